This design comes from an exercise in tuning for small area, a short achievable clock period and few clock cycles per item on the open sky130 flow, not from production work. At most, simulation tests tie the RTL to the original design; equivalence was not proved. Runs are listed by start time; runs that overlapped did not see each other's results, and the first one shown may already differ from the original design. Not every run is shown, and edits may drop behaviour that the tests do not exercise. No functional check of the RTL was part of runs 3 to 5 and 11 to 13.

--- flow/config.mk ---
export PLATFORM = sky130hd
export DESIGN_NAME = anim_frame_encoder
export DESIGN_NICKNAME = anim_frame_encoder
export VERILOG_FILES = /design/flow/design.v
export SDC_FILE = /design/flow/constraint.sdc
export NUM_CORES = 4
export LEC_CHECK = 0
export CAP_MARGIN = 20
export CORE_MARGIN = 2
export CORE_UTILIZATION = 40
export SLEW_MARGIN = 20
--- flow/constraint.sdc ---
create_clock -name core_clock -period 8.0 [get_ports {clk}]
set_input_delay 1.6000 -clock core_clock [delete_from_list [all_inputs] [get_ports {clk}]]
set_output_delay 1.6000 -clock core_clock [all_outputs]
set_load 0.01 [all_outputs]
--- flow/design.v ---
module bit_writer (
    input  wire       clk,
    input  wire       rst,
    input  wire       fld_valid,
    output wire       fld_ready,
    input  wire [7:0] fld_data,
    input  wire [3:0] fld_width,
    input  wire       flush,
    output wire       out_valid,
    input  wire       out_ready,
    output wire [7:0] out_data,
    output wire       out_last
);
    reg [14:0] acc;    
    reg [3:0]  cnt;    
    wire [7:0] mask = (8'hff >> (4'd8 - fld_width));
    wire [14:0] fld_shifted = {7'd0, fld_data & mask} << cnt;
    assign fld_ready = (cnt < 4'd8);
    assign out_valid = (cnt >= 4'd8) || (flush && cnt != 4'd0);
    assign out_data  = acc[7:0];
    assign out_last  = flush && (cnt <= 4'd8);
    always @(posedge clk) begin
        if (rst) begin
            acc <= 15'd0;
            cnt <= 4'd0;
        end else if (out_valid && out_ready) begin
            acc <= acc >> 8;
            cnt <= (cnt >= 4'd8) ? (cnt - 4'd8) : 4'd0;
        end else if (fld_valid && fld_ready) begin
            acc <= acc | fld_shifted;
            cnt <= cnt + fld_width;
        end
    end
endmodule
module anim_frame_encoder #(
    parameter NPIX = 4096
) (
    input  wire       clk,
    input  wire       rst,
    input  wire       start,
    input  wire       literal,    
    input  wire [2:0] bpp,        
    output wire       busy,
    input  wire       pix_valid,
    output wire       pix_ready,
    input  wire [6:0] pix_cur,
    input  wire [6:0] pix_ref,
    output wire       out_valid,
    input  wire       out_ready,
    output wire [7:0] out_data,
    output wire       out_last
);
    localparam DEPTH   = 132;    
    localparam AW      = 8;
    localparam PW      = $clog2(NPIX + 1);
    localparam MIN_SAME = 4;
    localparam MAX_RUN  = 128;
    localparam MAX_SCAN = MAX_RUN + MIN_SAME - 2;    
    localparam S_IDLE  = 3'd0;
    localparam S_LIT   = 3'd1;    
    localparam S_SCAN  = 3'd2;    
    localparam S_SHDR  = 3'd3;    
    localparam S_DHDR  = 3'd4;    
    localparam S_DLIT  = 3'd5;    
    localparam S_FLUSH = 3'd6;    
    reg [2:0] state;
    reg [2:0] bpp_r;
    reg [7:0]    buf_mem [0:DEPTH-1];
    reg [AW-1:0] wr_ptr;
    reg [AW-1:0] rd_ptr;
    reg [AW-1:0] count;
    reg [PW-1:0] in_left;     
    reg [PW-1:0] pos_left;    
    reg [AW-1:0] scan_off;    
    reg          allm;        
    reg [2:0]    mrun;        
    reg [7:0]    run_n;       
    wire push = pix_valid && pix_ready;
    wire [AW:0]   scan_sum = {1'b0, rd_ptr} + {1'b0, scan_off};
    wire [AW-1:0] scan_idx = (scan_sum >= DEPTH) ? (scan_sum - DEPTH) : scan_sum[AW-1:0];
    wire          scan_eq  = buf_mem[scan_idx][7];
    wire [6:0]    head_pix = buf_mem[rd_ptr][6:0];
    reg        fld_valid;
    reg [7:0]  fld_data;
    reg [3:0]  fld_width;
    wire       fld_ready;
    wire       fld_take = fld_valid && fld_ready;
    always @(*) begin
        fld_valid = 1'b0;
        fld_data  = {1'b0, head_pix};
        fld_width = {1'b0, bpp_r};
        case (state)
            S_LIT, S_DLIT: fld_valid = (count != 0);
            S_SHDR: begin
                fld_valid = 1'b1;
                fld_data  = {run_n[6:0], 1'b0};
                fld_width = 4'd8;
            end
            S_DHDR: begin
                fld_valid = 1'b1;
                fld_data  = {run_n[6:0], 1'b1};
                fld_width = 4'd8;
            end
            default: ;
        endcase
    end
    bit_writer u_writer (
        .clk      (clk),
        .rst      (rst),
        .fld_valid(fld_valid),
        .fld_ready(fld_ready),
        .fld_data (fld_data),
        .fld_width(fld_width),
        .flush    (state == S_FLUSH),
        .out_valid(out_valid),
        .out_ready(out_ready),
        .out_data (out_data),
        .out_last (out_last)
    );
    assign busy      = (state != S_IDLE);
    assign pix_ready = busy && (in_left != 0) && (count < DEPTH);
    reg        dec_same;
    reg        dec_diff;
    reg [7:0]  dec_n;
    wire [2:0] mrun_next = scan_eq ? (mrun + 3'd1) : 3'd0;
    wire [PW-1:0] t_plus1 = scan_off + 1'b1;
    always @(*) begin
        dec_same = 1'b0;
        dec_diff = 1'b0;
        dec_n    = 8'd0;
        if (allm) begin
            if (scan_eq) begin
                if (t_plus1 == MAX_RUN || t_plus1 == pos_left) begin
                    dec_same = 1'b1;
                    dec_n    = t_plus1[7:0];
                end
            end else if (scan_off >= MIN_SAME) begin
                dec_same = 1'b1;
                dec_n    = scan_off;
            end else if (t_plus1 == pos_left) begin
                dec_diff = 1'b1;
                dec_n    = t_plus1[7:0];
            end
        end else begin
            if (mrun_next == MIN_SAME) begin
                dec_diff = 1'b1;
                dec_n    = scan_off - (MIN_SAME - 1);
            end else if (scan_off == MAX_SCAN) begin
                dec_diff = 1'b1;
                dec_n    = MAX_RUN;
            end else if (t_plus1 == pos_left) begin
                dec_diff = 1'b1;
                dec_n    = (pos_left > MAX_RUN) ? MAX_RUN : pos_left[7:0];
            end
        end
    end
    reg  [AW-1:0] pop_n;
    always @(*) begin
        pop_n = 0;
        case (state)
            S_LIT, S_DLIT: pop_n = fld_take ? 1 : 0;
            S_SHDR:        pop_n = fld_take ? run_n : 0;
            default: ;
        endcase
    end
    wire [AW:0]   rd_sum  = {1'b0, rd_ptr} + {1'b0, pop_n};
    wire [AW-1:0] rd_next = (rd_sum >= DEPTH) ? (rd_sum - DEPTH) : rd_sum[AW-1:0];
    always @(posedge clk) begin
        if (push)
            buf_mem[wr_ptr] <= {pix_cur == pix_ref, pix_cur};
    end
    always @(posedge clk) begin
        if (rst) begin
            state    <= S_IDLE;
            bpp_r    <= 3'd0;
            wr_ptr   <= 0;
            rd_ptr   <= 0;
            count    <= 0;
            in_left  <= 0;
            pos_left <= 0;
            scan_off <= 0;
            allm     <= 1'b1;
            mrun     <= 3'd0;
            run_n    <= 8'd0;
        end else begin
            if (push) begin
                wr_ptr  <= (wr_ptr == DEPTH - 1) ? 0 : wr_ptr + 1'b1;
                in_left <= in_left - 1'b1;
            end
            rd_ptr <= rd_next;
            count  <= count + push - pop_n;
            case (state)
                S_IDLE: begin
                    if (start) begin
                        bpp_r    <= bpp;
                        in_left  <= NPIX;
                        pos_left <= NPIX;
                        wr_ptr   <= 0;
                        rd_ptr   <= 0;
                        count    <= 0;
                        scan_off <= 0;
                        allm     <= 1'b1;
                        mrun     <= 3'd0;
                        state    <= literal ? S_LIT : S_SCAN;
                    end
                end
                S_LIT: begin
                    if (fld_take) begin
                        pos_left <= pos_left - 1'b1;
                        if (pos_left == 1)
                            state <= S_FLUSH;
                    end
                end
                S_SCAN: begin
                    if (pos_left < MIN_SAME) begin
                        run_n <= pos_left[7:0];
                        state <= S_DHDR;
                    end else if (scan_off < count) begin
                        if (dec_same) begin
                            run_n <= dec_n;
                            state <= S_SHDR;
                        end else if (dec_diff) begin
                            run_n <= dec_n;
                            state <= S_DHDR;
                        end else begin
                            scan_off <= scan_off + 1'b1;
                            mrun     <= mrun_next;
                            if (!scan_eq)
                                allm <= 1'b0;
                        end
                    end
                end
                S_SHDR: begin
                    if (fld_take) begin
                        pos_left <= pos_left - run_n;
                        scan_off <= 0;
                        allm     <= 1'b1;
                        mrun     <= 3'd0;
                        state    <= (pos_left == run_n) ? S_FLUSH : S_SCAN;
                    end
                end
                S_DHDR: begin
                    if (fld_take)
                        state <= S_DLIT;
                end
                S_DLIT: begin
                    if (fld_take) begin
                        pos_left <= pos_left - 1'b1;
                        run_n    <= run_n - 1'b1;
                        if (run_n == 1) begin
                            scan_off <= 0;
                            allm     <= 1'b1;
                            mrun     <= 3'd0;
                            state    <= (pos_left == 1) ? S_FLUSH : S_SCAN;
                        end
                    end
                end
                S_FLUSH: begin
                    if (out_valid && out_ready && out_last)
                        state <= S_IDLE;
                end
                default: state <= S_IDLE;
            endcase
        end
    end
endmodule
--- flow/run.sh ---
#!/bin/bash
# synth_recipe.tcl (not shown) runs the flow's synth.tcl, then flattens the netlist and writes it again
# the make line also repeats each setting of config.mk as NAME=value (left out here)
make -C /OpenROAD-flow-scripts/flow DESIGN_CONFIG=/design/flow/config.mk WORK_HOME=/design/flow/orfs CLKGATE_MAP_FILE= SYNTH_SCRIPT=/design/flow/synth_recipe.tcl finish
==> results.txt, run 1 <==
status=finished clean; Rel. slew slack=21.8%; final setup fails=0; Most used DFF post-synth=edfxtp_1; Async SR Flop Fraction=0%; worst setup margin=around 1.4 ns; share of cells above drive strength 1=between 20% and 30%; CTS tree=done; Post-Synthesis Cells=2788; Commonest cells post-synth=1056 x edfxtp_1, 343 x mux4_2, 262 x nor2_1; syn avg cell area=17.6 sq um; worst hold path stage count=1; EDFF count, synth=1056; clk sink count=roughly 1200; Clock Latency Late Sink=0.71 ns; Antenna Cells=0; Post-Syn Nets=2885; final slew viol count=0; Worst Skew=0.0325 ns; first-pass GRT wire length=179000 um; port bufs=34; fin crit period=6.63 ns; DRC=0; GPL Wtd Cong=about 0.88; worst slew pin tran=1.17 ns; antenna violations before repair=1; Mapped Area=0.0490 sq mm; most common cell in the netlist=edfxtp_1; sequential area share after synthesis=68.6%; vias in the first global route=26600; Yosys reg bits=roughly 1200; RSZ-0062 raised after global routing=no; critical path type=flip-flop to flip-flop; die height=354 um; Unique masters post-synth=87; Vias=26000; CP Max Fanout=32; wire length per cell=26.6 um; # Post-CTS Setup Buffers=0; pin count of the biggest net entering global routing=between 100 and 150; detail-routed via count per cell=5.72; Fill cells=10400; Synth area leaders=edfxtp_1 65%, mux4_2 16%, dfxtp_1 3.9%, nor2_1 2.0%, ha_1 1.8%; Detailed Routing Iterations Pass 1=5; die area=0.125 sq mm; Hold-fix buffers, CTS=0; Clock transition at path regs=0.06 ns; H-tree levels=3; YS warnings=2; DRT antenna net count=0; Placement Setup Slack=1.45 ns; Worst EP arrival=7.22 ns; MaxCap Viol Count=0; Startpoint Class=flip-flop; Critical Path RT=roughly 8.6 ns; root buffer cell=clkbuf_16; final period utilization=82.9%; Crit. End Element=flip-flop; I/O pin count=35; Chip Width=354 um; Hold Path Class=flip-flop to flip-flop; share of Yosys cell area claimed by the top area cell type=64.7%; Detailed Place HPWL=between 70000 and 80000 um; total CTS buffers=around 120; wirelength, routed=121000 um; Peak Freq=approximately 150 MHz; area delta synth->final=11.9%; Clock Tree Buf Depth=3; CORE AREA=0.122 sq mm; worst r2r path cells=18; CTS resizes=0; total grt overflow=0; Total GRT Usage=just under 20%; worst hold slack=0.465 ns; NumNets Final=2917; Final Hold Viols=0; Initial Util=40.3%; # rows=approximately 130; 1st-iter DRT viols=around 2900; total negative slack=0 ns; leading area contributor after synthesis=edfxtp_1
==> metrics by stage <==
step           cells  utilization, %  area (sq um)
4_1_cts         4546            45.1         54800
5_1_grt         4546            45.1         54800
2_1_floorplan   2788               -         49000
3_3_place_gp    4327            41.9         51000
6_report        4546            45.1         54800
3_5_place_dp    4327            41.9         51000
==> final cells by class <==
class / count / area, sq um / area share [%]
sequential: 1151 / 33600 / 61.3
clock buffer: 141 / 3040 / 5.54
inverter: 64 / 240 / 0.438
timing repair buffer: 65 / 568 / 1.04
multi-input combinational: 1422 / 14600 / 26.5
clock inverter: 78 / 781 / 1.42
tap: 1625 / 2030 / 3.71
==> sequential cells by signal, indices dropped and copies added (netlist names) <==
| signal | cells |
|---|---|
| allm | 1 |
| wr_ptr | 8 |
| bpp_r | 3 |
| u_writer.acc | 15 |
| run_n | 8 |
| count | 8 |
| in_left | 13 |
| scan_off | 8 |
| buf_mem | 1056 |
| state | 3 |
| rd_ptr | 8 |
| mrun | 3 |
| pos_left | 13 |
| u_writer.cnt | 4 |
==> kinds of logic (layout without fill, tap and decap cells) <==
logic type / after synthesis / count (layout) / synth area share, %
flops: 1151 / 1151 / 68.6
mux: 390 / 390 / 16.8
simple gates: 582 / 582 / 5.41
fa+ha+maj: 74 / 74 / 1.97
buf+inv: 215 / 348 / 1.83
xor+xnor: 74 / 74 / 1.32
compound gates: 302 / 302 / 4.15
==> worst paths after layout <==
path	startpoint	end	slack (ns)
worst max register to register	rd_ptr[0]$_SDFF_PP0_	run_n[1]$_SDFFE_PP0P_	1.37
worst min-delay path	u_writer.acc[14]$_SDFFE_PP0N_	u_writer.acc[14]$_SDFFE_PP0N_	0.47
worst min register to register	u_writer.acc[14]$_SDFFE_PP0N_	u_writer.acc[14]$_SDFFE_PP0N_	0.47
worst max-delay path	rd_ptr[0]$_SDFF_PP0_	run_n[1]$_SDFFE_PP0P_	1.37
==> layer usage <==
metal / GRT usage (%) / part of all wire [%]
met4: 5.29 / 2.3
met5: 0 / 0
met2: 31.4 / 48
met1: 27.0 / 43
met3: 2.98 / 6.0
==> placed cells by master (no fill, tap or decap), drive strengths merged, types with 12 or more instances in the layout <==
cell type,synthesis,routed
a21o,24,24
mux2i,34,34
clkinv,0,56
nand3,30,30
and3,13,13
nor3,38,38
a211oi,14,14
o211ai,13,13
bufinv,0,12
mux4,343,343
inv,64,67
nand2b,16,16
o21ai,54,54
buf,59,38
or3,15,15
nor2,263,263
a21oi,92,92
clkdlybuf4s50,0,27
clkbuf,92,141
dfxtp,95,95
xnor2,43,43
nand4,21,21
nand2,124,124
ha,69,69
edfxtp,1056,1056
xor2,31,31
nor2b,16,16
mux2,13,13
==> critical path, stage by stage (launching register included) <==
cell and delay [ns]:
dfxtp_4 0.76, ha_4 0.23, inv_1 0.06, fa_2 0.34
nand2b_1 0.21, and2_1 0.43, ha_1 0.32, nand2_1 0.08
nor3b_1 0.05, mux2_2 0.29, a2111o_1 0.45, a21bo_1 0.36
a21o_1 0.27, mux2_2 0.25, o211ai_2 0.10, o311ai_4 0.90
nand2_1 0.60, o221a_2 0.47, o41ai_1 0.29
Testbench counts, summed over its fixed seeds: cycles 308,673, pixels 262,144.
Power of run 1 is not shown: the default activity estimate is doubtful for this run.
==> run 2, diff against run 1 <==
==> flow/design.v (replaced) <==
module bit_writer (
    input  wire        clk,
    input  wire        rst,
    input  wire        f_valid,
    output wire        f_ready,
    input  wire [14:0] f_data,
    input  wire [3:0]  f_width,
    input  wire        flush,
    output wire        out_valid,
    input  wire        out_ready,
    output wire [7:0]  out_data,
    output wire        out_last
);
    reg        F_v;
    reg [14:0] F_d;
    reg [3:0]  F_w;
    reg [29:0] acc;    
    reg [4:0]  c;      
    reg        e0_v, e1_v, e0_l, e1_l;
    reg [7:0]  e0_d, e1_d;
    wire fl    = flush & ~F_v;
    wire room  = ~e1_v;
    wire avail = (c > 5'd8) | (fl & (c != 5'd0));
    wire emit  = avail & room;
    wire lastb = fl & (c <= 5'd8);
    wire [4:0] c1 = emit ? (c[4] | c[3] ? c - 5'd8 : 5'd0) : c;
    wire take  = F_v & (c1 <= 5'd15);
    assign f_ready = ~F_v | take;
    wire [29:0] acc1 = emit ? {8'd0, acc[29:8]} : acc;
    wire [29:0] ins  = {15'd0, F_d} << c1;
    wire pop = e0_v & out_ready;
    assign out_valid = e0_v;
    assign out_data  = e0_d;
    assign out_last  = e0_l;
    always @(posedge clk) begin
        if (rst) begin
            F_v  <= 1'b0;
            acc  <= 30'd0;
            c    <= 5'd0;
            e0_v <= 1'b0;
            e1_v <= 1'b0;
        end else begin
            if (f_ready) begin
                F_v <= f_valid;
                F_d <= f_data;
                F_w <= f_width;
            end
            acc <= take ? (acc1 | ins) : acc1;
            c   <= take ? c1 + {1'b0, F_w} : c1;
            if (~e0_v | pop) begin
                if (e1_v) begin
                    e0_v <= 1'b1;
                    e0_d <= e1_d;
                    e0_l <= e1_l;
                    e1_v <= 1'b0;
                end else begin
                    e0_v <= emit;
                    e0_d <= acc[7:0];
                    e0_l <= lastb;
                end
            end else if (emit) begin
                e1_v <= 1'b1;
                e1_d <= acc[7:0];
                e1_l <= lastb;
            end
        end
    end
endmodule
module anim_frame_encoder #(
    parameter NPIX = 4096
) (
    input  wire       clk,
    input  wire       rst,
    input  wire       start,
    input  wire       literal,
    input  wire [2:0] bpp,
    output wire       busy,
    input  wire       pix_valid,
    output wire       pix_ready,
    input  wire [6:0] pix_cur,
    input  wire [6:0] pix_ref,
    output wire       out_valid,
    input  wire       out_ready,
    output wire [7:0] out_data,
    output wire       out_last
);
    localparam N  = 132;               
    localparam PW = $clog2(NPIX + 1);
    localparam M_START = 2'd0;         
    localparam M_SAME  = 2'd1;         
    localparam M_DIFF  = 2'd2;         
    reg        busy_r;
    reg        lit_r;
    reg [2:0]  bpp_r;
    wire       start_take = start & ~busy_r;
    reg        q0_v, q1_v;
    reg [6:0]  q0_val, q1_val;
    reg        q0_eq, q1_eq;
    reg [PW-1:0] in_left;              
    reg        in_nz;                  
    assign pix_ready = ~q1_v & in_nz;
    wire take   = pix_valid & pix_ready;
    wire new_eq = (pix_cur == pix_ref);
    wire all_in = ~in_nz & ~q0_v;      
    reg [7*N-1:0] rval;
    reg [N-1:0]   rstop;
    reg [7:0]     cnt;                 
    reg [7:0]     d;                   
    reg           h1, h2, h3;          
    wire [6:0] v = rval[7*(N-1) +: 7];
    wire       s = rstop[N-1];
    wire [127:0] f;
    assign f[0] = 1'b0;
    genvar gk;
    generate
        for (gk = 1; gk < 128; gk = gk + 1) begin : g_f
            assign f[gk] = rstop[N - 2 - gk];
        end
    endgenerate
    wire        enc_f_n;
    wire [6:0]  enc_k_n;
    ffs128 u_ffs (.x(f), .found(enc_f_n), .idx(enc_k_n));
    reg        enc_f;
    reg [6:0]  enc_k;
    reg        snapok;
    reg [1:0]    mode;
    reg [6:0]    len;                  
    reg [7:0]    left;                 
    reg          s1, s2;               
    reg [PW-1:0] rem;                  
    reg          ex_done;
    wire f_ready;
    wire is_head = (d == 8'd0) & (cnt != 8'd0);
    wire fin_ok  = (cnt >= 8'd4) | all_in;
    wire rem1    = (rem == 1);
    wire [7:0] ldiff = enc_f ? {1'b0, enc_k} :
                       ((rem <= 128) ? rem[7:0] : 8'd128);
    wire valid_d = enc_f | snapok;
    wire [7:0] len1 = {1'b0, len} + 8'd1;
    wire eqn     = (len1 <= 8'd3) | s2;
    wire sclose  = len1[7] | rem1 | ~eqn;
    reg        cons;
    reg        fv;
    reg [14:0] fd;
    reg [3:0]  fw;
    wire lit_take = lit_r & busy_r & q0_v & f_ready & ~ex_done;
    always @(*) begin
        cons = 1'b0;
        fv   = 1'b0;
        fd   = {8'd0, v};
        fw   = {1'b0, bpp_r};
        if (lit_r) begin
            fv = lit_take;
            fd = {8'd0, q0_val};
        end else if (is_head) begin
            case (mode)
                M_START: if (fin_ok) begin
                    if (s) begin
                        cons = 1'b1;
                    end else if (valid_d & f_ready) begin
                        cons = 1'b1;
                        fv   = 1'b1;
                        fd   = {v, ldiff[6:0], 1'b1};
                        fw   = 4'd8 + {1'b0, bpp_r};
                    end
                end
                M_SAME: if (fin_ok) begin
                    if (~sclose) begin
                        cons = 1'b1;
                    end else if (f_ready) begin
                        cons = 1'b1;
                        fv   = 1'b1;
                        fd   = {7'd0, len1[6:0], 1'b0};
                        fw   = 4'd8;
                    end
                end
                default: if (f_ready) begin
                    cons = 1'b1;
                    fv   = 1'b1;
                end
            endcase
        end
    end
    wire live    = (d < cnt);
    wire ins_ok  = cons ? ((cnt == N) | (cnt == 8'd1)) : ((cnt == 8'd0) | (d == cnt));
    wire ins     = q0_v & ~lit_r & busy_r & ins_ok;
    wire pop_q   = ins | lit_take;
    bit_writer u_writer (
        .clk      (clk),
        .rst      (rst),
        .f_valid  (fv),
        .f_ready  (f_ready),
        .f_data   (fd),
        .f_width  (fw),
        .flush    (ex_done),
        .out_valid(out_valid),
        .out_ready(out_ready),
        .out_data (out_data),
        .out_last (out_last)
    );
    assign busy = busy_r;
    wire [6:0] vin = ins ? q0_val : v;
    wire       sin = ~ins & live & ~cons & s;
    always @(posedge clk) begin
        rval  <= {rval[7*(N-1)-1:0], vin};
        rstop <= {rstop[N-2:3], (ins ? (h1 & h2 & h3 & q0_eq) : rstop[2]), rstop[1:0], sin};
        enc_f <= enc_f_n;
        enc_k <= enc_k_n;
    end
    always @(posedge clk) begin
        if (rst) begin
            busy_r  <= 1'b0;
            lit_r   <= 1'b0;
            bpp_r   <= 3'd1;
            q0_v    <= 1'b0;
            q1_v    <= 1'b0;
            in_left <= NPIX;
            in_nz   <= 1'b1;
            cnt     <= 8'd0;
            d       <= 8'd0;
            mode    <= M_START;
            ex_done <= 1'b0;
            snapok  <= 1'b0;
        end else begin
            snapok <= (cons ? (cnt >= N) : (cnt >= N - 1)) | all_in;
            if (~q0_v | pop_q) begin
                if (q1_v) begin
                    q0_val <= q1_val;
                    q0_eq  <= q1_eq;
                    q1_v   <= take;
                    q1_val <= pix_cur;
                    q1_eq  <= new_eq;
                end else begin
                    q0_v   <= take;
                    q0_val <= pix_cur;
                    q0_eq  <= new_eq;
                end
            end else if (take) begin
                q1_v   <= 1'b1;
                q1_val <= pix_cur;
                q1_eq  <= new_eq;
            end
            if (take) begin
                in_left <= in_left - 1'b1;
                in_nz   <= (in_left != 1);
            end
            cnt <= cnt - cons + ins;
            if (cons)
                d <= ((cnt == 8'd1) & ins) ? 8'd1 : 8'd0;
            else if ((cnt == 8'd0) & ins)
                d <= 8'd1;
            else
                d <= (d == N - 1) ? 8'd0 : d + 8'd1;
            if (ins) begin
                h3 <= h2;
                h2 <= h1;
                h1 <= q0_eq;
            end
            if (cons | lit_take) begin
                rem <= rem - 1'b1;
                if (rem1)
                    ex_done <= 1'b1;
            end
            if (cons) begin
                s2 <= s1;
                s1 <= s;
                case (mode)
                    M_START: begin
                        if (s) begin
                            mode <= M_SAME;
                            len  <= 7'd1;
                        end else if (ldiff != 8'd1) begin
                            mode <= M_DIFF;
                            left <= ldiff - 8'd1;
                        end
                    end
                    M_SAME: begin
                        if (sclose) mode <= M_START;
                        else        len  <= len1[6:0];
                    end
                    default: begin
                        left <= left - 8'd1;
                        if (left == 8'd1) mode <= M_START;
                    end
                endcase
            end
            if (start_take) begin
                busy_r  <= 1'b1;
                lit_r   <= literal;
                bpp_r   <= bpp;
                in_left <= NPIX - take;
                in_nz   <= (NPIX - take) != 0;
                rem     <= NPIX;
                mode    <= M_START;
                ex_done <= 1'b0;
                cnt     <= 8'd0;
                h1      <= 1'b0;
                h2      <= 1'b0;
                h3      <= 1'b0;
            end
            if (out_valid & out_ready & out_last) begin
                busy_r  <= 1'b0;
                in_left <= NPIX;
                in_nz   <= 1'b1;
            end
        end
    end
endmodule
module ffs128 (
    input  wire [127:0] x,
    output wire         found,
    output wire [6:0]   idx
);
    wire [63:0] f1; wire [63:0]  i1;
    wire [31:0] f2; wire [63:0]  i2;
    wire [15:0] f3; wire [47:0]  i3;
    wire [7:0]  f4; wire [31:0]  i4;
    wire [3:0]  f5; wire [19:0]  i5;
    wire [1:0]  f6; wire [11:0]  i6;
    genvar n;
    generate
        for (n = 0; n < 64; n = n + 1) begin : l1
            assign f1[n] = x[2*n] | x[2*n+1];
            assign i1[n] = ~x[2*n];
        end
        for (n = 0; n < 32; n = n + 1) begin : l2
            assign f2[n] = f1[2*n] | f1[2*n+1];
            assign i2[2*n +: 2] = f1[2*n] ? {1'b0, i1[2*n]} : {1'b1, i1[2*n+1]};
        end
        for (n = 0; n < 16; n = n + 1) begin : l3
            assign f3[n] = f2[2*n] | f2[2*n+1];
            assign i3[3*n +: 3] = f2[2*n] ? {1'b0, i2[4*n +: 2]} : {1'b1, i2[4*n+2 +: 2]};
        end
        for (n = 0; n < 8; n = n + 1) begin : l4
            assign f4[n] = f3[2*n] | f3[2*n+1];
            assign i4[4*n +: 4] = f3[2*n] ? {1'b0, i3[6*n +: 3]} : {1'b1, i3[6*n+3 +: 3]};
        end
        for (n = 0; n < 4; n = n + 1) begin : l5
            assign f5[n] = f4[2*n] | f4[2*n+1];
            assign i5[5*n +: 5] = f4[2*n] ? {1'b0, i4[8*n +: 4]} : {1'b1, i4[8*n+4 +: 4]};
        end
        for (n = 0; n < 2; n = n + 1) begin : l6
            assign f6[n] = f5[2*n] | f5[2*n+1];
            assign i6[6*n +: 6] = f5[2*n] ? {1'b0, i5[10*n +: 5]} : {1'b1, i5[10*n+5 +: 5]};
        end
    endgenerate
    assign found = f6[0] | f6[1];
    assign idx   = f6[0] ? {1'b0, i6[5:0]} : {1'b1, i6[11:6]};
endmodule
==> run 2 against run 1 <==
Still clean. Non-clock buffer count is 25 lower. Sequential cell count grew 78. Clock skew rose by 0.023 ns. Via count decreased by 38%. Synthesized cell count decreased by 17%. Worst hold slack lost 0.18 ns. Fmax increased by 46%. Register-to-register slack improved by 2.1 ns. Count of clock-buffer cells in the layout rose by 10. Die area decreased by 34%. Largest cell class unchanged.
==> results.txt, run 2 <==
clk sink count=1229 (+6.8%); Min-Delay Endpoint=rval[875]$_DFF_P_; most common cell in the netlist=dfxtp_1; most common cell after layout, fill and taps aside=dfxtp_1; Vias=16200 (-38%); met1 GRT Util=17.1% (-9.9 points); Antenna Cells=0 (unchanged); Synth area leaders=dfxtp_1 72%, edfxtp_1 8.1%, nor2_1 1.8%, nand2_1 1.7%, a21oi_1 1.5%; 1st-iter DRT viols=881 (-69%); commonest cells after routing, fill and taps aside=1143 x dfxtp_1, 152 x nor2_1, 142 x nand2_1; CTS resizes=0 (unchanged); I/O pin count=35 (unchanged); Hold Path Class=flip-flop to flip-flop; Clock transition at path regs=0.07 ns (about the same); total CTS buffers=109 (-6.0%); Initial Util=40.4% (+0.17 points); worst r2r path cells=19 (+1); sequential area share after synthesis=79.7% (+11 points); first-pass GRT wire length=82300 um (-54%); GPL Wtd Cong=0.852 (-2.9%); H-tree levels=3 (unchanged); critical path type=flip-flop to flip-flop; Worst EP arrival=5.07 ns (-2.15 ns); die height=287 um (-19%); EDFF count, synth=86 (-92%); Detailed Routing Iterations Pass 1=6 (+1); final period utilization=56.6% (-26 points); CP Max Fanout=13 (-59%); area delta synth->final=16.9%; final setup fails=0 (unchanged); Clock Latency Late Sink=0.67 ns (-0.04 ns); detail-routed via count per cell=4.55 (-20%); R2R setup slack=3.47 ns (+2.10 ns); NumNets Final=2487 (-15%); worst hold path stage count=0 (-1); pin count of the biggest net entering global routing=63 (-54%); fin crit period=4.53 ns (-2.10 ns); DRT antenna net count=0 (unchanged); # rows=103 (-20%); Most used DFF post-synth=dfxtp_1; worst hold path startpoint=rval[868]$_DFF_P_; GR Util met2=17.9% (-13 points); # Post-CTS Setup Buffers=0 (unchanged); root buffer cell=clkbuf_16; Top Registers=rval: 924 flops, rstop: 132 flops, u_writer.acc: 30 flops; total grt overflow=0 (unchanged); reg2reg start=len[0]$_SDFFCE_PN1P_; Rel. slew slack=28.4% (+6.5 points); Clock Tree Buf Depth=3 (unchanged); Largest register FFs=924 (-13%); leading area contributor after synthesis=dfxtp_1; status=finished clean; Detailed Place HPWL=31600 um (-59%); Startpoint Class=flip-flop; wirelength, routed=49800 um (-59%); Hold-fix buffers, CTS=0 (unchanged); antenna violations before repair=3 (+2); Yosys reg bits=1229 (+6.8%); wire length per cell=14.0 um (-47%); Worst Skew=0.0558 ns (+0.0234 ns); port bufs=34 (unchanged); share of cells above drive strength 1=9.86% (-11 points); total negative slack=0 ns (unchanged); dpl cells=3362 (-22%); Final Hold Viols=0 (unchanged); die area=0.0822 sq mm (-34%); Critical R2R Capture=cnt[7]$_SDFF_PP0_; Chip Width=287 um (-19%); Unique masters post-synth=83 (-4.6%); final slew viol count=0 (unchanged); vias in the first global route=16200 (-39%); CORE AREA=0.0790 sq mm (-35%); Post-Synthesis Cells=2318 (-17%); CTS tree=done; Mapped Area=0.0320 sq mm (-35%); register with the most flip-flops=rval; Finished Layout Cells=3565 (-22%); Commonest cells post-synth=1143 x dfxtp_1, 152 x nor2_1, 142 x nand2_1; DRC=0 (unchanged); Critical Path RT=8.54 ns (-0.05 ns); Total GRT Usage=12.2% (-7.0 points); Post-Syn Nets=2382 (-17%); RSZ-0062 raised after global routing=no; syn avg cell area=13.8 sq um (-22%); MaxCap Viol Count=0 (unchanged); Peak Freq=221 MHz (+46%); share of Yosys cell area claimed by the top area cell type=71.6% (+6.9 points); busiest grt layer=met2; YS warnings=2 (unchanged); Crit. End Element=flip-flop; worst slew pin tran=1.07 ns (-0.0954 ns); Async SR Flop Fraction=0% (unchanged); M3 GR Usage=2.70% (-0.28 points)
## run 2: changes by cell type after synthesis, sizes merged, moves of 25 or more
cell	before	now
buf	59	11
mux2	13	38
edfxtp	1056	86
dfxtp	95	1143
nor2	263	152
mux4	343	0
ha	69	39
clkbuf	92	35
## run 2: per-stage QoR
step	cell area, sq um	hold WS (ns)	setup WS (ns)	util (%)
after CTS	37300	0.283	3.47	47.3
after global placement	33500	0.312	3.44	42.4
after global routing	37300	0.286	3.05	47.3
final	37300	0.286	3.47	47.3
after detailed placement	33500	0.312	3.43	42.4
after floorplan	32000	0.310	3.95	-
## run 2: worst max path at each step
stage                              start                end
finish              len[0]$_SDFFCE_PN1P_  cnt[7]$_SDFF_PP0_
global route        len[0]$_SDFFCE_PN1P_  cnt[7]$_SDFF_PP0_
CTS                 len[0]$_SDFFCE_PN1P_  cnt[7]$_SDFF_PP0_
detailed placement  len[0]$_SDFFCE_PN1P_  cnt[7]$_SDFF_PP0_
global placement    len[0]$_SDFFCE_PN1P_  cnt[6]$_SDFF_PP0_
floorplan           len[0]$_SDFFCE_PN1P_  cnt[6]$_SDFF_PP0_
## run 2: layout make-up
cell class / count / area [sq um]
Tap cell: 1050 / 1310
Inverter: 73 / 277
Timing Repair Buffer: 40 / 380
Clock buffer: 151 / 3140
Sequential cell: 1229 / 25500
Clock inverter: 52 / 723
Multi-Input combinational cell: 970 / 6040
Fill cell: 6792 / 41700
## run 2: layer usage
metal | vias up | wire [um]
met3 | 106 | 2420
li1 | 8092 | -
met5 | - | 0
met1 | 7686 | 24700
met2 | 331 | 21000
met4 | 0 | 1650
## run 2: cell families after synthesis
logic type | share of synthesized area, %
buf+inv | 1.45
mux | 1.80
compound gates | 6.34
fa+ha+maj | 1.68
simple gates | 7.69
xor+xnor | 1.34
flops | 79.7
## run 2: critical path, cell delays in order, from the launching register on
cell      delay, ns
edfxtp_1       0.45
ha_1           0.30
a21boi_0       0.20
a21oi_1        0.09
o311ai_0       0.59
and3_4         0.34
o311a_4        0.24
mux2i_4        0.39
inv_4          0.14
ha_1           0.25
inv_1          0.06
ha_1           0.21
a21o_1         0.18
a21oi_1        0.22
o21bai_1       0.09
a21oi_1        0.23
o21bai_1       0.09
a21oi_1        0.17
xnor2_1        0.13
nor2_1         0.05
Testbench counts for the RTL of run 2, summed over its fixed seeds: cycles 269,844, pixels 262,144.
Power of run 2 is not shown: the default activity estimate is doubtful for this run.
==> run 3, diff against run 2 <==
--- a/flow/design.v
+++ b/flow/design.v
@@ -25,7 +25,10 @@
     wire lastb = fl & (c <= 5'd8);
     wire [4:0] c1 = emit ? (c[4] | c[3] ? c - 5'd8 : 5'd0) : c;
     wire take  = F_v & (c1 <= 5'd15);
-    assign f_ready = ~F_v | take;
+    reg  rdy_r;
+    assign f_ready = ~F_v | rdy_r;
+    wire [4:0] c_n    = take ? c1 + {1'b0, F_w} : c1;
+    wire       e1_v_n = e1_v ? ~(~e0_v | pop) : (emit & e0_v & ~pop);
     wire [29:0] acc1 = emit ? {8'd0, acc[29:8]} : acc;
     wire [29:0] ins  = {15'd0, F_d} << c1;
     wire pop = e0_v & out_ready;
@@ -35,6 +38,7 @@
     always @(posedge clk) begin
         if (rst) begin
             F_v  <= 1'b0;
+            rdy_r <= 1'b1;
             acc  <= 30'd0;
             c    <= 5'd0;
             e0_v <= 1'b0;
@@ -44,9 +48,12 @@
                 F_v <= f_valid;
                 F_d <= f_data;
                 F_w <= f_width;
+            end else if (take) begin
+                F_v <= 1'b0;
             end
-            acc <= take ? (acc1 | ins) : acc1;
-            c   <= take ? c1 + {1'b0, F_w} : c1;
+            acc   <= take ? (acc1 | ins) : acc1;
+            c     <= c_n;
+            rdy_r <= (c_n <= 5'd15) | (~e1_v_n & (c_n <= 5'd23));
             if (~e0_v | pop) begin
                 if (e1_v) begin
                     e0_v <= 1'b1;
@@ -98,7 +105,8 @@
     reg        q0_eq, q1_eq;
     reg [PW-1:0] in_left;              
     reg        in_nz;                  
-    assign pix_ready = ~q1_v & in_nz;
+    reg        pix_ready_r;
+    assign pix_ready = pix_ready_r;
     wire take   = pix_valid & pix_ready;
     wire new_eq = (pix_cur == pix_ref);
     wire all_in = ~in_nz & ~q0_v;      
@@ -130,15 +138,16 @@
     reg [PW-1:0] rem;                  
     reg          ex_done;
     wire f_ready;
-    wire is_head = (d == 8'd0) & (cnt != 8'd0);
+    reg  is_head;                      
+    reg  rem1;                         
+    reg  rem_le;                       
     wire fin_ok  = (cnt >= 8'd4) | all_in;
-    wire rem1    = (rem == 1);
     wire [7:0] ldiff = enc_f ? {1'b0, enc_k} :
-                       ((rem <= 128) ? rem[7:0] : 8'd128);
+                       (rem_le ? rem[7:0] : 8'd128);
     wire valid_d = enc_f | snapok;
     wire [7:0] len1 = {1'b0, len} + 8'd1;
-    wire eqn     = (len1 <= 8'd3) | s2;
-    wire sclose  = len1[7] | rem1 | ~eqn;
+    wire eqn     = (len <= 7'd2) | s2;
+    wire sclose  = (&len) | rem1 | ~eqn;
     reg        cons;
     reg        fv;
     reg [14:0] fd;
@@ -181,10 +190,14 @@
             endcase
         end
     end
+    wire [7:0] cnt_m1 = cnt - 8'd1;
+    wire [7:0] cnt_p1 = cnt + 8'd1;
+    wire [7:0] d_p1   = (d == N - 1) ? 8'd0 : d + 8'd1;
     wire live    = (d < cnt);
     wire ins_ok  = cons ? ((cnt == N) | (cnt == 8'd1)) : ((cnt == 8'd0) | (d == cnt));
     wire ins     = q0_v & ~lit_r & busy_r & ins_ok;
     wire pop_q   = ins | lit_take;
+    wire q1_v_n  = (~q0_v | pop_q) ? (q1_v & take) : (q1_v | take);
     bit_writer u_writer (
         .clk      (clk),
         .rst      (rst),
@@ -218,6 +231,8 @@
             in_nz   <= 1'b1;
             cnt     <= 8'd0;
             d       <= 8'd0;
+            is_head <= 1'b0;
+            pix_ready_r <= 1'b1;
             mode    <= M_START;
             ex_done <= 1'b0;
             snapok  <= 1'b0;
@@ -244,20 +259,24 @@
                 in_left <= in_left - 1'b1;
                 in_nz   <= (in_left != 1);
             end
-            cnt <= cnt - cons + ins;
+            pix_ready_r <= ~q1_v_n & (take ? (in_left != 1) : in_nz);
+            cnt <= (cons == ins) ? cnt : (cons ? cnt_m1 : cnt_p1);
             if (cons)
                 d <= ((cnt == 8'd1) & ins) ? 8'd1 : 8'd0;
             else if ((cnt == 8'd0) & ins)
                 d <= 8'd1;
             else
-                d <= (d == N - 1) ? 8'd0 : d + 8'd1;
+                d <= d_p1;
             if (ins) begin
                 h3 <= h2;
                 h2 <= h1;
                 h1 <= q0_eq;
             end
+            is_head <= cons ? (cnt >= 8'd2) : ((cnt != 8'd0) & (d == N - 1));
             if (cons | lit_take) begin
-                rem <= rem - 1'b1;
+                rem    <= rem - 1'b1;
+                rem1   <= (rem == 2);
+                rem_le <= (rem <= 129);
                 if (rem1)
                     ex_done <= 1'b1;
             end
@@ -291,6 +310,9 @@
                 in_left <= NPIX - take;
                 in_nz   <= (NPIX - take) != 0;
                 rem     <= NPIX;
+                rem1    <= (NPIX == 1);
+                rem_le  <= (NPIX <= 128);
+                is_head <= 1'b0;
                 mode    <= M_START;
                 ex_done <= 1'b0;
                 cnt     <= 8'd0;
@@ -302,6 +324,7 @@
                 busy_r  <= 1'b0;
                 in_left <= NPIX;
                 in_nz   <= 1'b1;
+                pix_ready_r <= 1'b1;
             end
         end
     end
==> run 3 against run 2 <==
Still clean on timing, DRC and antenna. Register-to-register slack better by 0.76 ns. Sequential share of layout area is 0.24 points lower. Core utilization is 0.30 points lower. Final area is 0.82% higher. Fmax is 20% higher. Critical path type unchanged. Critical endpoint is now u_writer.rdy_r$_SDFF_PP1_. Largest cell class unchanged.
==> results.txt, run 3 <==
RSZ-0062 raised after global routing=no; metal3 WL=2900 um (+20%); total CTS buffers=108 (-0.92%); Hold Path Class=flip-flop to flip-flop; status=finished clean; total negative slack=0 ns (unchanged); Vias=16600 (+2.6%); antenna violations before repair=0 (-3); Clock Latency Late Sink=0.66 ns (about the same); Unique masters post-synth=80 (-3.6%); Finished Layout Cells=3625 (+1.7%); I/O pin count=35 (unchanged); final slew viol count=0 (unchanged); dpl cells=3421 (+1.8%); most common cell after layout, fill and taps aside=dfxtp_1; 1st-iter DRT viols=1315 (+49%); syn avg cell area=13.6 sq um (-1.4%); share of cells above drive strength 1=9.67% (-0.19 points); M1 wire length=27100 um (+9.5%); CTS tree=done; wirelength, routed=53300 um (+7.0%); die height=288 um (+0.48%); detailed-routed wire length on met2=22000 um (+4.7%); Crit. End Element=flip-flop; MaxCap Viol Count=0 (unchanged); Post-Synthesis Cells=2373 (+2.4%); Commonest cells post-synth=1146 x dfxtp_1, 174 x nor2_1, 152 x nand2_1; Worst EP arrival=4.29 ns (-0.78 ns); leading area contributor after synthesis=dfxtp_1; total grt overflow=0 (unchanged); CORE AREA=0.0802 sq mm (+1.5%); Clock transition at path regs=0.07 ns (about the same); Top Registers=rval: 924 flops, rstop: 132 flops, u_writer.acc: 30 flops; area delta synth->final=16.7%; NumNets Final=2523 (+1.4%); DRC=0 (unchanged); Placed Area=0.0338 sq mm (+0.97%); Largest register FFs=924 (unchanged); fin crit period=3.76 ns (-0.764 ns); root buffer cell=clkbuf_16; Rel. slew slack=29.8% (+1.4 points); final setup fails=0 (unchanged); Final Hold Viols=0 (unchanged); Startpoint Class=flip-flop; Chip Width=288 um (+0.48%); sequential area share after synthesis=79.3% (-0.41 points); H-tree levels=3 (unchanged); YS warnings=2 (unchanged); share of Yosys cell area claimed by the top area cell type=71.1% (-0.51 points); Fill cells=7111 (+4.7%); commonest cells after routing, fill and taps aside=1146 x dfxtp_1, 174 x nor2_1, 152 x nand2_1; Most used DFF post-synth=dfxtp_1; register with the most flip-flops=rval; port bufs=34 (unchanged); CTS resizes=0 (unchanged); Hold-fix buffers, CTS=0 (unchanged); GPL Wtd Cong=0.881 (+3.4%); Mapped Area=0.0323 sq mm (+0.99%); design area=0.0376 sq mm (+0.82%); Synth area leaders=dfxtp_1 71%, edfxtp_1 8.2%, nor2_1 2.0%, nand2_1 1.8%, a21oi_1 1.3%; Post-Syn Nets=2425 (+1.8%); most common cell in the netlist=dfxtp_1; Async SR Flop Fraction=0% (unchanged); Clock Tree Buf Depth=3 (unchanged); worst hold slack=0.297 ns (+0.0107 ns); detail-routed via count per cell=4.59 (+0.94%); EDFF count, synth=88 (+2.3%); wire length per cell=14.7 um (+5.2%); R2R setup slack=4.24 ns (+0.76 ns); Initial Util=40.3% (-0.19 points); vias in the first global route=16400 (+1.7%); first-pass GRT wire length=87300 um (+6.1%); highest metal used=met4; Critical Path RT=8.53 ns (about the same); Detailed Routing Iterations Pass 1=5 (-1); Yosys reg bits=1234 (+0.41%); pin count of the biggest net entering global routing=56 (-11%); DRT antenna net count=0 (unchanged); Worst Skew=0.0414 ns (-0.0144 ns); CP Max Fanout=19 (+6); Antenna Cells=0 (unchanged); # Post-CTS Setup Buffers=0 (unchanged); Total GRT Usage=13.0% (+0.78 points); Detailed Place HPWL=33500 um (+5.9%); # rows=104 (+0.97%); final period utilization=47.0% (-9.5 points); Peak Freq=266 MHz (+20%); worst slew pin tran=1.05 ns (-0.0274 ns); critical path type=flip-flop to flip-flop; clk sink count=1234 (+0.41%); die area=0.0830 sq mm (+0.97%)
[run 3: changes by cell type in the layout (fill, tap and decap cells not counted), moves of 11 or more]
cell,change
o21ai_0,+28
nor2_1,+22
mux2i_1,+21
o22ai_1,-20
a21oi_1,-14
inv_1,-14
ha_1,-11
mux2_2,-11
[run 3: per-layer routing]
layer  vias up  global-route usage (%)
met4         0                    4.94
li1       8315                       -
met3        98                    2.96
met1      7882                    19.0
met2       348                    18.7
met5         -                       0
[run 3: cell type report]
type                            count  area (sq um)  area share, %
Clock buffer                      151          3130           8.31
Clock inverter                     53           717           1.90
Inverter                           58           218          0.578
Multi-Input combinational cell   1026          6260           16.6
Sequential cell                  1234         25600           68.0
Tap cell                         1060          1330           3.52
Timing Repair Buffer               43           403           1.07
[run 3: worst paths after layout]
| check | endpoint | cells after the start | start |
|---|---|---|---|
| max reg2reg | u_writer.rdy_r$_SDFF_PP1_ | 10 | u_writer.e1_v$_SDFFE_PP0P_ |
| min | rval[469]$_DFF_P_ | 0 | rval[462]$_DFF_P_ |
| max | u_writer.rdy_r$_SDFF_PP1_ | 10 | u_writer.e1_v$_SDFFE_PP0P_ |
| min reg2reg | rval[469]$_DFF_P_ | 0 | rval[462]$_DFF_P_ |
[run 3: cells by family after synthesis]
logic type	count (synthesis)	share of synthesized area [%]
and+or+nand+nor	564	8.35
DFF	1234	79.3
xor gates and xnor gates	42	1.14
AOI/OAI and AO/OA	331	6.77
buffers and inverters	113	1.34
adders and majority gates	30	1.18
muxes	59	1.93
[run 3: stage by stage]
step                      worst slack [ns]  util (%)
after floorplan                       4.55         -
after global placement                4.35      42.2
after detailed placement              4.23      42.2
after CTS                             4.31      47.0
after global routing                  4.00      47.0
final                                 4.24      47.0
[run 3: critical path, stage by stage (launching register included)]
cell       delay [ns]
dfxtp_1          0.54
or3_1            0.56
o21ai_1          0.81
inv_2            0.41
ha_1             0.42
a21o_1           0.17
a21oi_1          0.17
xnor2_1          0.14
nand3_1          0.09
a21oi_1          0.20
o2bb2ai_1        0.09
Power of run 3 is not shown: the default activity estimate is doubtful for this run.
==> run 4, diff against run 3 <==
--- a/flow/design.v
+++ b/flow/design.v
@@ -135,15 +135,14 @@
     reg [6:0]    len;                  
     reg [7:0]    left;                 
     reg          s1, s2;               
-    reg [PW-1:0] rem;                  
     reg          ex_done;
     wire f_ready;
     reg  is_head;                      
-    reg  rem1;                         
-    reg  rem_le;                       
+    wire rem1   = all_in & (cnt == 8'd1);    
+    wire rem_le = all_in & (cnt <= 8'd128);
     wire fin_ok  = (cnt >= 8'd4) | all_in;
     wire [7:0] ldiff = enc_f ? {1'b0, enc_k} :
-                       (rem_le ? rem[7:0] : 8'd128);
+                       (rem_le ? cnt : 8'd128);
     wire valid_d = enc_f | snapok;
     wire [7:0] len1 = {1'b0, len} + 8'd1;
     wire eqn     = (len <= 7'd2) | s2;
@@ -273,13 +272,8 @@
                 h1 <= q0_eq;
             end
             is_head <= cons ? (cnt >= 8'd2) : ((cnt != 8'd0) & (d == N - 1));
-            if (cons | lit_take) begin
-                rem    <= rem - 1'b1;
-                rem1   <= (rem == 2);
-                rem_le <= (rem <= 129);
-                if (rem1)
-                    ex_done <= 1'b1;
-            end
+            if ((cons & rem1) | (lit_take & ~in_nz & ~q1_v))
+                ex_done <= 1'b1;
             if (cons) begin
                 s2 <= s1;
                 s1 <= s;
@@ -309,9 +303,6 @@
                 bpp_r   <= bpp;
                 in_left <= NPIX - take;
                 in_nz   <= (NPIX - take) != 0;
-                rem     <= NPIX;
-                rem1    <= (NPIX == 1);
-                rem_le  <= (NPIX <= 128);
                 is_head <= 1'b0;
                 mode    <= M_START;
                 ex_done <= 1'b0;
--- a/flow/config.mk
+++ b/flow/config.mk
@@ -8,4 +8,5 @@
 export CAP_MARGIN = 20
 export CORE_MARGIN = 2
 export CORE_UTILIZATION = 40
+export SETUP_SLACK_MARGIN = 5.0
 export SLEW_MARGIN = 20
==> run 4 against run 3 <==
Clock skew is 0.028 ns higher. Fmax rose by 28%. Worst hold slack lost 0.017 ns. Final area down 1.2%. Synthesized cell count fell by 3.8%. Cell count shrank 2.5%. First-iteration DRC count shrank 22%. Critical path depth fell by 9. Critical path type is now flip-flop to primary output. Largest cell class unchanged.
==> results.txt, run 4 <==
register with the most flip-flops=rval; Yosys reg bits=1219 (-1.2%); status=finished clean; H-tree levels=3 (unchanged); worst hold path stage count=0 (unchanged); Unique masters post-synth=94 (+18%); Commonest cells post-synth=1146 x dfxtp_1, 152 x nor2_1, 112 x nand2_1; Detailed Place HPWL=31300 um (-6.5%); Clock Latency Late Sink=0.68 ns (+0.02 ns); Largest register FFs=924 (unchanged); MaxCap Viol Count=0 (unchanged); port bufs=34 (unchanged); antenna violations before repair=1 (+1); Hold Path Class=flip-flop to flip-flop; Chip Width=286 um (-0.68%); final slew viol count=0 (unchanged); dpl cells=3314 (-3.1%); RSZ-0062 raised after global routing=yes; total negative slack=0 ns (unchanged); Vias=16200 (-2.9%); 1st-iter DRT viols=1023 (-22%); # rows=103 (-0.96%); Min-Delay Endpoint=rval[630]$_DFF_P_; DRC=0 (unchanged); wirelength, routed=51000 um (-4.4%); die height=286 um (-0.68%); wire length per cell=14.4 um (-2.0%); design area=0.0372 sq mm (-1.2%); NumNets Final=2438 (-3.4%); commonest cells after routing, fill and taps aside=1138 x dfxtp_1, 149 x nor2_1, 112 x nand2_1, 112 x clkbuf_16, 85 x a21oi_1; share of cells above drive strength 1=12.2% (+2.6 points); Hold-fix buffers, CTS=0 (unchanged); first-pass GRT wire length=84400 um (-3.3%); area delta synth->final=16.9%; Crit. End Element=primary output; YS warnings=2 (unchanged); clk sink count=1219 (-1.2%); pin count of the biggest net entering global routing=62 (+11%); DRT antenna net count=0 (unchanged); Critical Path RT=6.40 ns (-2.13 ns); family with the most delay on the worst path=flip-flops; worst slew pin tran=0.869 ns (-0.176 ns); die area=0.0818 sq mm (-1.4%); most common cell in the netlist=dfxtp_1; I/O pin count=35 (unchanged); Cell Chain, Critical Path=clkdlybuf4s15_1; Post-Syn Nets=2330 (-3.9%); CP Max Fanout=2 (-17); total grt overflow=0 (unchanged); leading area contributor after synthesis=dfxtp_1; CORE AREA=0.0789 sq mm (-1.6%); Clock Tree Buf Depth=3 (unchanged); Most used DFF post-synth=dfxtp_1; Rel. slew slack=41.8% (+12 points); final setup fails=0 (unchanged); most common cell after layout, fill and taps aside=dfxtp_1; Worst EP arrival=1.35 ns (-2.94 ns); Worst Skew=0.0692 ns (+0.0278 ns); Top Registers=rval: 924 flops, rstop: 132 flops, u_writer.acc: 30 flops; EDFF count, synth=73 (-17%); Finished Layout Cells=3536 (-2.5%); R2R setup slack=5.18 ns (+0.94 ns); Peak Freq=339 MHz (+28%); Antenna Cells=0 (unchanged); Fill cells=6902 (-2.9%); Initial Util=40.3% (+0.095 points); syn avg cell area=13.9 sq um (+2.6%); Detailed Routing Iterations Pass 1=7 (+2); total CTS buffers=109 (+0.93%); Synth area leaders=dfxtp_1 72%, edfxtp_1 6.9%, nor2_1 1.8%, mux2i_1 1.5%, a21oi_1 1.3%; final period utilization=36.8% (-10 points); root buffer cell=clkbuf_16; share of Yosys cell area claimed by the top area cell type=72.1% (+0.99 points); worst hold path startpoint=rval[623]$_DFF_P_; Slowest-stage cell, CP=dfxtp_4; worst r2r path cells=8 (-2); detail-routed via count per cell=4.57 (-0.43%); reg2reg start=len[0]$_SDFFCE_PN1P_; GPL Wtd Cong=0.814 (-7.6%); Placed Area=0.0332 sq mm (-1.7%); Post-Synthesis Cells=2282 (-3.8%); Total GRT Usage=12.6% (-0.39 points); Mapped Area=0.0318 sq mm (-1.4%); vias in the first global route=16200 (-1.4%); sequential area share after synthesis=79.0% (-0.31 points); Async SR Flop Fraction=0% (unchanged); Critical R2R Capture=q1_val[0]$_DFFE_PP_; critical path type=flip-flop to primary output; Clock transition at path regs=0.07 ns (about the same); worst path bufs/invs=1 (unchanged); Final Hold Viols=0 (unchanged); Startpoint Class=flip-flop; fin crit period=2.95 ns (-0.816 ns); crit-path max cell delay=0.41 ns (-0.40 ns); CTS tree=done
run 4: cell count changes after synthesis, sizes merged, moves of 8 or more:
cell	previous run	this run
clkbuf	43	35
edfxtp	88	73
nand3	37	24
nor2	174	155
nand2	153	113
buf	12	21
mux2i	33	50
o21ai	80	62
run 4: layer usage:
layer / wire, um / global-route usage [%] / up-vias
met4: 1190 / 4.52 / 0
met5: 0 / 0 / -
met3: 2370 / 2.70 / 93
met1: 26700 / 18.9 / 7696
met2: 20800 / 17.8 / 337
li1: - / - / 8039
run 4: final cells by class:
cell class,count,area (sq um),share of cell area [%]
repair buffers,53,467,1.25
clock buffers,156,3180,8.54
flip-flops and latches,1219,25100,67.6
inverters,61,234,0.629
well taps,1050,1310,3.53
clock inverters,51,573,1.54
multi-input cells,946,6280,16.9
run 4: logic make-up after synthesis:
kind of cell    share of synthesized area [%]
buf+inv                                  1.64
compound gates                           6.45
simple gates                             8.00
fa+ha+maj                                1.04
xor+xnor                                0.963
mux                                      2.93
flops                                    79.0
run 4: repair_timing:
| item | CTS | global route |
|---|---|---|
| endpoints found under the setup margin | 102 | 59 |
| gates resized for setup | 35 | 14 |
| setup buffers | 4 | 11 |
| pin swaps | 2 | 2 |
| endpoints found under the hold margin | 0 | 0 |
run 4: how the worst max path moves through the flow:
stage                                       from                        to  depth (start not counted)  slack, ns
after global placement                     start  in_left[11]$_SDFFE_PP0P_                          6       3.76
after detailed placement                   start   in_left[9]$_SDFFE_PP0P_                          6       3.74
after CTS                    busy_r$_SDFFE_PP0P_                      busy                          1       5.00
after global routing         cnt[1]$_SDFFE_PP0P_       cnt[4]$_SDFFE_PP0P_                          9       4.99
after floorplan                              rst      len[0]$_SDFFCE_PN1P_                          3       5.02
final                     pix_ready_r$_SDFF_PP1_                 pix_ready                          1       5.05
run 4: per-stage QoR:
step           hold slack, ns  utilization (%)  setup slack, ns
2_1_floorplan           0.310                -             5.02
3_3_place_gp            0.310             42.1             3.76
3_5_place_dp            0.312             42.1             3.74
4_1_cts                 0.278             47.0             5.00
5_1_grt                 0.299             47.2             4.99
6_report                0.280             47.2             5.05
Power of run 4 is not shown: the default activity estimate is doubtful for this run.
==> run 5, diff against run 4 <==
--- a/flow/config.mk
+++ b/flow/config.mk
@@ -5,6 +5,7 @@
 export SDC_FILE = /design/flow/constraint.sdc
 export NUM_CORES = 4
 export LEC_CHECK = 0
+export ABC_CLOCK_PERIOD_IN_PS = 2800
 export CAP_MARGIN = 20
 export CORE_MARGIN = 2
 export CORE_UTILIZATION = 40
==> run 5 against run 4 <==
Via count did not move. Synthesized cell count did not move. Global-route usage did not move. Die area did not move. Final area did not move. Worst hold slack did not move. Critical path type unchanged. Wire length did not move. Core utilization did not move. Sequential cell count did not move.
==> results.txt, run 5 <==
Finished Layout Cells=3536 (unchanged); antenna violations before repair=1 (unchanged); Total GRT Usage=12.6% (unchanged); Yosys reg bits=1219 (unchanged); vias in the first global route=16200 (unchanged); Synth area leaders=dfxtp_1 72%, edfxtp_1 6.9%, nor2_1 1.8%, mux2i_1 1.5%, a21oi_1 1.3%; area delta synth->final=16.9% (unchanged); crit-path max cell delay=0.41 ns (about the same); met1 GRT Util=18.9% (unchanged); Cell Chain, Critical Path=clkdlybuf4s15_1; Initial Util=40.3% (unchanged); Hold Path Class=flip-flop to flip-flop; share of Yosys cell area claimed by the top area cell type=72.1% (unchanged); DRT antenna net count=0 (unchanged); total CTS buffers=109 (unchanged); pin count of the biggest net entering global routing=62 (unchanged); # rows=103 (unchanged); first-pass GRT wire length=84400 um (unchanged); GR Util met2=17.8% (unchanged); Placement Setup Slack=3.74 ns (unchanged); Clock transition at path regs=0.07 ns (about the same); sequential area share after synthesis=79.0% (unchanged); EDFF count, synth=73 (unchanged); Post-Synthesis Cells=2282 (unchanged); Peak Freq=339 MHz (unchanged); status=finished clean; GPL Wtd Cong=0.814 (unchanged); wire length per cell=14.4 um (unchanged); Hold-fix buffers, CTS=0 (unchanged); most common cell after layout, fill and taps aside=dfxtp_1; Detailed Place HPWL=31300 um (unchanged); Most used DFF post-synth=dfxtp_1; Largest register FFs=924 (unchanged); critical path type=flip-flop to primary output; clk sink count=1219 (unchanged); Commonest cells post-synth=1146 x dfxtp_1, 152 x nor2_1, 112 x nand2_1; Post-Syn Nets=2330 (unchanged); worst path bufs/invs=1 (unchanged); worst setup margin=5.05 ns (unchanged); worst slew pin tran=0.869 ns (unchanged); Worst Skew=0.0692 ns (unchanged); Unique masters post-synth=94 (unchanged); CTS tree=done; Startpoint Class=flip-flop; Clock Tree Buf Depth=3 (unchanged); Fill cells=6902 (unchanged); family with the most delay on the worst path=flip-flops; Async SR Flop Fraction=0% (unchanged); commonest cells after routing, fill and taps aside=1138 x dfxtp_1, 149 x nor2_1, 112 x nand2_1, 112 x clkbuf_16, 85 x a21oi_1; 1st-iter DRT viols=1023 (unchanged); die area=0.0818 sq mm (unchanged); Top Registers=rval: 924 flops, rstop: 132 flops, u_writer.acc: 30 flops; root buffer cell=clkbuf_16; DRC=0 (unchanged); Critical Path RT=6.40 ns (about the same); I/O pin count=35 (unchanged); total grt overflow=0 (unchanged); CORE AREA=0.0789 sq mm (unchanged); YS warnings=2 (unchanged); Crit. End Element=primary output; register with the most flip-flops=rval; most common cell in the netlist=dfxtp_1; Mapped Area=0.0318 sq mm (unchanged); leading area contributor after synthesis=dfxtp_1; die height=286 um (unchanged); wirelength, routed=51000 um (unchanged); Clock Latency Late Sink=0.68 ns (about the same); total negative slack=0 ns (unchanged); MaxCap Viol Count=0 (unchanged); CP Max Fanout=2 (unchanged); dpl cells=3314 (unchanged); M3 GR Usage=2.70% (unchanged); detail-routed via count per cell=4.57 (unchanged); Detailed Routing Iterations Pass 1=7 (unchanged); RSZ-0062 raised after global routing=yes; busiest grt layer=met1; final slew viol count=0 (unchanged); Slowest-stage cell, CP=dfxtp_4; Final Hold Viols=0 (unchanged); share of cells above drive strength 1=12.2% (unchanged); fin crit period=2.95 ns (unchanged); Antenna Cells=0 (unchanged); H-tree levels=3 (unchanged); NumNets Final=2438 (unchanged); port bufs=34 (unchanged); Vias=16200 (unchanged); Rel. slew slack=41.8% (unchanged); syn avg cell area=13.9 sq um (unchanged); Chip Width=286 um (unchanged); final period utilization=36.8% (unchanged); Worst EP arrival=1.35 ns (about the same); final setup fails=0 (unchanged)
## run 5: cell counts after synthesis
Identical to the previous run, type by type.
## run 5: repair_timing
action	4_1_cts	5_1_grt
pin swaps	2	2
endpoints found under the setup margin	102	59
hold endpoints to repair	0	0
resized for setup	35	14
setup buffers	4	11
## run 5: final timing paths
check                                       startpoint                  end  slack [ns]  depth (start not counted)
worst max-delay path            pix_ready_r$_SDFF_PP1_            pix_ready        5.05                          1
worst min-delay path                 rval[623]$_DFF_P_    rval[630]$_DFF_P_        0.28                          0
worst max register to register    len[0]$_SDFFCE_PN1P_  q1_val[0]$_DFFE_PP_        5.18                          8
worst min register to register       rval[623]$_DFF_P_    rval[630]$_DFF_P_        0.28                          0
## run 5: logic make-up after synthesis
group | Yosys count | synth area share (%)
buffers and inverters | 117 | 1.64
flip-flops | 1219 | 79.0
AND/OR/NAND/NOR | 495 | 8.00
AO/OA/AOI/OAI | 306 | 6.45
multiplexers | 84 | 2.93
XOR/XNOR | 35 | 0.963
adder cells (fa/ha/maj) | 26 | 1.04
## run 5: layout make-up
type	count	area, sq um	area share, %
clock buffers	156	3180	8.54
clock inverters	51	573	1.54
inverters	61	234	0.629
multi-input cells	946	6280	16.9
flip-flops and latches	1219	25100	67.6
well taps	1050	1310	3.53
repair buffers	53	467	1.25
## run 5: stage by stage
stage	instance area (sq um)	hold WS, ns	utilization, %
floorplan	31800	0.310	-
global placement	33200	0.310	42.1
detailed placement	33200	0.312	42.1
CTS	37100	0.278	47.0
global route	37200	0.299	47.2
finish	37200	0.280	47.2
## run 5: routing by layer
layer / vias to the layer above / wire (um)
met4: 0 / 1190
met5: - / 0
met2: 337 / 20800
li1: 8039 / -
met1: 7696 / 26700
met3: 93 / 2370
Power of run 5 is not shown: the default activity estimate is doubtful for this run.
==> run 6, diff against run 5 <==
--- a/flow/design.v
+++ b/flow/design.v
@@ -133,7 +133,6 @@
     reg        snapok;
     reg [1:0]    mode;
     reg [6:0]    len;                  
-    reg [7:0]    left;                 
     reg          s1, s2;               
     reg          ex_done;
     wire f_ready;
@@ -147,6 +146,7 @@
     wire [7:0] len1 = {1'b0, len} + 8'd1;
     wire eqn     = (len <= 7'd2) | s2;
     wire sclose  = (&len) | rem1 | ~eqn;
+    wire at_start = (mode == M_START) | (s | (len == 7'd0));
     reg        cons;
     reg        fv;
     reg [14:0] fd;
@@ -162,16 +162,6 @@
             fd = {8'd0, q0_val};
         end else if (is_head) begin
             case (mode)
-                M_START: if (fin_ok) begin
-                    if (s) begin
-                        cons = 1'b1;
-                    end else if (valid_d & f_ready) begin
-                        cons = 1'b1;
-                        fv   = 1'b1;
-                        fd   = {v, ldiff[6:0], 1'b1};
-                        fw   = 4'd8 + {1'b0, bpp_r};
-                    end
-                end
                 M_SAME: if (fin_ok) begin
                     if (~sclose) begin
                         cons = 1'b1;
@@ -182,9 +172,20 @@
                         fw   = 4'd8;
                     end
                 end
-                default: if (f_ready) begin
-                    cons = 1'b1;
-                    fv   = 1'b1;
+                default: if (fin_ok) begin
+                    if (s) begin
+                        cons = 1'b1;
+                    end else if (~at_start) begin
+                        if (f_ready) begin
+                            cons = 1'b1;
+                            fv   = 1'b1;
+                        end
+                    end else if (valid_d & f_ready) begin
+                        cons = 1'b1;
+                        fv   = 1'b1;
+                        fd   = {v, ldiff[6:0], 1'b1};
+                        fw   = 4'd8 + {1'b0, bpp_r};
+                    end
                 end
             endcase
         end
@@ -235,6 +236,9 @@
             mode    <= M_START;
             ex_done <= 1'b0;
             snapok  <= 1'b0;
+            h1      <= 1'b0;
+            h2      <= 1'b0;
+            h3      <= 1'b0;
         end else begin
             snapok <= (cons ? (cnt >= N) : (cnt >= N - 1)) | all_in;
             if (~q0_v | pop_q) begin
@@ -272,50 +276,37 @@
                 h1 <= q0_eq;
             end
             is_head <= cons ? (cnt >= 8'd2) : ((cnt != 8'd0) & (d == N - 1));
-            if ((cons & rem1) | (lit_take & ~in_nz & ~q1_v))
-                ex_done <= 1'b1;
             if (cons) begin
                 s2 <= s1;
                 s1 <= s;
-                case (mode)
-                    M_START: begin
-                        if (s) begin
-                            mode <= M_SAME;
-                            len  <= 7'd1;
-                        end else if (ldiff != 8'd1) begin
-                            mode <= M_DIFF;
-                            left <= ldiff - 8'd1;
-                        end
-                    end
-                    M_SAME: begin
-                        if (sclose) mode <= M_START;
-                        else        len  <= len1[6:0];
-                    end
-                    default: begin
-                        left <= left - 8'd1;
-                        if (left == 8'd1) mode <= M_START;
-                    end
-                endcase
+                if (mode == M_SAME) begin
+                    if (sclose) mode <= M_START;
+                    else        len  <= len1[6:0];
+                end else if (at_start) begin
+                    mode <= s ? M_SAME : M_DIFF;
+                    len  <= 7'd1;
+                end else begin
+                    len  <= len1[6:0];
+                end
+            end
+            if ((cons & rem1) | (lit_take & ~in_nz & ~q1_v)) begin
+                ex_done     <= 1'b1;
+                mode        <= M_START;
+                h1          <= 1'b0;
+                h2          <= 1'b0;
+                h3          <= 1'b0;
+                in_left     <= NPIX;
+                in_nz       <= 1'b1;
+                pix_ready_r <= 1'b1;
             end
             if (start_take) begin
                 busy_r  <= 1'b1;
                 lit_r   <= literal;
                 bpp_r   <= bpp;
-                in_left <= NPIX - take;
-                in_nz   <= (NPIX - take) != 0;
-                is_head <= 1'b0;
-                mode    <= M_START;
-                ex_done <= 1'b0;
-                cnt     <= 8'd0;
-                h1      <= 1'b0;
-                h2      <= 1'b0;
-                h3      <= 1'b0;
             end
             if (out_valid & out_ready & out_last) begin
                 busy_r  <= 1'b0;
-                in_left <= NPIX;
-                in_nz   <= 1'b1;
-                pix_ready_r <= 1'b1;
+                ex_done <= 1'b0;
             end
         end
     end
--- a/flow/config.mk
+++ b/flow/config.mk
@@ -5,7 +5,6 @@
 export SDC_FILE = /design/flow/constraint.sdc
 export NUM_CORES = 4
 export LEC_CHECK = 0
-export ABC_CLOCK_PERIOD_IN_PS = 2800
 export CAP_MARGIN = 20
 export CORE_MARGIN = 2
 export CORE_UTILIZATION = 40
==> run 6 against run 5 <==
Worst setup slack improved by 0.035 ns. First-iteration DRC count fell by 20%. Sequential cell count down 8. Core utilization rose by 0.66 points. Largest cell class unchanged. Wire length is 4.1% lower. Still clean. Synthesized area down 3.0%. Global-route usage is 0.16 points lower.
==> results.txt, run 6 <==
most common cell after layout, fill and taps aside=dfxtp_1; total grt overflow=0 (unchanged); area delta synth->final=18.1%; clk sink count=1211 (-0.66%); Vias=15600 (-3.8%); sequential area share after synthesis=80.6% (+1.6 points); most common cell in the netlist=dfxtp_1; worst hold path startpoint=rval[749]$_DFF_P_; RSZ-0062 raised after global routing=no; Synth area leaders=dfxtp_1 75%, edfxtp_1 6.0%, nor2_1 1.9%, nand2_1 1.2%, mux2i_1 1.1%; GPL Wtd Cong=0.817 (+0.39%); final setup fails=0 (unchanged); Async SR Flop Fraction=0% (unchanged); crit-path max cell delay=0.36 ns (-0.05 ns); Critical Path RT=6.40 ns (about the same); status=finished clean; Peak Freq=344 MHz (+1.2%); die area=0.0794 sq mm (-3.0%); worst r2r path cells=7 (-1); Hold-fix buffers, CTS=0 (unchanged); final period utilization=36.4% (-0.44 points); total negative slack=0 ns (unchanged); port bufs=34 (unchanged); Worst Skew=0.0611 ns (-0.00806 ns); CTS tree=done; H-tree levels=3 (unchanged); critical path type=flip-flop to primary output; share of Yosys cell area claimed by the top area cell type=74.5% (+2.5 points); register with the most flip-flops=rval; Top Registers=rval: 924 flops, rstop: 132 flops, u_writer.acc: 30 flops; wirelength, routed=48900 um (-4.1%); EDFF count, synth=62 (-15%); NumNets Final=2349 (-3.7%); I/O pin count=35 (unchanged); Initial Util=40.5% (+0.14 points); Detailed Place HPWL=30100 um (-3.8%); CORE AREA=0.0762 sq mm (-3.4%); root buffer cell=clkbuf_16; Crit. End Element=primary output; Slowest-stage cell, CP=edfxtp_1; Clock Latency Late Sink=0.68 ns (about the same); MaxCap Viol Count=0 (unchanged); final slew viol count=0 (unchanged); Chip Width=282 um (-1.5%); detail-routed via count per cell=4.54 (-0.77%); DRC=0 (unchanged); Yosys reg bits=1211 (-0.66%); Detailed Routing Iterations Pass 1=6 (-1); Commonest cells post-synth=1149 x dfxtp_1, 153 x nor2_1, 97 x nand2_1; R2R setup slack=5.19 ns (about the same); Cell Chain, Critical Path=dlygate4sd2_1; Unique masters post-synth=83 (-12%); pin count of the biggest net entering global routing=76 (+23%); # rows=101 (-1.9%); fin crit period=2.91 ns (-0.0353 ns); DRT antenna net count=0 (unchanged); reg2reg start=len[5]$_DFFE_PP_; commonest cells after routing, fill and taps aside=1147 x dfxtp_1, 151 x nor2_1, 113 x clkbuf_16; 1st-iter DRT viols=822 (-20%); Mapped Area=0.0309 sq mm (-3.0%); leading area contributor after synthesis=dfxtp_1; Post-Synthesis Cells=2179 (-4.5%); vias in the first global route=15500 (-4.1%); Rel. slew slack=40.5% (-1.3 points); die height=282 um (-1.5%); share of cells above drive strength 1=11.7% (-0.55 points); worst hold path stage count=0 (unchanged); Final Hold Viols=0 (unchanged); Post-Syn Nets=2224 (-4.5%); Clock transition at path regs=0.06 ns (about the same); worst path bufs/invs=1 (unchanged); YS warnings=2 (unchanged); syn avg cell area=14.2 sq um (+1.5%); Hold Path Class=flip-flop to flip-flop; worst slew pin tran=0.893 ns (+0.0237 ns); Total GRT Usage=12.4% (-0.16 points); Worst EP arrival=1.31 ns (-0.04 ns); total CTS buffers=110 (+0.92%); Most used DFF post-synth=dfxtp_1; first-pass GRT wire length=80300 um (-4.9%); antenna violations before repair=0 (-1); Largest register FFs=924 (unchanged); Clock Tree Buf Depth=3 (unchanged); Min-Delay Endpoint=rval[756]$_DFF_P_; Critical R2R Capture=rval[4]$_DFF_P_; family with the most delay on the worst path=flip-flops; Critical path origin=u_writer.e0_d[0]$_DFFE_PP_; Startpoint Class=flip-flop; CP Max Fanout=1 (-1); wire length per cell=14.3 um (-1.0%)
-- run 6: cell count changes in the layout (fill, tap and decap cells not counted), sizes merged, moves of 7 or more --
cell      change
a22oi        +17
clkinvlp      +8
nand2        -16
xnor2         -7
inv          -15
a21oi        -19
edfxtp       -11
o21ai        -12
or4           -9
nor4         -12
mux2i        -17
-- run 6: layer usage --
metal	part of all wire, %	track usage (%)	wire length, um
met1	49	17.3	24100
met3	4.3	2.66	2080
met2	43	18.6	21100
met5	0	0	0
met4	3.2	5.65	1560
-- run 6: cells by family after synthesis --
logic type	count (synthesis)	synth area share, %
AOI/OAI and AO/OA	289	6.38
xor gates and xnor gates	29	0.823
adders and majority gates	22	0.916
buffers and inverters	96	1.30
DFF	1211	80.6
muxes	69	2.49
and+or+nand+nor	463	7.51
-- run 6: layout make-up --
class / count / area [sq um]
Tap cell: 1030 / 1290
Timing Repair inverter: 2 / 12.5
Fill cell: 6527 / 39800
Clock buffer: 153 / 3180
Sequential cell: 1211 / 24900
Clock inverter: 52 / 686
Antenna cell: 1 / 2.50
Timing Repair Buffer: 55 / 505
Multi-Input combinational cell: 872 / 5700
Inverter: 52 / 203
-- run 6: how the worst max path moves through the flow --
stage               slack, ns                  end  depth (start not counted)
CTS                      5.01          out_data[6]                          1
global route             5.00     len[4]$_DFFE_PP_                          6
finish                   5.09          out_data[0]                          1
detailed placement       3.90  q1_val[2]$_DFFE_PP_                          8
global placement         4.02  q1_val[2]$_DFFE_PP_                          8
floorplan                5.04     len[0]$_DFFE_PP_                          3
-- run 6: stage by stage --
step / instance area (sq um) / setup slack, ns / cells / hold WS (ns) / utilization [%]
floorplan: 30900 / 5.04 / 2179 / 0.310 / -
global placement: 32300 / 4.02 / 3203 / 0.310 / 42.4
detailed placement: 32300 / 3.90 / 3203 / 0.312 / 42.4
CTS: 36300 / 5.01 / 3421 / 0.296 / 47.7
global route: 36400 / 5.00 / 3427 / 0.300 / 47.8
finish: 36400 / 5.09 / 3428 / 0.299 / 47.8
-- run 6: what timing repair did --
action                                  4_1_cts  5_1_grt
gates resized for setup                      27       12
setup buffers                                11        6
endpoints found under the setup margin       90       74
gates cloned                                  2        0
pin swaps                                     2        4
Testbench counts for the RTL of run 6, summed over its fixed seeds: cycles 269,844, pixels 262,144.
Power of run 6 is not shown: the default activity estimate is doubtful for this run.
==> run 7, diff against run 6 <==
--- a/flow/config.mk
+++ b/flow/config.mk
@@ -8,5 +8,8 @@
 export CAP_MARGIN = 20
 export CORE_MARGIN = 2
 export CORE_UTILIZATION = 40
+export CTS_BUF_LIST = sky130_fd_sc_hd__clkbuf_8
+export CTS_CLUSTER_DIAMETER = 60
+export CTS_CLUSTER_SIZE = 20
 export SETUP_SLACK_MARGIN = 5.0
 export SLEW_MARGIN = 20
==> run 7 against run 6 <==
Fmax rose by 0.46%. Via count down 2.3%. Final area fell by 6.8%. Largest cell class unchanged. Worst setup slack better by 0.013 ns. Synthesized cell count is the same. Highest routed layer unchanged. Cell count shrank 2.9%. Core utilization shrank 3.2 points. Worst hold slack improved by 0.016 ns. Global-route usage shrank 0.37 points. Critical endpoint is now pix_ready.
==> results.txt, run 7 <==
status=finished clean; Post-Synthesis Cells=2179 (unchanged); Critical Path RT=6.40 ns (about the same); # rows=101 (unchanged); total negative slack=0 ns (unchanged); leading area contributor after synthesis=dfxtp_1; detail-routed via count per cell=4.57 (+0.70%); Synth area leaders=dfxtp_1 75%, edfxtp_1 6.0%, nor2_1 1.9%, nand2_1 1.2%, mux2i_1 1.1%; 1st-iter DRT viols=851 (+3.5%); DRC=0 (unchanged); Detailed Place HPWL=30100 um (unchanged); die area=0.0794 sq mm (unchanged); Hold-fix buffers, CTS=0 (unchanged); clk sink count=1211 (unchanged); fin crit period=2.90 ns (-0.0134 ns); Unique masters post-synth=83 (unchanged); GPL Wtd Cong=0.817 (unchanged); share of cells above drive strength 1=8.62% (-3.1 points); YS warnings=2 (unchanged); Post-Syn Nets=2224 (unchanged); antenna violations before repair=1 (+1); wirelength, routed=47300 um (-3.3%); CP Max Fanout=3 (+2); EDFF count, synth=62 (unchanged); commonest cells after routing, fill and taps aside=1147 x dfxtp_1, 151 x nor2_1, 96 x nand2_1; Mapped Area=0.0309 sq mm (unchanged); Final Hold Viols=0 (unchanged); vias in the first global route=15000 (-3.4%); Clock Tree Buf Depth=3 (unchanged); Total GRT Usage=12.1% (-0.37 points); Hold Path Class=flip-flop to flip-flop; most common cell in the netlist=dfxtp_1; final setup fails=0 (unchanged); Initial Util=40.5% (unchanged); DRT antenna net count=0 (unchanged); root buffer cell=clkbuf_8; register with the most flip-flops=rval; Peak Freq=345 MHz (+0.46%); syn avg cell area=14.2 sq um (unchanged); final period utilization=36.2% (-0.17 points); pin count of the biggest net entering global routing=76 (unchanged); Worst EP arrival=1.30 ns (about the same); wire length per cell=14.2 um (-0.35%); critical path type=flip-flop to primary output; total CTS buffers=77 (-30%); Chip Width=282 um (unchanged); RSZ-0062 raised after global routing=yes; worst path bufs/invs=1 (unchanged); worst slew pin tran=0.875 ns (-0.0179 ns); family with the most delay on the worst path=flip-flops; Vias=15200 (-2.3%); I/O pin count=35 (unchanged); Yosys reg bits=1211 (unchanged); H-tree levels=3 (unchanged); Top Registers=rval: 924 flops, rstop: 132 flops, u_writer.acc: 30 flops; Clock transition at path regs=0.11 ns (+0.05 ns); total grt overflow=0 (unchanged); die height=282 um (unchanged); Commonest cells post-synth=1149 x dfxtp_1, 153 x nor2_1, 97 x nand2_1; Rel. slew slack=41.7% (+1.2 points); Cell Chain, Critical Path=clkdlybuf4s15_1; Clock Latency Late Sink=0.70 ns (+0.02 ns); final slew viol count=0 (unchanged); Largest register FFs=924 (unchanged); Slowest-stage cell, CP=dfxtp_1; area delta synth->final=10.1%; MaxCap Viol Count=0 (unchanged); CTS tree=done; crit-path max cell delay=0.37 ns (about the same); R2R setup slack=5.11 ns (-0.08 ns); CORE AREA=0.0762 sq mm (unchanged); Async SR Flop Fraction=0% (unchanged); Worst Skew=0.0252 ns (-0.0360 ns); Most used DFF post-synth=dfxtp_1; share of Yosys cell area claimed by the top area cell type=74.5% (unchanged); sequential area share after synthesis=80.6% (unchanged); port bufs=34 (unchanged); Detailed Routing Iterations Pass 1=5 (-1); Crit. End Element=primary output; NumNets Final=2314 (-1.5%); first-pass GRT wire length=78000 um (-2.9%); Startpoint Class=flip-flop; most common cell after layout, fill and taps aside=dfxtp_1
==> run 7: changes by cell type in the layout (fill, tap and decap cells not counted), sizes merged <==
cell | before | now
dlygate4sd2 | 10 | 0
inv | 56 | 66
clkinvlp | 9 | 5
bufinv | 10 | 2
clkinv | 31 | 10
clkdlybuf4s15 | 2 | 8
clkbuf | 153 | 79
==> run 7: what timing repair did <==
action,4_1_cts,5_1_grt
cloned,2,0
setup endpoints to repair,91,54
gates resized for setup,45,11
setup buffers,12,3
pin swaps,3,3
==> run 7: per-stage QoR <==
step / setup WS, ns / instance area, sq um / utilization [%] / hold slack [ns] / cells
after CTS: 5.00 / 33900 / 44.5 / 0.315 / 3323
after global placement: 4.02 / 32300 / 42.4 / 0.310 / 3203
after global routing: 4.89 / 34000 / 44.6 / 0.324 / 3327
after detailed placement: 3.90 / 32300 / 42.4 / 0.312 / 3203
after floorplan: 5.04 / 30900 / - / 0.310 / 2179
final: 5.10 / 34000 / 44.6 / 0.316 / 3327
==> run 7: worst register-to-register path, cell delays in order (launching register included) <==
cell and delay [ns]:
dfxtp_1 0.50, nor4_1 0.67, a21oi_1 0.21, o21ai_0 0.47, ha_1 0.34, xor2_1 0.15, nor2_1 0.05, a21oi_1 0.12
nor2_1 0.06, o21ai_0 0.24
==> run 7: kinds of logic (layout without fill, tap and decap cells) <==
logic type / after synthesis / in the layout / share of synthesized area [%]
AO/OA/AOI/OAI: 289 / 289 / 6.38
AND/OR/NAND/NOR: 463 / 463 / 7.51
adder cells (fa/ha/maj): 22 / 22 / 0.916
XOR/XNOR: 29 / 29 / 0.823
multiplexers: 69 / 69 / 2.49
flip-flops: 1211 / 1211 / 80.6
buffers and inverters: 96 / 213 / 1.30
other: 0 / 1 / 0
==> run 7: worst paths after layout <==
check | from | endpoint | depth (start not counted)
setup / recovery | pix_ready_r$_SDFF_PP1_ | pix_ready | 1
hold / removal | rval[759]$_DFF_P_ | rval[766]$_DFF_P_ | 0
setup reg to reg | u_writer.c[0]$_SDFF_PP0_ | u_writer.rdy_r$_SDFF_PP1_ | 9
hold reg to reg | rval[759]$_DFF_P_ | rval[766]$_DFF_P_ | 0
==> run 7: routing by layer <==
layer	GRT usage (%)	share of wire, %
met3	2.56	3.9
met2	17.9	43
met1	17.2	50
met4	4.61	3.3
met5	0	0
==> run 7: final cells by class <==
class | count | area, sq um
repair inverters | 2 | 12.5
multi-input cells | 872 | 5690
diodes | 1 | 2.50
inverters | 52 | 203
clock inverters | 29 | 345
clock buffers | 77 | 1060
flip-flops and latches | 1211 | 24900
repair buffers | 53 | 497
well taps | 1030 | 1290
fillers | 6774 | 42200
Power of run 7 is not shown: the default activity estimate is doubtful for this run.
==> run 8, diff against run 7 <==
--- a/flow/config.mk
+++ b/flow/config.mk
@@ -8,8 +8,8 @@
 export CAP_MARGIN = 20
 export CORE_MARGIN = 2
 export CORE_UTILIZATION = 40
-export CTS_BUF_LIST = sky130_fd_sc_hd__clkbuf_8
-export CTS_CLUSTER_DIAMETER = 60
-export CTS_CLUSTER_SIZE = 20
+export CTS_BUF_LIST = sky130_fd_sc_hd__clkbuf_16
+export CTS_CLUSTER_DIAMETER = 80
+export CTS_CLUSTER_SIZE = 32
 export SETUP_SLACK_MARGIN = 5.0
 export SLEW_MARGIN = 20
==> run 8 against run 7 <==
Still clean. Worst hold slack improved by 0.0051 ns. Cell count shrank 1.2%. Fmax shrank 0.50%. Die area stayed put. Worst setup slack lost 0.015 ns. Via count decreased by 1.1%. First-iteration DRC count is 3.8% lower. Global-route usage is 0.23 points lower. Critical endpoint is now out_data[6].
==> results.txt, run 8 <==
share of Yosys cell area claimed by the top area cell type=74.5% (unchanged); Startpoint Class=flip-flop; total grt overflow=0 (unchanged); Final Hold Viols=0 (unchanged); sequential area share after synthesis=80.6% (unchanged); detail-routed via count per cell=4.57 (about the same); YS warnings=2 (unchanged); die height=282 um (unchanged); Mapped Area=0.0309 sq mm (unchanged); mux share of post-synthesis cell area=2.49% (unchanged); critical path type=flip-flop to primary output; Cell Chain, Critical Path=dlygate4sd2_1; DRC=0 (unchanged); Antenna Cells=0 (-1); DRT antenna net count=0 (unchanged); 1st-iter DRT viols=819 (-3.8%); Adder-Cell Fraction of Synth Area=0.916% (unchanged); worst slew pin tran=0.893 ns (+0.0183 ns); Yosys reg bits=1211 (unchanged); final slew viol count=0 (unchanged); Largest register FFs=924 (unchanged); total CTS buffers=48 (-38%); fin crit period=2.91 ns (+0.0145 ns); antenna violations before repair=0 (-1); R2R setup slack=5.14 ns (+0.03 ns); Async SR Flop Fraction=0% (unchanged); Synth area leaders=dfxtp_1 75%, edfxtp_1 6.0%, nor2_1 1.9%, nand2_1 1.2%, mux2i_1 1.1%; Hold Path Class=flip-flop to flip-flop; root buffer cell=clkbuf_16; GR Util met2=18.2% (+0.21 points); NumNets Final=2285 (-1.3%); Commonest cells post-synth=1149 x dfxtp_1, 153 x nor2_1, 97 x nand2_1; Worst EP arrival=1.31 ns (about the same); area fraction in compound gates after synthesis=6.38% (unchanged); worst path bufs/invs=1 (unchanged); Total GRT Usage=11.8% (-0.23 points); xor/xnor cell area share of the yosys netlist=0.823% (unchanged); worst hold path stage count=0 (unchanged); register with the most flip-flops=rval; Vias=15000 (-1.1%); M3 GR Usage=2.10% (-0.46 points); Initial Util=40.5% (unchanged); area delta synth->final=10.3%; Detailed Routing Iterations Pass 1=5 (unchanged); busiest grt layer=met2; pin count of the biggest net entering global routing=76 (unchanged); CORE AREA=0.0762 sq mm (unchanged); worst r2r path cells=9 (unchanged); wire length per cell=14.3 um (+0.33%); H-tree levels=2 (-1); CP Depth=1 (unchanged); Chip Width=282 um (unchanged); syn avg cell area=14.2 sq um (unchanged); Clock transition at path regs=0.11 ns (about the same); I/O pin count=35 (unchanged); vias in the first global route=14800 (-1.7%); family with the most delay on the worst path=flip-flops; final period utilization=36.4% (+0.18 points); final setup fails=0 (unchanged); leading area contributor after synthesis=dfxtp_1; Worst Skew=0.0297 ns (+0.00454 ns); Peak Freq=343 MHz (-0.50%); clk sink count=1211 (unchanged); commonest cells after routing, fill and taps aside=1147 x dfxtp_1, 151 x nor2_1, 96 x nand2_1; Post-Syn Nets=2224 (unchanged); CTS tree=done; most common cell in the netlist=dfxtp_1; Post-Synthesis Cells=2179 (unchanged); Most used DFF post-synth=dfxtp_1; Unique masters post-synth=83 (unchanged); Clock Latency Late Sink=0.62 ns (-0.08 ns); Critical Path RT=6.40 ns (about the same); MaxCap Viol Count=0 (unchanged); port bufs=34 (unchanged); first-pass GRT wire length=77000 um (-1.3%); Slowest-stage cell, CP=edfxtp_1; CP Max Fanout=1 (-2); Rel. slew slack=40.5% (-1.2 points); GPL Wtd Cong=0.817 (unchanged); Critical path origin=u_writer.e0_d[6]$_DFFE_PP_; share of cells above drive strength 1=6.87% (-1.8 points); met1 GRT Util=17.0% (-0.22 points); Detailed Place HPWL=30100 um (unchanged); # rows=101 (unchanged); crit-path max cell delay=0.40 ns (+0.03 ns); Top Registers=rval: 924 flops, rstop: 132 flops, u_writer.acc: 30 flops; wirelength, routed=46900 um (-0.87%); status=finished clean; most common cell after layout, fill and taps aside=dfxtp_1; Crit. End Element=primary output; die area=0.0794 sq mm (unchanged); Worst Setup EP=out_data[6]; Clock Tree Buf Depth=3 (unchanged); total negative slack=0 ns (unchanged); reg2reg start=u_writer.c[0]$_SDFF_PP0_; RSZ-0062 raised after global routing=yes; largest family of logic cells by synthesized area=simple AND/OR/NAND/NOR gates; Critical R2R Capture=u_writer.rdy_r$_SDFF_PP1_; EDFF count, synth=62 (unchanged); Simple-Gate Fraction of Synth Area=7.51% (unchanged)
## run 8: cell type report
type	count	area, sq um
clock buffers	49	1230
clock inverters	18	265
fillers	6757	42200
inverters	52	203
multi-input cells	872	5690
flip-flops and latches	1211	24900
well taps	1030	1290
repair buffers	53	489
repair inverters	2	12.5
## run 8: logic make-up after synthesis
group | Yosys count
AOI/OAI and AO/OA | 289
xor gates and xnor gates | 29
adders and majority gates | 22
buffers and inverters | 96
DFF | 1211
muxes | 69
and+or+nand+nor | 463
## run 8: layer usage
layer / wire (um) / part of all wire [%]
met5: 0 / 0
met4: 1120 / 2.4
met3: 1730 / 3.7
met2: 20200 / 43
met1: 23800 / 51
## run 8: stage by stage
step | worst slack [ns] | cells | util (%) | cell area, sq um | hold slack, ns
global route | 4.89 | 3287 | 44.7 | 34000 | 0.334
detailed placement | 3.90 | 3203 | 42.4 | 32300 | 0.312
finish | 5.09 | 3287 | 44.7 | 34000 | 0.321
CTS | 5.02 | 3282 | 44.6 | 34000 | 0.327
floorplan | 5.04 | 2179 | - | 30900 | 0.310
global placement | 4.02 | 3203 | 42.4 | 32300 | 0.310
## run 8: how the worst min path moves through the flow
stage	slack, ns	endpoint	startpoint
detailed placement	0.31	rval[17]$_DFF_P_	rval[10]$_DFF_P_
floorplan	0.31	rstop[131]$_DFF_P_	rstop[130]$_DFF_P_
global route	0.33	rval[239]$_DFF_P_	rval[232]$_DFF_P_
CTS	0.33	rval[41]$_DFF_P_	rval[34]$_DFF_P_
global placement	0.31	rval[674]$_DFF_P_	rval[667]$_DFF_P_
finish	0.32	rval[820]$_DFF_P_	rval[813]$_DFF_P_
## run 8: what timing repair did
action	4_1_cts	5_1_grt
setup buffers	10	5
cloned	2	0
resized for setup	29	9
endpoints found under the setup margin	93	52
hold buffers	0	0
pin swaps	3	3
Power of run 8 is not shown: the default activity estimate is doubtful for this run.
==> run 9, diff against run 8 <==
--- a/flow/config.mk
+++ b/flow/config.mk
@@ -7,9 +7,10 @@
 export LEC_CHECK = 0
 export CAP_MARGIN = 20
 export CORE_MARGIN = 2
-export CORE_UTILIZATION = 40
+export CORE_UTILIZATION = 65
 export CTS_BUF_LIST = sky130_fd_sc_hd__clkbuf_16
 export CTS_CLUSTER_DIAMETER = 80
 export CTS_CLUSTER_SIZE = 32
+export PLACE_DENSITY = 0.75
 export SETUP_SLACK_MARGIN = 5.0
 export SLEW_MARGIN = 20
==> run 9 against run 8 <==
Worst setup slack worse by 0.039 ns. Cell count fell by 13%. Synthesized cell count stayed put. Clock skew is 0.0079 ns lower. Fmax fell by 1.3%. Worst hold slack improved by 0.0053 ns. Global-route usage up 7.7 points. Critical path depth did not move.
==> results.txt, run 9 <==
status=finished clean; Hold Path Class=flip-flop to flip-flop; Post-Synthesis Cells=2179 (unchanged); worst slew pin tran=0.976 ns (+0.0827 ns); Vias=15000 (-0.19%); Adder-Cell Fraction of Synth Area=0.916% (unchanged); CP Max Fanout=2 (+1); total negative slack=0 ns (unchanged); busiest grt layer=met2; I/O pin count=35 (unchanged); first-pass GRT wire length=78100 um (+1.5%); sequential area share after synthesis=80.6% (unchanged); Slowest-stage cell, CP=edfxtp_1; worst r2r path cells=7 (-2); clk sink count=1211 (unchanged); Min-Delay Endpoint=rval[341]$_DFF_P_; Antenna Cells=0 (unchanged); die height=222 um (-21%); # rows=79 (-22%); final period utilization=36.9% (+0.49 points); Peak Freq=339 MHz (-1.3%); EDFF count, synth=62 (unchanged); R2R setup slack=5.17 ns (+0.03 ns); YS warnings=2 (unchanged); RSZ-0062 raised after global routing=no; NumNets Final=2282 (-0.13%); 1st-iter DRT viols=988 (+21%); crit-path max cell delay=0.43 ns (+0.03 ns); Critical Path RT=6.40 ns (about the same); worst hold slack=0.326 ns (+0.00532 ns); Worst Skew=0.0218 ns (-0.00787 ns); Async SR Flop Fraction=0% (unchanged); leading area contributor after synthesis=dfxtp_1; H-tree levels=2 (unchanged); fin crit period=2.95 ns (+0.0389 ns); Startpoint Class=flip-flop; wirelength, routed=47900 um (+2.2%); Most used DFF post-synth=dfxtp_1; Critical R2R Capture=q1_val[1]$_DFFE_PP_; Detailed Place HPWL=28800 um (-4.5%); root buffer cell=clkbuf_16; Placed Area=0.0318 sq mm (-1.6%); Synth area leaders=dfxtp_1 75%, edfxtp_1 6.0%, nor2_1 1.9%, nand2_1 1.2%, mux2i_1 1.1%; syn avg cell area=14.2 sq um (unchanged); MaxCap Viol Count=0 (unchanged); pin count of the biggest net entering global routing=47 (-38%); Clock Tree Buf Depth=3 (unchanged); Largest register FFs=924 (unchanged); vias in the first global route=14900 (+0.69%); Finished Layout Cells=2856 (-13%); CTS tree=done; Critical path origin=u_writer.e0_l$_DFFE_PP_; Total GRT Usage=19.6% (+7.7 points); detail-routed via count per cell=5.25 (+15%); die area=0.0492 sq mm (-38%); reg2reg start=len[5]$_DFFE_PP_; share of Yosys cell area claimed by the top area cell type=74.5% (unchanged); Simple-Gate Fraction of Synth Area=7.51% (unchanged); antenna violations before repair=1 (+1); critical path type=flip-flop to primary output; most common cell in the netlist=dfxtp_1; GR Util met2=31.3% (+13 points); final slew viol count=0 (unchanged); Unique masters post-synth=83 (unchanged); design area=0.0334 sq mm (-2.0%); Clock Latency Late Sink=0.62 ns (about the same); family with the most delay on the worst path=flip-flops; Worst EP arrival=1.35 ns (+0.04 ns); register with the most flip-flops=rval; M3 GR Usage=2.78% (+0.69 points); GPL Wtd Cong=0.828 (+1.2%); DRT antenna net count=0 (unchanged); Clock transition at path regs=0.11 ns (about the same); met1 GRT Util=28.3% (+11 points); xor/xnor cell area share of the yosys netlist=0.823% (unchanged); share of cells above drive strength 1=6.67% (-0.20 points); area delta synth->final=8.17%; mux share of post-synthesis cell area=2.49% (unchanged); Post-Syn Nets=2224 (unchanged); port bufs=34 (unchanged); Yosys reg bits=1211 (unchanged); final setup fails=0 (unchanged); Cell Chain, Critical Path=dlygate4sd2_1; commonest cells after routing, fill and taps aside=1147 x dfxtp_1, 151 x nor2_1, 96 x nand2_1; Mapped Area=0.0309 sq mm (unchanged); area fraction in compound gates after synthesis=6.38% (unchanged); most common cell after layout, fill and taps aside=dfxtp_1; Chip Width=222 um (-21%); Rel. slew slack=34.9% (-5.6 points); dpl cells=2780 (-13%); DRC=0 (unchanged); total CTS buffers=46 (-4.2%); Detailed Routing Iterations Pass 1=5 (unchanged); CORE AREA=0.0468 sq mm (-39%); Commonest cells post-synth=1149 x dfxtp_1, 153 x nor2_1, 97 x nand2_1; largest family of logic cells by synthesized area=simple AND/OR/NAND/NOR gates; Top Registers=rval: 924 flops, rstop: 132 flops, u_writer.acc: 30 flops; worst hold path stage count=0 (unchanged); worst path bufs/invs=1 (unchanged); Final Hold Viols=0 (unchanged); worst hold path startpoint=rval[334]$_DFF_P_; wire length per cell=16.8 um (+18%); Crit. End Element=primary output; total grt overflow=0 (unchanged); Initial Util=66.0% (+26 points)
run 9: changes by cell type in the layout (fill, tap and decap cells not counted), sizes merged:
cell | before | now
inv | 61 | 59
clkdlybuf4s15 | 1 | 0
clkinvlp | 5 | 4
dlygate4sd2 | 11 | 12
clkinv | 5 | 4
clkbuf | 49 | 47
buf | 20 | 19
bufinv | 1 | 0
run 9: cell families (layout without fill, tap and decap cells):
group | Yosys count | count (layout)
AO/OA/AOI/OAI | 289 | 289
XOR/XNOR | 29 | 29
adder cells (fa/ha/maj) | 22 | 22
buffers and inverters | 96 | 166
flip-flops | 1211 | 1211
multiplexers | 69 | 69
AND/OR/NAND/NOR | 463 | 463
run 9: cell type report:
| class | count | area [sq um] |
|---|---|---|
| clock buffers | 47 | 1180 |
| repair buffers | 52 | 468 |
| clock inverters | 13 | 186 |
| well taps | 607 | 759 |
| repair inverters | 2 | 15.0 |
| fillers | 3055 | 13400 |
| flip-flops and latches | 1211 | 24900 |
| multi-input cells | 872 | 5700 |
| inverters | 52 | 203 |
run 9: worst max-delay path by stage:
stage                                    endpoint  slack [ns]  cells past startpoint
after floorplan                  len[0]$_DFFE_PP_        5.04                      3
after global placement        q1_val[2]$_DFFE_PP_        4.18                      7
after detailed placement      q1_val[2]$_DFFE_PP_        4.10                      7
after CTS                 u_writer.e1_l$_DFFE_PP_        5.00                      4
after global routing                     out_last        5.00                      1
final                                    out_last        5.05                      1
run 9: metrics by stage:
stage,utilization [%],setup slack (ns)
final,71.4,5.05
after global routing,71.4,5.00
after CTS,71.2,5.00
after detailed placement,68.0,4.10
after global placement,68.0,4.18
after floorplan,-,5.04
run 9: timing repair:
action	in CTS	in global routing
gates cloned	2	0
setup buffers	7	7
endpoints found under the setup margin	77	72
resized for setup	25	16
pin swaps	2	3
hold buffers	0	0
run 9: routing by layer:
layer  vias to the layer above  wire, um
met5                         -         0
met4                         0      1040
met3                        69      1910
met2                       273     21800
met1                      7169     23200
li1                       7487         -
Power of run 9 is not shown: the default activity estimate is doubtful for this run.
==> run 10, diff against run 9 <==
--- a/flow/design.v
+++ b/flow/design.v
@@ -92,6 +92,7 @@
     output wire       out_last
 );
     localparam N  = 132;               
+    localparam TP = 100;                
     localparam PW = $clog2(NPIX + 1);
     localparam M_START = 2'd0;         
     localparam M_SAME  = 2'd1;         
@@ -194,8 +195,13 @@
     wire [7:0] cnt_p1 = cnt + 8'd1;
     wire [7:0] d_p1   = (d == N - 1) ? 8'd0 : d + 8'd1;
     wire live    = (d < cnt);
-    wire ins_ok  = cons ? ((cnt == N) | (cnt == 8'd1)) : ((cnt == 8'd0) | (d == cnt));
-    wire ins     = q0_v & ~lit_r & busy_r & ins_ok;
+    reg  at_p;                         
+    reg  cln;                          
+    wire empty_n = cons ? (cnt == 8'd1) : (cnt == 8'd0);
+    wire src_ok  = q0_v & ~lit_r & busy_r;
+    wire insp    = src_ok & ((empty_n & cln) | (at_p & (cons | (cnt != N))));
+    wire ins0    = src_ok & ((empty_n & ~cln) | (~empty_n & ~at_p & (cons ? (cnt == N) : (d == cnt))));
+    wire ins     = ins0 | insp;
     wire pop_q   = ins | lit_take;
     wire q1_v_n  = (~q0_v | pop_q) ? (q1_v & take) : (q1_v | take);
     bit_writer u_writer (
@@ -212,11 +218,13 @@
         .out_last (out_last)
     );
     assign busy = busy_r;
-    wire [6:0] vin = ins ? q0_val : v;
-    wire       sin = ~ins & live & ~cons & s;
+    wire [6:0] vin = ins0 ? q0_val : v;
+    wire       sin = ~ins0 & live & ~cons & s;
+    wire       stop_new = h1 & h2 & h3 & q0_eq;
     always @(posedge clk) begin
-        rval  <= {rval[7*(N-1)-1:0], vin};
-        rstop <= {rstop[N-2:3], (ins ? (h1 & h2 & h3 & q0_eq) : rstop[2]), rstop[1:0], sin};
+        rval  <= {rval[7*(N-1)-1:7*TP], (insp ? q0_val : rval[7*(TP-1) +: 7]), rval[7*(TP-1)-1:0], vin};
+        rstop <= {rstop[N-2:TP+3], (insp ? stop_new : rstop[TP+2]), rstop[TP+1:TP], (~insp & rstop[TP-1]),
+                  rstop[TP-2:3], (ins0 ? stop_new : rstop[2]), rstop[1:0], sin};
         enc_f <= enc_f_n;
         enc_k <= enc_k_n;
     end
@@ -231,6 +239,8 @@
             in_nz   <= 1'b1;
             cnt     <= 8'd0;
             d       <= 8'd0;
+            at_p    <= 1'b0;
+            cln     <= 1'b0;
             is_head <= 1'b0;
             pix_ready_r <= 1'b1;
             mode    <= M_START;
@@ -264,10 +274,13 @@
             end
             pix_ready_r <= ~q1_v_n & (take ? (in_left != 1) : in_nz);
             cnt <= (cons == ins) ? cnt : (cons ? cnt_m1 : cnt_p1);
-            if (cons)
-                d <= ((cnt == 8'd1) & ins) ? 8'd1 : 8'd0;
-            else if ((cnt == 8'd0) & ins)
+            at_p <= insp;
+            if (empty_n & insp)
+                d <= TP + 1;
+            else if (empty_n & ins0)
                 d <= 8'd1;
+            else if (cons)
+                d <= 8'd0;
             else
                 d <= d_p1;
             if (ins) begin
@@ -291,6 +304,7 @@
             end
             if ((cons & rem1) | (lit_take & ~in_nz & ~q1_v)) begin
                 ex_done     <= 1'b1;
+                cln         <= 1'b1;
                 mode        <= M_START;
                 h1          <= 1'b0;
                 h2          <= 1'b0;
==> run 10 against run 9 <==
Still clean. Via count is 1.2% lower. Cell count is 0.25% lower. Global-route usage rose by 0.085 points. Final area is 0.53% lower. Clock skew is 0.010 ns higher. Count of clock-buffer cells in the layout unchanged. Worst setup slack better by 0.016 ns. Die area shrank 0.67%. Worst hold slack got worse by 0.0040 ns. Synthesized cell count shrank 0.64%. Critical path type unchanged.
==> results.txt, run 10 <==
Final Hold Viols=0 (unchanged); CORE AREA=0.0466 sq mm (-0.42%); Detailed Place HPWL=29700 um (+3.3%); Mapped Area=0.0306 sq mm (-0.69%); critical path type=flip-flop to primary output; CP Max Fanout=2 (unchanged); # rows=79 (unchanged); Most used DFF post-synth=dfxtp_1; share of Yosys cell area claimed by the top area cell type=75.2% (+0.64 points); YS warnings=2 (unchanged); NumNets Final=2271 (-0.48%); Synth area leaders=dfxtp_1 75%, edfxtp_1 6.1%, nor2_1 1.9%, nand2_1 1.5%, mux2_2 1.2%; final period utilization=36.7% (-0.20 points); die height=221 um (-0.34%); Detailed Routing Iterations Pass 1=5 (unchanged); Hold Path Class=flip-flop to flip-flop; commonest cells after routing, fill and taps aside=1145 x dfxtp_1, 154 x nor2_1, 124 x nand2_1; Async SR Flop Fraction=0% (unchanged); EDFF count, synth=62 (unchanged); Chip Width=221 um (-0.34%); dpl cells=2773 (-0.25%); final setup fails=0 (unchanged); most common cell after layout, fill and taps aside=dfxtp_1; Total GRT Usage=19.7% (+0.085 points); die area=0.0489 sq mm (-0.67%); worst setup margin=5.06 ns (+0.0157 ns); Slowest-stage cell, CP=edfxtp_1; port bufs=34 (unchanged); area delta synth->final=8.34%; sequential area share after synthesis=81.3% (+0.69 points); Clock transition at path regs=0.11 ns (about the same); Clock Latency Late Sink=0.62 ns (about the same); Fill cells=3062 (+0.23%); Crit. End Element=primary output; antenna violations before repair=1 (unchanged); Commonest cells post-synth=1151 x dfxtp_1, 159 x nor2_1, 124 x nand2_1; Unique masters post-synth=79 (-4.8%); MaxCap Viol Count=0 (unchanged); Yosys reg bits=1213 (+0.17%); Clock Tree Buf Depth=3 (unchanged); final slew viol count=0 (unchanged); Vias=14800 (-1.2%); share of cells above drive strength 1=7.05% (+0.38 points); worst path bufs/invs=1 (unchanged); H-tree levels=2 (unchanged); Top Registers=rval: 924 flops, rstop: 132 flops, u_writer.acc: 30 flops; pin count of the biggest net entering global routing=71 (+51%); Initial Util=65.8% (-0.17 points); DRT antenna net count=0 (unchanged); CTS tree=done; syn avg cell area=14.2 sq um (about the same); vias in the first global route=14500 (-2.3%); 1st-iter DRT viols=869 (-12%); Worst EP arrival=1.34 ns (about the same); worst slew pin tran=0.846 ns (-0.130 ns); Critical Path RT=6.40 ns (about the same); family with the most delay on the worst path=flip-flops; leading area contributor after synthesis=dfxtp_1; most common cell in the netlist=dfxtp_1; wire length per cell=16.9 um (+0.77%); wirelength, routed=48200 um (+0.53%); Post-Synthesis Cells=2165 (-0.64%); Antenna Cells=0 (unchanged); Rel. slew slack=43.2% (+8.3 points); Peak Freq=341 MHz (+0.54%); clk sink count=1213 (+0.17%); DRC=0 (unchanged); I/O pin count=35 (unchanged); first-pass GRT wire length=77200 um (-1.1%); Largest register FFs=924 (unchanged); Placement Setup Slack=4.43 ns (+0.331 ns); detail-routed via count per cell=5.20 (-0.94%); total grt overflow=0 (unchanged); GPL Wtd Cong=0.871 (+5.2%); Finished Layout Cells=2849 (-0.25%); Worst Skew=0.0318 ns (+0.0100 ns); fin crit period=2.94 ns (-0.0157 ns); Cell Chain, Critical Path=dlygate4sd2_1; RSZ-0062 raised after global routing=yes; total negative slack=0 ns (unchanged); status=finished clean; register with the most flip-flops=rval; crit-path max cell delay=0.41 ns (-0.02 ns); root buffer cell=clkbuf_16; Hold-fix buffers, CTS=0 (unchanged); Post-Syn Nets=2211 (-0.58%); Startpoint Class=flip-flop; total CTS buffers=46 (unchanged)
==> run 10: cell types whose count changed in the layout (fill, tap and decap cells not counted), sizes merged, moves of 6 or more <==
cell,change
nand2,+27
a22oi,-12
nor2b,-11
nor3,+9
xnor2,+9
a22o,-8
a221o,+7
a221oi,-7
nor2,+7
and3,-6
nand3,+6
nor4,+6
==> run 10: logic make-up after synthesis <==
group | share of synthesized area (%)
mux | 2.42
fa+ha+maj | 0.996
flops | 81.3
buf+inv | 1.17
simple gates | 7.72
xor+xnor | 1.06
compound gates | 5.37
==> run 10: worst paths after layout <==
kind / start / end / slack, ns / depth (start not counted)
hold reg to reg: rval[909]$_DFF_P_ / rval[916]$_DFF_P_ / 0.32 / 0
hold / removal: rval[909]$_DFF_P_ / rval[916]$_DFF_P_ / 0.32 / 0
setup reg to reg: len[0]$_DFFE_PP_ / rval[1]$_DFF_P_ / 5.13 / 9
setup / recovery: u_writer.e0_l$_DFFE_PP_ / out_last / 5.06 / 1
==> run 10: per-layer routing <==
metal,global-route usage (%),vias to the layer above,part of all wire [%]
li1,-,7370,-
met1,28.5,7104,49
met2,31.2,265,45
met3,2.60,80,3.4
met4,5.89,2,2.5
met5,0,-,0.029
==> run 10: through the flow <==
step / hold WS, ns / instance area, sq um / util [%]
floorplan: 0.310 / 30700 / -
global placement: 0.310 / 31600 / 67.9
detailed placement: 0.312 / 31600 / 67.9
CTS: 0.324 / 33100 / 71.1
global route: 0.326 / 33200 / 71.3
finish: 0.322 / 33200 / 71.3
==> run 10: final cells by class <==
cell class / count / area (sq um) / area share, %
Tap cell: 607 / 759 / 2.29
Timing Repair inverter: 1 / 5.00 / 0.0151
Clock inverter: 18 / 200 / 0.603
Multi-Input combinational cell: 866 / 5500 / 16.6
Timing Repair Buffer: 50 / 465 / 1.40
Sequential cell: 1213 / 24900 / 75.0
Clock buffer: 47 / 1180 / 3.54
Inverter: 47 / 180 / 0.543
==> run 10: timing repair <==
action | in CTS | in global routing
pin swaps | 3 | 2
gates resized for setup | 25 | 22
cloned | 1 | 0
setup buffers | 8 | 2
setup endpoints to repair | 62 | 73
Testbench counts for the RTL of run 10, summed over its fixed seeds: cycles 264,244, pixels 262,144.
Power of run 10 is not shown: the default activity estimate is doubtful for this run.
==> run 11, diff against run 10 <==
--- a/flow/design.v
+++ b/flow/design.v
@@ -304,7 +304,7 @@
             end
             if ((cons & rem1) | (lit_take & ~in_nz & ~q1_v)) begin
                 ex_done     <= 1'b1;
-                cln         <= 1'b1;
+                cln         <= (NPIX >= N);
                 mode        <= M_START;
                 h1          <= 1'b0;
                 h2          <= 1'b0;
--- a/flow/config.mk
+++ b/flow/config.mk
@@ -14,3 +14,4 @@
 export PLACE_DENSITY = 0.75
 export SETUP_SLACK_MARGIN = 5.0
 export SLEW_MARGIN = 20
+export TNS_END_PERCENT = 5
==> run 11 against run 10 <==
Still clean on timing, DRC and antenna. Non-clock buffer count rose by 4. Final area grew 0.24%. Clock skew rose by 0.0070 ns. Global-route usage grew 0.92 points. Register-to-register slack lost 0.18 ns. Highest routed layer is now met4.
==> results.txt, run 11 <==
Final Hold Viols=0 (unchanged); family with the most delay on the worst path=buffers and inverters; Placement Setup Slack=4.15 ns (-0.280 ns); Cell Chain, Critical Path=clkdlybuf4s50_1; DRC=0 (unchanged); # rows=79 (unchanged); worst setup margin=4.86 ns (-0.201 ns); YS warnings=2 (unchanged); Critical Path RT=6.40 ns (about the same); Clock Latency Late Sink=0.62 ns (about the same); DRT antenna net count=0 (unchanged); die height=221 um (unchanged); Multi-input gate area=0.00549 sq mm (-0.16%); area delta synth->final=8.60%; Vias=14800 (-0.37%); reg2reg start=len[0]$_DFFE_PP_; worst path bufs/invs=1 (unchanged); crit-path max cell delay=0.54 ns (+0.13 ns); fin crit period=3.14 ns (+0.201 ns); worst slew pin tran=0.895 ns (+0.0495 ns); sequential area share after synthesis=81.3% (unchanged); Antenna Cells=0 (unchanged); leading area contributor after synthesis=dfxtp_1; Startpoint Class=flip-flop; NumNets Final=2276 (+0.22%); design area=0.0333 sq mm (+0.24%); worst hold path startpoint=rval[774]$_DFF_P_; Post-Syn Nets=2211 (unchanged); CTS tree=done; Hold Path Class=flip-flop to flip-flop; Mapped Area=0.0306 sq mm (unchanged); EDFF count, synth=62 (unchanged); GPL Wtd Cong=0.873 (+0.24%); clk sink count=1213 (unchanged); die area=0.0489 sq mm (unchanged); port bufs=34 (unchanged); vias in the first global route=14900 (+2.4%); status=finished clean; final period utilization=39.2% (+2.5 points); Top Registers=rval: 924 flops, rstop: 132 flops, u_writer.acc: 30 flops; final setup fails=0 (unchanged); Detailed Routing Iterations Pass 1=5 (unchanged); Slowest-stage cell, CP=clkdlybuf4s50_1; MaxCap Viol Count=0 (unchanged); Fill cells=2954 (-3.5%); Clock Tree Buf Depth=3 (unchanged); Commonest cells post-synth=1151 x dfxtp_1, 159 x nor2_1, 124 x nand2_1; Rel. slew slack=40.3% (-2.9 points); I/O pin count=35 (unchanged); Async SR Flop Fraction=0% (unchanged); critical path type=flip-flop to primary output; Worst EP arrival=1.54 ns (+0.20 ns); Placed Area=0.0316 sq mm (about the same); most common cell after layout, fill and taps aside=dfxtp_1; RSZ-0062 raised after global routing=yes; detail-routed via count per cell=5.17 (-0.58%); Most used DFF post-synth=dfxtp_1; CORE AREA=0.0466 sq mm (unchanged); total negative slack=0 ns (unchanged); commonest cells after routing, fill and taps aside=1147 x dfxtp_1, 157 x nor2_1, 124 x nand2_1; first-pass GRT wire length=80300 um (+3.9%); share of Yosys cell area claimed by the top area cell type=75.2% (unchanged); Synth area leaders=dfxtp_1 75%, edfxtp_1 6.1%, nor2_1 1.9%, nand2_1 1.5%, mux2_2 1.2%; wirelength, routed=50100 um (+4.0%); 1st-iter DRT viols=883 (+1.6%); Initial Util=65.8% (unchanged); root buffer cell=clkbuf_16; final slew viol count=0 (unchanged); Critical path origin=u_writer.e0_v$_SDFFE_PP0N_; antenna violations before repair=0 (-1); share of cells above drive strength 1=6.98% (-0.063 points); Unique masters post-synth=79 (unchanged); Clock transition at path regs=0.12 ns (about the same); Largest register FFs=924 (unchanged); Post-Synthesis Cells=2165 (unchanged); CP Max Fanout=3 (+1); Peak Freq=319 MHz (-6.4%); syn avg cell area=14.2 sq um (unchanged); Crit. End Element=primary output; total CTS buffers=47 (+2.2%); register with the most flip-flops=rval; Detailed Place HPWL=30500 um (+2.7%); wire length per cell=17.5 um (+3.8%); Total GRT Usage=20.6% (+0.92 points); register area=0.0249 sq mm (about the same); total grt overflow=0 (unchanged); most common cell in the netlist=dfxtp_1; Worst Skew=0.0389 ns (+0.00704 ns); Chip Width=221 um (unchanged); pin count of the biggest net entering global routing=71 (unchanged); Yosys reg bits=1213 (unchanged); H-tree levels=2 (unchanged)
==> run 11: kinds of logic (layout without fill, tap and decap cells) <==
logic type	count (synthesis)	after routing	synth area share, %
DFF	1213	1213	81.3
and+or+nand+nor	490	490	7.72
AOI/OAI and AO/OA	245	245	5.37
buffers and inverters	86	169	1.17
muxes	70	70	2.42
xor gates and xnor gates	37	37	1.06
adders and majority gates	24	24	0.996
==> run 11: layout make-up <==
class	count	area share (%)
repair inverters	1	0.0150
flip-flops and latches	1213	74.8
clock inverters	20	0.711
multi-input cells	866	16.5
well taps	607	2.28
repair buffers	54	1.56
inverters	47	0.549
clock buffers	47	3.53
==> run 11: worst paths after layout <==
path                              end  slack [ns]  cells after the start
setup / recovery            out_valid        4.86                      1
hold / removal      rval[781]$_DFF_P_        0.32                      0
hold reg to reg     rval[781]$_DFF_P_        0.32                      0
setup reg to reg  q1_val[6]$_DFFE_PP_        4.95                     11
==> run 11: layer usage <==
layer / up-vias / track usage (%) / wire (um)
met3: 71 / 3.03 / 1660
li1: 7384 / - / -
met5: - / 0 / 0
met1: 7085 / 29.0 / 24000
met4: 0 / 6.08 / 1190
met2: 226 / 33.4 / 23300
==> run 11: repair_timing <==
action | 4_1_cts | 5_1_grt
gates resized for setup | 16 | 16
endpoints found under the hold margin | 0 | 0
gates cloned | 0 | 1
hold buffers | 0 | 0
endpoints found under the setup margin | 61 | 92
pin swaps | 4 | 1
setup buffers | 6 | 9
==> run 11: per-stage QoR <==
step           hold WS, ns  cells  utilization (%)
6_report             0.319   2855             71.5
2_1_floorplan        0.310   2165                -
4_1_cts              0.316   2845             71.2
3_3_place_gp         0.310   2772             67.9
5_1_grt              0.326   2855             71.5
3_5_place_dp         0.312   2772             67.9
Power of run 11 is not shown: the default activity estimate is doubtful for this run.
==> run 12, diff against run 11 <==
--- a/flow/design.v
+++ b/flow/design.v
@@ -14,7 +14,8 @@
     reg        F_v;
     reg [14:0] F_d;
     reg [3:0]  F_w;
-    reg [29:0] acc;    
+    reg        F_big;  
+    reg [23:0] acc;    
     reg [4:0]  c;      
     reg        e0_v, e1_v, e0_l, e1_l;
     reg [7:0]  e0_d, e1_d;
@@ -24,13 +25,13 @@
     wire emit  = avail & room;
     wire lastb = fl & (c <= 5'd8);
     wire [4:0] c1 = emit ? (c[4] | c[3] ? c - 5'd8 : 5'd0) : c;
-    wire take  = F_v & (c1 <= 5'd15);
-    reg  rdy_r;
-    assign f_ready = ~F_v | rdy_r;
+    wire take  = F_v & (F_big ? (c1 <= 5'd9) : (c1 <= 5'd15));
+    reg  rdy_s, rdy_b;
+    assign f_ready = ~F_v | (F_big ? rdy_b : rdy_s);
     wire [4:0] c_n    = take ? c1 + {1'b0, F_w} : c1;
     wire       e1_v_n = e1_v ? ~(~e0_v | pop) : (emit & e0_v & ~pop);
-    wire [29:0] acc1 = emit ? {8'd0, acc[29:8]} : acc;
-    wire [29:0] ins  = {15'd0, F_d} << c1;
+    wire [23:0] acc1 = emit ? {8'd0, acc[23:8]} : acc;
+    wire [23:0] ins  = {9'd0, F_d} << c1;
     wire pop = e0_v & out_ready;
     assign out_valid = e0_v;
     assign out_data  = e0_d;
@@ -38,8 +39,9 @@
     always @(posedge clk) begin
         if (rst) begin
             F_v  <= 1'b0;
-            rdy_r <= 1'b1;
-            acc  <= 30'd0;
+            rdy_s <= 1'b1;
+            rdy_b <= 1'b1;
+            acc  <= 24'd0;
             c    <= 5'd0;
             e0_v <= 1'b0;
             e1_v <= 1'b0;
@@ -48,12 +50,14 @@
                 F_v <= f_valid;
                 F_d <= f_data;
                 F_w <= f_width;
+                F_big <= f_width[3] & (f_width[2:0] != 3'd0);
             end else if (take) begin
                 F_v <= 1'b0;
             end
             acc   <= take ? (acc1 | ins) : acc1;
             c     <= c_n;
-            rdy_r <= (c_n <= 5'd15) | (~e1_v_n & (c_n <= 5'd23));
+            rdy_s <= (c_n <= 5'd15) | (~e1_v_n & (c_n <= 5'd23));
+            rdy_b <= (c_n <= 5'd9)  | (~e1_v_n & (c_n <= 5'd17));
             if (~e0_v | pop) begin
                 if (e1_v) begin
                     e0_v <= 1'b1;
--- a/flow/config.mk
+++ b/flow/config.mk
@@ -14,4 +14,3 @@
 export PLACE_DENSITY = 0.75
 export SETUP_SLACK_MARGIN = 5.0
 export SLEW_MARGIN = 20
-export TNS_END_PERCENT = 5
==> run 12 against run 11 <==
Still clean on timing, DRC and antenna. Clock skew down 0.0087 ns. Count of clock-buffer cells in the layout unchanged. Fmax up 3.0%. Worst setup slack better by 0.091 ns. Critical path depth up 8. Sequential share of layout area down 0.57 points. Global-route usage up 0.96 points. Cell count down 1.1%. Synthesized area down 0.27%. Critical path type is now flip-flop to flip-flop.
==> results.txt, run 12 <==
most common cell in the netlist=dfxtp_1; sequential area share after synthesis=81.3% (about the same); YS warnings=2 (unchanged); EDFF count, synth=63 (+1.6%); Worst Skew=0.0302 ns (-0.00870 ns); detail-routed via count per cell=5.16 (-0.28%); CP Max Fanout=6 (+3); status=finished clean; Unique masters post-synth=81 (+2.5%); Rel. slew slack=34.6% (-5.7 points); Async SR Flop Fraction=0% (unchanged); Top Registers=rval: 924 flops, rstop: 132 flops, u_writer.acc: 24 flops; I/O pin count=35 (unchanged); vias in the first global route=15000 (+0.91%); worst hold slack=0.321 ns (+0.00177 ns); Crit. End Element=flip-flop; Critical Path RT=8.53 ns (+2.13 ns); CTS tree=done; DRT antenna net count=0 (unchanged); # rows=79 (unchanged); Post-Syn Nets=2171 (-1.8%); H-tree levels=2 (unchanged); final period utilization=38.1% (-1.1 points); Final Hold Viols=0 (unchanged); critical path type=flip-flop to flip-flop; final slew viol count=0 (unchanged); MaxCap Viol Count=0 (unchanged); Slowest-stage cell, CP=or4b_4; wire length per cell=18.7 um (+6.6%); Detailed Place HPWL=31100 um (+2.0%); clk sink count=1209 (-0.33%); Most used DFF post-synth=dfxtp_1; fin crit period=3.04 ns (-0.0910 ns); first-pass GRT wire length=82900 um (+3.3%); Commonest cells post-synth=1146 x dfxtp_1, 132 x nor2_1, 86 x nand2_1; total grt overflow=0 (unchanged); highest metal used=met4; detailed-routed wire length on met2=25200 um (+8.3%); share of cells above drive strength 1=8.99% (+2.0 points); Startpoint Class=flip-flop; root buffer cell=clkbuf_16; port bufs=34 (unchanged); total CTS buffers=46 (-2.1%); Vias=14600 (-1.4%); crit-path max cell delay=0.58 ns (+0.04 ns); Yosys reg bits=1209 (-0.33%); total negative slack=0 ns (unchanged); Post-Synthesis Cells=2126 (-1.8%); NumNets Final=2245 (-1.4%); Largest register FFs=924 (unchanged); RSZ-0062 raised after global routing=yes; Finished Layout Cells=2823 (-1.1%); GPL Wtd Cong=0.854 (-2.1%); Clock transition at path regs=0.12 ns (about the same); DRC=0 (unchanged); metal3 WL=1930 um (+16%); wirelength, routed=52800 um (+5.4%); dpl cells=2735 (-1.3%); area delta synth->final=9.47%; Initial Util=65.8% (about the same); 1st-iter DRT viols=850 (-3.7%); share of Yosys cell area claimed by the top area cell type=75.1% (-0.12 points); Total GRT Usage=21.5% (+0.96 points); pin count of the biggest net entering global routing=59 (-17%); register with the most flip-flops=rval; worst slew pin tran=0.980 ns (+0.0845 ns); syn avg cell area=14.4 sq um (+1.6%); Cell Chain, Critical Path=ha_2 > and4_1 > or4b_4 > a21o_4 > mux2i_4 > a21oi_4 > nor2_4 > clkbuf_16 > mux2_2; Hold Path Class=flip-flop to flip-flop; Chip Width=221 um (-0.14%); CORE AREA=0.0465 sq mm (-0.21%); die height=221 um (-0.14%); Clock Latency Late Sink=0.65 ns (+0.03 ns); Detailed Routing Iterations Pass 1=5 (unchanged); Peak Freq=328 MHz (+3.0%); die area=0.0488 sq mm (-0.27%); antenna violations before repair=2 (+2); Clock Tree Buf Depth=3 (unchanged); most common cell after layout, fill and taps aside=dfxtp_1; family with the most delay on the worst path=simple AND/OR/NAND/NOR gates; final setup fails=0 (unchanged); Synth area leaders=dfxtp_1 75%, edfxtp_1 6.2%, mux2i_1 2.0%, nor2_1 1.6%, a21oi_1 1.3%; Worst EP arrival=3.57 ns (+2.03 ns); worst path bufs/invs=1 (unchanged); M1 wire length=24100 um (+0.58%); leading area contributor after synthesis=dfxtp_1; final core occ=72.0% (+0.53 points); Mapped Area=0.0306 sq mm (-0.27%); commonest cells after routing, fill and taps aside=1137 x dfxtp_1, 126 x nor2_1, 84 x nand2_1
run 12: worst register-to-register path, cell delays in order, from the launching register on:
cell	delay, ns
edfxtp_1	0.52
ha_2	0.25
and4_1	0.24
or4b_4	0.58
a21o_4	0.25
mux2i_4	0.28
a21oi_4	0.11
nor2_4	0.21
clkbuf_16	0.18
mux2_2	0.32
run 12: layout make-up:
cell class              instances  area (sq um)
diodes                          2          5.00
clock buffers                  47          1180
clock inverters                15           188
fillers                      2885         13000
inverters                      52           208
multi-input cells             831          5690
flip-flops and latches       1209         24900
well taps                     607           759
repair buffers                 60           579
run 12: metrics by stage:
stage	setup slack [ns]	area, sq um
2_1_floorplan	5.02	30600
3_3_place_gp	4.15	31500
3_5_place_dp	4.07	31500
4_1_cts	5.00	33100
5_1_grt	4.90	33500
6_report	4.96	33500
run 12: layer usage:
layer  GRT usage, %  vias up
met5              0        -
met4           6.65        0
met3           3.70       88
met2           35.6      258
met1           29.3     6925
li1               -     7288
run 12: worst paths after layout:
kind	depth (start not counted)	end	slack [ns]	from
setup / recovery	9	rstop[103]$_DFF_P_	4.96	len[1]$_DFFE_PP_
hold / removal	0	rval[619]$_DFF_P_	0.32	rval[612]$_DFF_P_
setup reg to reg	9	rstop[103]$_DFF_P_	4.96	len[1]$_DFFE_PP_
hold reg to reg	0	rval[619]$_DFF_P_	0.32	rval[612]$_DFF_P_
run 12: kinds of logic (layout without fill, tap and decap cells):
| family | Yosys count | count (layout) | synth area share, % |
|---|---|---|---|
| AOI/OAI and AO/OA | 242 | 242 | 5.22 |
| xor gates and xnor gates | 36 | 36 | 1.03 |
| adders and majority gates | 25 | 25 | 0.999 |
| buffers and inverters | 86 | 174 | 1.14 |
| DFF | 1209 | 1209 | 81.3 |
| muxes | 101 | 101 | 3.48 |
| other | 0 | 2 | 0 |
| and+or+nand+nor | 427 | 427 | 6.87 |
run 12: timing repair:
action                     4_1_cts  5_1_grt
setup buffers                    9       14
gates cloned                     0        1
gates resized for setup         48       46
hold buffers                     0        0
pin swaps                        9       11
setup endpoints to repair      111       74
Power of run 12 is not shown: the default activity estimate is doubtful for this run.
==> run 13, diff against run 12 <==
--- a/flow/design.v
+++ b/flow/design.v
@@ -14,8 +14,7 @@
     reg        F_v;
     reg [14:0] F_d;
     reg [3:0]  F_w;
-    reg        F_big;  
-    reg [23:0] acc;    
+    reg [29:0] acc;    
     reg [4:0]  c;      
     reg        e0_v, e1_v, e0_l, e1_l;
     reg [7:0]  e0_d, e1_d;
@@ -25,13 +24,13 @@
     wire emit  = avail & room;
     wire lastb = fl & (c <= 5'd8);
     wire [4:0] c1 = emit ? (c[4] | c[3] ? c - 5'd8 : 5'd0) : c;
-    wire take  = F_v & (F_big ? (c1 <= 5'd9) : (c1 <= 5'd15));
-    reg  rdy_s, rdy_b;
-    assign f_ready = ~F_v | (F_big ? rdy_b : rdy_s);
+    wire take  = F_v & (c1 <= 5'd15);
+    reg  rdy_r;
+    assign f_ready = ~F_v | rdy_r;
     wire [4:0] c_n    = take ? c1 + {1'b0, F_w} : c1;
     wire       e1_v_n = e1_v ? ~(~e0_v | pop) : (emit & e0_v & ~pop);
-    wire [23:0] acc1 = emit ? {8'd0, acc[23:8]} : acc;
-    wire [23:0] ins  = {9'd0, F_d} << c1;
+    wire [29:0] acc1 = emit ? {8'd0, acc[29:8]} : acc;
+    wire [29:0] ins  = {15'd0, F_d} << c1;
     wire pop = e0_v & out_ready;
     assign out_valid = e0_v;
     assign out_data  = e0_d;
@@ -39,9 +38,8 @@
     always @(posedge clk) begin
         if (rst) begin
             F_v  <= 1'b0;
-            rdy_s <= 1'b1;
-            rdy_b <= 1'b1;
-            acc  <= 24'd0;
+            rdy_r <= 1'b1;
+            acc  <= 30'd0;
             c    <= 5'd0;
             e0_v <= 1'b0;
             e1_v <= 1'b0;
@@ -50,14 +48,12 @@
                 F_v <= f_valid;
                 F_d <= f_data;
                 F_w <= f_width;
-                F_big <= f_width[3] & (f_width[2:0] != 3'd0);
             end else if (take) begin
                 F_v <= 1'b0;
             end
             acc   <= take ? (acc1 | ins) : acc1;
             c     <= c_n;
-            rdy_s <= (c_n <= 5'd15) | (~e1_v_n & (c_n <= 5'd23));
-            rdy_b <= (c_n <= 5'd9)  | (~e1_v_n & (c_n <= 5'd17));
+            rdy_r <= (c_n <= 5'd15) | (~e1_v_n & (c_n <= 5'd23));
             if (~e0_v | pop) begin
                 if (e1_v) begin
                     e0_v <= 1'b1;
--- a/flow/config.mk
+++ b/flow/config.mk
@@ -11,6 +11,8 @@
 export CTS_BUF_LIST = sky130_fd_sc_hd__clkbuf_16
 export CTS_CLUSTER_DIAMETER = 80
 export CTS_CLUSTER_SIZE = 32
+export GPL_ROUTABILITY_DRIVEN = 0
+export GPL_TIMING_DRIVEN = 0
 export PLACE_DENSITY = 0.75
 export SETUP_SLACK_MARGIN = 5.0
 export SLEW_MARGIN = 20
==> run 13 against run 12 <==
Still clean on timing, DRC and antenna. Non-clock buffer count grew 22. Wire length fell by 8.5%. Worst hold slack improved by 0.0064 ns. Core utilization is 0.37 points lower. Synthesized area increased by 0.27%. Sequential cell count up 4. Sequential share of layout area up 0.40 points. Cell count up 1.8%. Worst setup slack better by 0.068 ns. Fmax grew 2.3%. First-iteration DRC count is 19% higher. Highest routed layer is now met5.
==> results.txt, run 13 <==
status=finished clean; most common cell after layout, fill and taps aside=dfxtp_1; EDFF count, synth=62 (-1.6%); fin crit period=2.98 ns (-0.0683 ns); Critical Path RT=8.49 ns (-0.04 ns); worst path bufs/invs=1 (unchanged); clk sink count=1213 (+0.33%); total negative slack=0 ns (unchanged); Initial Util=65.8% (about the same); Post-Synthesis Cells=2165 (+1.8%); root buffer cell=clkbuf_16; Mapped Area=0.0306 sq mm (+0.27%); Worst Skew=0.0238 ns (-0.00638 ns); Vias=15100 (+3.7%); Peak Freq=336 MHz (+2.3%); final period utilization=37.2% (-0.85 points); Hold Path Class=flip-flop to flip-flop; RSZ-0062 raised after global routing=yes; area delta synth->final=8.84%; CP Max Fanout=3 (-3); final slew viol count=0 (unchanged); port bufs=33 (-2.9%); worst slew pin tran=0.865 ns (-0.115 ns); DRT antenna net count=0 (unchanged); family with the most delay on the worst path=simple AND/OR/NAND/NOR gates; Startpoint Class=input port; critical path type=input port to flip-flop; Crit. End Element=flip-flop; final core occ=71.6% (-0.37 points); Clock transition at path regs=0.11 ns (about the same); Worst EP arrival=3.47 ns (-0.10 ns); register with the most flip-flops=rval; Top Registers=rval: 924 flops, rstop: 132 flops, u_writer.acc: 30 flops; Synth area leaders=dfxtp_1 75%, edfxtp_1 6.1%, nor2_1 1.9%, nand2_1 1.5%, mux2_2 1.2%; Cell Chain, Critical Path=clkdlybuf4s50_1 > xor2_1 > nor4_1 > mux2_2; leading area contributor after synthesis=dfxtp_1; Placement Setup Slack=4.10 ns (+0.0300 ns); worst setup margin=5.02 ns (+0.0683 ns); Yosys reg bits=1213 (+0.33%); die height=221 um (+0.14%); Clock Latency Late Sink=0.62 ns (-0.03 ns); sequential area share after synthesis=81.3% (about the same); Most used DFF post-synth=dfxtp_1; crit-path max cell delay=0.75 ns (+0.17 ns); wirelength, routed=48300 um (-8.5%); commonest cells after routing, fill and taps aside=1148 x dfxtp_1, 154 x nor2_1, 124 x nand2_1; Clock Tree Buf Depth=3 (unchanged); vias in the first global route=15000 (-0.15%); Largest register FFs=924 (unchanged); total grt overflow=0 (unchanged); antenna violations before repair=1 (-1); DRC=0 (unchanged); I/O pin count=35 (unchanged); pin count of the biggest net entering global routing=34 (-42%); CTS tree=done; detail-routed via count per cell=5.25 (+1.8%); die area=0.0489 sq mm (+0.27%); Chip Width=221 um (+0.14%); Commonest cells post-synth=1151 x dfxtp_1, 159 x nor2_1, 124 x nand2_1; worst hold path stage count=0 (unchanged); NumNets Final=2302 (+2.5%); YS warnings=2 (unchanged); Detailed Routing Iterations Pass 1=5 (unchanged); 1st-iter DRT viols=1014 (+19%); # rows=79 (unchanged); Slowest-stage cell, CP=nor4_1; Final Hold Viols=0 (unchanged); Detailed Place HPWL=29700 um (-4.4%); H-tree levels=2 (unchanged); Post-Syn Nets=2211 (+1.8%); CP Depth=4 (-5); worst r2r path cells=9 (unchanged); total CTS buffers=46 (unchanged); CORE AREA=0.0466 sq mm (+0.21%); MaxCap Viol Count=0 (unchanged); share of cells above drive strength 1=7.28% (-1.7 points); wire length per cell=16.8 um (-10%); Async SR Flop Fraction=0% (unchanged); final setup fails=0 (unchanged); most common cell in the netlist=dfxtp_1; syn avg cell area=14.2 sq um (-1.5%); Unique masters post-synth=79 (-2.5%); share of Yosys cell area claimed by the top area cell type=75.2% (+0.12 points); Hold-fix buffers, CTS=0 (unchanged); first-pass GRT wire length=78300 um (-5.5%); Antenna Cells=0 (-2); Rel. slew slack=41.8% (+7.2 points); Total GRT Usage=19.8% (-1.7 points)
## run 13: changes by cell type after synthesis, moves of 6 or more
cell,change
nand2_1,+38
a21oi_1,-18
o22a_1,+7
nor2_1,+27
mux2i_1,-25
or3_1,-6
a221o_1,+6
a31oi_1,+6
o22ai_1,-6
## run 13: cell type report
class	instances	area (sq um)
fillers	2986	13200
well taps	607	759
multi-input cells	866	5570
plain buffers	39	189
clock inverters	14	166
flip-flops and latches	1213	24900
clock buffers	46	1150
inverters	47	179
repair buffers	43	428
## run 13: worst register-to-register path: stages (launching register included)
cell and delay [ns]:
edfxtp_1 0.49, ha_1 0.30, and4_1 0.25, o21ai_2 0.31, and3_1 0.21, buf_4 0.18
nor2_1 0.09, a2111oi_4 0.38, buf_12 0.19, mux2_2 0.39
## run 13: through the flow
step	hold slack [ns]	instance area (sq um)	std cells
final	0.327	33400	2875
after floorplan	0.310	30700	2165
after detailed placement	0.312	31700	2805
after CTS	0.318	33200	2871
after global routing	0.323	33400	2875
after global placement	0.310	31700	2805
## run 13: worst paths after layout
check | to | startpoint | slack [ns]
worst min-delay path | rval[584]$_DFF_P_ | rval[577]$_DFF_P_ | 0.33
worst min register to register | rval[584]$_DFF_P_ | rval[577]$_DFF_P_ | 0.33
worst max-delay path | q0_eq$_DFFE_PP_ | pix_cur[4] | 5.02
worst max register to register | rval[2]$_DFF_P_ | len[0]$_DFFE_PP_ | 5.09
## run 13: layer usage
layer	part of all wire, %	vias up	GRT usage, %	wire, um
met5	0.027	-	0	13
met2	45	365	31.5	21900
met4	2.3	2	5.39	1110
li1	-	7411	-	-
met3	4.9	77	3.29	2360
met1	48	7241	28.5	23000
## run 13: cell families after synthesis
| kind of cell | after synthesis | share of synthesized area [%] |
|---|---|---|
| multiplexers | 70 | 2.42 |
| adder cells (fa/ha/maj) | 24 | 0.996 |
| AO/OA/AOI/OAI | 245 | 5.37 |
| buffers and inverters | 86 | 1.17 |
| XOR/XNOR | 37 | 1.06 |
| AND/OR/NAND/NOR | 490 | 7.72 |
| flip-flops | 1213 | 81.3 |
## run 13: timing repair
action | in CTS | in global routing
pin swaps | 5 | 6
setup buffers | 6 | 4
setup endpoints to repair | 61 | 96
resized for setup | 28 | 31
Power of run 13 is not shown: the default activity estimate is doubtful for this run.

afterwards: timing with drivers on the ports:
How much do the figures lean on ideal ports? The routed layouts below were timed once more, with nothing changed but the port constraints. Step 1 assumes that a clkbuf_16 drives the clock port and a buf_2 every other input. Step 2 times the ports against the registers' clock, not the clock port: input delays grow and output delays shrink by t, the midpoint of the rising clock arrivals with the driver on. Three values: ideal, step 1, step 2; two values: the first two.
run | t (ns) | slack for setup (ns) | worst setup path after step 2
run 1 | 0.774 | 1.371 / 1.371 / 1.371 | register to register
run 2 | 0.703 | 3.474 / 3.474 / 3.474 | register to register
run 3 | 0.707 | 4.238 / 4.238 / 4.171 | input to register
run 4 | 0.701 | 5.054 / 4.997 / 4.394 | input to register
run 5 | 0.701 | 5.054 / 4.997 / 4.394 | input to register
run 6 | 0.710 | 5.089 / 5.030 / 4.476 | input to register
run 7 | 0.734 | 5.102 / 5.048 / 4.401 | input to register
run 8 | 0.666 | 5.088 / 5.031 / 4.509 | input to register
run 9 | 0.668 | 5.049 / 4.993 / 4.516 | input to register
run 10 | 0.667 | 5.065 / 5.004 / 4.469 | input to register
run 11 | 0.667 | 4.864 / 4.801 / 4.368 | input to register
run 12 | 0.689 | 4.955 / 4.955 / 4.391 | input to register
run 13 | 0.669 | 5.023 / 4.988 / 4.347 | input to register
After both steps every run listed still meets setup and hold. For run 7, which loses most, drivers alone change the setup slack by -0.054 ns; drivers and shift together by -0.701 ns.
